This is an optimization exercise on Yosys and OpenROAD, whose aim is small area, a short achievable clock period and few clock cycles per item, not a production implementation. In this exercise RTL edits were held to simulation tests only and were not proved equivalent to the original. Runs are listed by start time; runs that overlapped did not see each other's results, and the first one shown may already differ from the original design. Some runs may be left out. An edit can pass the tests and still lose a function that they never use.

==> flow/design.v <==
module psg_envpass (
    input  wire        clk,
    input  wire        rst,
    input  wire        ld_we,
    input  wire [2:0]  ld_track,
    input  wire [3:0]  ld_addr,
    input  wire [31:0] ld_data,
    input  wire        cmd_valid,
    input  wire [1:0]  cmd_op,
    output wire        cmd_ready,
    output reg         res_valid,
    output reg  [5:0]  res_upd,
    output reg  [5:0]  res_env,
    output reg  [95:0] res_val,
    output reg         res_done
);
    localparam OP_TRIG = 2'd0;
    localparam OP_REL  = 2'd1;
    localparam OP_TICK = 2'd2;
    localparam [15:0] CUTOFF_MAX = 16'd20000;
    localparam S_IDLE  = 3'd0;
    localparam S_EVAL  = 3'd1;
    localparam S_MUL   = 3'd2;
    localparam S_DIV   = 3'd3;
    localparam S_APPLY = 3'd4;
    localparam S_TERM  = 3'd5;
    reg [31:0] pts [0:71];
    reg [31:0] hdr [0:5];
    always @(posedge clk) begin
        if (ld_we && ld_track < 3'd6) begin
            if (ld_addr < 4'd12)
                pts[ld_track * 12 + ld_addr] <= ld_data;
            else if (ld_addr == 4'd12)
                hdr[ld_track] <= ld_data;
        end
    end
    reg [15:0] tick [0:5];
    reg [3:0]  pnt  [0:5];
    reg        released;
    reg        live;
    reg [2:0]  state;
    reg [2:0]  k;
    reg signed [16:0] diff;      
    reg [15:0]        num;       
    reg [15:0]        den;       
    reg signed [15:0] ay;
    reg               neg;
    reg [31:0]        quo;       
    reg [16:0]        rem;
    reg [5:0]         cnt;
    assign cmd_ready = (state == S_IDLE);
    wire [31:0] h       = hdr[k];
    wire [7:0]  h_n     = h[7:0];
    wire [7:0]  h_sus   = h[15:8];
    wire [7:0]  h_ls    = h[23:16];
    wire [7:0]  h_le    = h[31:24];
    wire [3:0]  ci      = pnt[k];
    wire [15:0] ct      = tick[k];
    wire [6:0]  base    = k * 12;
    wire [31:0] pa      = pts[base + ci];
    wire [31:0] pb      = pts[base + ci + 4'd1];
    wire [15:0] t1      = ct + 16'd1;
    wire        hold    = ((ci == h_sus) && !released) || ({4'd0, ci} == h_n - 8'd1);
    wire        arrive  = (t1 >= pb[31:16]);
    wire [3:0]  i_next  = ci + 4'd1;
    wire        do_loop = ({4'd0, i_next} == h_le) && (h_ls < 8'd12) && !released;
    wire [3:0]  i_arr   = do_loop ? h_ls[3:0] : i_next;
    wire [31:0] p_arr   = pts[base + i_arr];
    wire [15:0] t_arr   = do_loop ? p_arr[31:16] : t1;
    reg signed [15:0] v;
    always @* begin
        if (state == S_APPLY)
            v = ay + (neg ? -quo[15:0] : quo[15:0]);
        else if (hold)
            v = pa[15:0];
        else
            v = p_arr[15:0];
    end
    reg [15:0] conv;
    always @* begin
        case (k)
            3'd1:    conv = (v > 16'sd255)  ? 16'd255 :
                            (v < -16'sd255) ? -16'd255 : v;
            3'd2:    conv = v[15] ? 16'd0 : v;
            3'd4:    conv = v[15] ? 16'd0 :
                            (v > $signed(CUTOFF_MAX)) ? CUTOFF_MAX : v;
            default: conv = v[15] ? 16'd0 :
                            (v > 16'sd255) ? 16'd255 : v;
        endcase
    end
    reg haspts, allend;
    integer j;
    integer m;
    always @* begin
        haspts = 1'b0;
        allend = 1'b1;
        for (j = 0; j < 6; j = j + 1) begin
            if (hdr[j][7:0] != 8'd0) begin
                haspts = 1'b1;
                if ({4'd0, pnt[j]} != hdr[j][7:0] - 8'd1)
                    allend = 1'b0;
            end
        end
    end
    wire term = (haspts && allend) || (hdr[0][7:0] == 8'd0 && released);
    wire [32:0] sub  = {16'd0, rem[15:0], quo[31]} - {17'd0, den};
    wire [16:0] adiff = diff[16] ? (17'd0 - diff) : diff;
    always @(posedge clk) begin
        if (rst) begin
            state     <= S_IDLE;
            live      <= 1'b0;
            released  <= 1'b0;
            res_valid <= 1'b0;
            res_upd   <= 6'd0;
            res_env   <= 6'd0;
            res_val   <= 96'd0;
            res_done  <= 1'b0;
            k         <= 3'd0;
        end else begin
            res_valid <= 1'b0;
            case (state)
                S_IDLE: begin
                    if (cmd_valid) begin
                        case (cmd_op)
                            OP_TRIG: begin
                                for (m = 0; m < 6; m = m + 1) begin
                                    tick[m] <= 16'd0;
                                    pnt[m]  <= 4'd0;
                                end
                                released <= 1'b0;
                                live     <= 1'b1;
                            end
                            OP_REL: released <= 1'b1;
                            OP_TICK: begin
                                res_upd  <= 6'd0;
                                res_env  <= 6'd0;
                                res_val  <= 96'd0;
                                res_done <= 1'b0;
                                k        <= 3'd0;
                                state    <= live ? S_EVAL : S_TERM;
                            end
                            default: ;
                        endcase
                    end
                end
                S_EVAL: begin
                    if (h_n == 8'd0) begin
                        if (ct == 16'd0) begin
                            res_upd[k] <= 1'b1;
                            tick[k]    <= 16'd1;
                        end
                        k     <= k + 3'd1;
                        state <= (k == 3'd5) ? S_TERM : S_EVAL;
                    end else if (hold || arrive) begin
                        if (!hold) begin
                            tick[k] <= t_arr;
                            pnt[k]  <= i_arr;
                        end
                        res_upd[k] <= 1'b1;
                        res_env[k] <= 1'b1;
                        res_val[k*16 +: 16] <= conv;
                        k     <= k + 3'd1;
                        state <= (k == 3'd5) ? S_TERM : S_EVAL;
                    end else begin
                        tick[k] <= t1;
                        diff    <= $signed({pb[15], pb[15:0]}) - $signed({pa[15], pa[15:0]});
                        num     <= t1 - pa[31:16];
                        den     <= pb[31:16] - pa[31:16];
                        ay      <= pa[15:0];
                        state   <= S_MUL;
                    end
                end
                S_MUL: begin
                    neg   <= diff[16];
                    quo   <= adiff * num;
                    rem   <= 17'd0;
                    cnt   <= 6'd32;
                    state <= S_DIV;
                end
                S_DIV: begin
                    if (sub[32]) begin
                        rem <= {rem[15:0], quo[31]};
                        quo <= {quo[30:0], 1'b0};
                    end else begin
                        rem <= sub[16:0];
                        quo <= {quo[30:0], 1'b1};
                    end
                    cnt <= cnt - 6'd1;
                    if (cnt == 6'd1)
                        state <= S_APPLY;
                end
                S_APPLY: begin
                    res_upd[k] <= 1'b1;
                    res_env[k] <= 1'b1;
                    res_val[k*16 +: 16] <= conv;
                    k     <= k + 3'd1;
                    state <= (k == 3'd5) ? S_TERM : S_EVAL;
                end
                S_TERM: begin
                    if (live && term) begin
                        live     <= 1'b0;
                        res_done <= 1'b1;
                    end
                    res_valid <= 1'b1;
                    state     <= S_IDLE;
                end
                default: state <= S_IDLE;
            endcase
        end
    end
endmodule
==> flow/run.sh <==
#!/bin/bash
# synth_recipe.tcl (not shown) runs the flow's synth.tcl, then flattens the netlist and writes it again
# the make line also repeats each setting of config.mk as NAME=value (left out here)
make -C /OpenROAD-flow-scripts/flow DESIGN_CONFIG=/design/flow/config.mk WORK_HOME=/design/flow/orfs CLKGATE_MAP_FILE= SYNTH_SCRIPT=/design/flow/synth_recipe.tcl finish
==> flow/config.mk <==
export PLATFORM = sky130hd
export DESIGN_NAME = psg_envpass
export DESIGN_NICKNAME = psg_envpass
export VERILOG_FILES = /design/flow/design.v
export SDC_FILE = /design/flow/constraint.sdc
export NUM_CORES = 4
export LEC_CHECK = 0
export CAP_MARGIN = 20
export CORE_MARGIN = 2
export CORE_UTILIZATION = 28
export PLACE_DENSITY = 0.33
export SLEW_MARGIN = 20
==> flow/constraint.sdc <==
create_clock -name core_clock -period 12.0 [get_ports {clk}]
set_input_delay 2.4000 -clock core_clock [delete_from_list [all_inputs] [get_ports {clk}]]
set_output_delay 2.4000 -clock core_clock [all_outputs]
set_load 0.01 [all_outputs]
==> qor.txt, run 1 <==
status: finished clean
clock root cell: clkbuf_16
yosys warns: 1
crit path max-delay cell type: o211ai_1
I/O pin total: 156
number of nets still failing antenna checks after routing: 0
Worst EP required: 12.90 ns
Die ar.: 617000 um2
endpoint of the worst register-to-register path: res_val[26]
CTS sink cnt: 2961
initial detailed-routing violation count: 19123
Routed WL: 927000 um
worst hold start: res_val[33]
DP HPWL: 587000 um
Hold Path Class: flop to flop
Clock Path Buffers: 4
starting density of the core: 28.1%
pin count of the biggest net entering global routing: 131
max_cap viols: 0
filler cell count: 60601
kind of critical path: flop to flop
DR DRC count: 0
routed length per instance: 39.0 um
synth unique cells: 95
first-pass GRT wire length: 1240000 um
RSZ-0062 raised after global routing: no
FMAX: 85.2 MHz
critical path arrival: 12.63 ns
Synth top area share: 49.9%
CTS tree: done
Startpoint Class: flop
P&R area growth vs syn: 15.3%
Reg2Reg Setup Slack: 0.27 ns
FP Rows: 287
ys flop type: edfxtp_1
grt ovf: 0
most common cell after layout, fill and taps aside: nand2_1
antenna violations before repair: 86
clk latency of the worst-skew pair: 1.05 ns
crit share post-route: 97.8%
share of cells above drive strength 1: 14.9%
crit-path max cell delay: 1.06 ns
Die Height: 786 um
commonest cells after routing, fill and taps aside: 4108 x nand2_1, 2840 x edfxtp_1, 1271 x nand3_1
CTS H-tree depth: 5
Mapped Area: 171000 um2
crit path capture type: flop
hold buffer count at cts: 0
post-synthesis sequential area ratio: 51.3%
TritonRoute pass-1 iters: 6
IO Port Bufs: 155
post-DR vias/cell: 5.94
Worst Tran Pin Value: 1.34 ns
area leader, netlist: edfxtp_1
Seq cells post-synth: 2961
vias in the first global route: 134816
critical path fanouts, max: 25
Nets: 15821
core area: 610000 um2
CP most frequent cell: buf_4
crit path time final: 11.73 ns
Clock transition at path regs: 0.06 ns
Fin Clk Skew: 0.0680 ns
Final Max Slew Viols: 0
setup repair bufs after CTS: 0
GRT Total Usage: 29.1%
Setup Viol. Count Final: 0
WHS Endpoint: res_val[33]
R2R cell count: 31
Syn Inst Count: 15312
Synth async-reset ratio: 0%
vias: 141033
Mean Syn Cell Area: 11.2 um2
Max-Slew Margin vs Limit: 10.3%
WHS Path Cells: 2
chip width: 786 um
gpl congestion: 0.912
Num CTS Buffers: 386
setup total negative slack: 0 ns
Fin. Hold Viols: 0
largest cells by area after synthesis: edfxtp_1 50%, mux4_2 12%, nand2_1 9.0%
number of synthesized flops with an enable pin: 2840
## worst max path at each step
| stage | startpoint | endpoint | slack, ns | depth (start not counted) |
|---|---|---|---|---|
| after floorplan | flop | tick[5][15] | 0.02 | 45 |
| after global placement | flop | tick[0][1] | 0.01 | 28 |
| after detailed placement | flop | res_val[26] | 0.20 | 31 |
| after CTS | flop | res_val[26] | 0.18 | 31 |
| after global routing | flop | res_val[26] | 0.03 | 34 |
| final | flop | res_val[26] | 0.27 | 31 |
## layer usage
layer | global-route usage [%] | wire length (um)
met1 | 39.9 | 390000
met2 | 44.6 | 407000
met3 | 5.78 | 80400
met4 | 12.9 | 48500
met5 | 0 | 198
## cell usage after synthesis (121+ instances only)
cell	count
o21ai_0	205
a21oi_1	444
and3_1	486
edfxtp_1	2840
ha_1	232
nor2_1	415
buf_2	144
a311oi_1	460
clkbuf_1	781
dfxtp_1	121
buf_1	263
and2_1	127
a211oi_1	165
mux4_2	910
fa_1	217
mux2i_1	307
inv_1	392
a31oi_1	250
nand2_1	4110
nand3_1	1272
## registers in the layout (all words and copies together) (netlist names), 17 cells and up, named ones only
signal / cells
pts: 2304
hdr: 256
tick: 128
res_val: 96
pnt: 32
quo: 32
diff: 17
## layout make-up
| class | instances | area (um2) | share of cell area, % |
|---|---|---|---|
| Clock inverter | 233 | 1970 | 0.999 |
| Inverter | 398 | 1510 | 0.768 |
| Antenna cell | 19 | 47.5 | 0.0241 |
| Sequential cell | 2961 | 87700 | 44.5 |
| Multi-Input combinational cell | 10814 | 78500 | 39.8 |
| Clock buffer | 471 | 10200 | 5.19 |
| Tap cell | 8092 | 10100 | 5.13 |
| Timing Repair Buffer | 766 | 7110 | 3.60 |
## worst max-delay path, delay by kind of cell, from the launching register on
kind / cells / cell delay, ns
AOI/OAI and AO/OA: 10 / 3.66
xor gates and xnor gates: 1 / 0.42
adders and majority gates: 4 / 1.56
buffers and inverters: 7 / 1.79
DFF: 1 / 0.54
muxes: 2 / 0.90
and+or+nand+nor: 7 / 2.63
## stage by stage
| stage | util (%) | setup WS, ns | hold WS [ns] | std cells | area [um2] |
|---|---|---|---|---|---|
| finish | 32.4 | 0.268 | 0.456 | 23754 | 197000 |
| global placement | 30.2 | 0.00971 | 0.457 | 23006 | 184000 |
| global route | 32.3 | 0.0349 | 0.471 | 23737 | 197000 |
| floorplan | - | 0.0180 | 0.463 | 15375 | 171000 |
| detailed placement | 30.3 | 0.201 | 0.441 | 23027 | 185000 |
| CTS | 32.3 | 0.180 | 0.458 | 23731 | 197000 |
## kinds of logic after synthesis
| kind of cell | synth area share [%] |
|---|---|
| XOR/XNOR | 1.01 |
| adder cells (fa/ha/maj) | 4.24 |
| other | 0.00219 |
| AND/OR/NAND/NOR | 17.2 |
| flip-flops | 51.3 |
| buffers and inverters | 3.65 |
| AO/OA/AOI/OAI | 8.50 |
| multiplexers | 14.1 |
## timing repair
item | CTS | global route
resized for setup | 0 | 3
endpoints found under the hold margin | 0 | 0
endpoints found under the setup margin | 0 | 21
Testbench counts, summed over its fixed seeds: cycles 759,561, ticks 9,029.
Power of run 1 is not shown: the default activity estimate is doubtful for this run.
==> inputs of run 2 (changes only) <==
==> flow/design.v (replaced) <==
module psg_envpass (
    input  wire        clk,
    input  wire        rst,
    input  wire        ld_we,
    input  wire [2:0]  ld_track,
    input  wire [3:0]  ld_addr,
    input  wire [31:0] ld_data,
    input  wire        cmd_valid,
    input  wire [1:0]  cmd_op,
    output wire        cmd_ready,
    output reg         res_valid,
    output reg  [5:0]  res_upd,
    output reg  [5:0]  res_env,
    output wire [95:0] res_val,
    output reg         res_done
);
    localparam OP_TRIG = 2'd0;
    localparam OP_REL  = 2'd1;
    localparam OP_TICK = 2'd2;
    localparam NU = 12;
    localparam VW = 63;
    function [15:0] conv;
        input [2:0]  k;
        input [15:0] v;
        begin
            case (k)
                3'd1:    conv = ($signed(v) > 16'sd255)  ? 16'd255 :
                                ($signed(v) < -16'sd255) ? 16'hff01 : v;
                3'd2:    conv = v[15] ? 16'd0 : v;
                3'd4:    conv = v[15] ? 16'd0 :
                                (v > 16'd20000) ? 16'd20000 : v;
                default: conv = v[15] ? 16'd0 :
                                (v > 16'd255) ? 16'd255 : v;
            endcase
        end
    endfunction
    function same;
        input [2:0]  k;
        input [15:0] a;
        input [15:0] b;
        reg hi_a, hi_b, lo_a, lo_b;
        begin
            case (k)
                3'd1: begin
                    hi_a = $signed(a) > 16'sd255;  hi_b = $signed(b) > 16'sd255;
                    lo_a = $signed(a) < -16'sd255; lo_b = $signed(b) < -16'sd255;
                end
                3'd2: begin
                    hi_a = 1'b0; hi_b = 1'b0;
                    lo_a = a[15]; lo_b = b[15];
                end
                3'd4: begin
                    hi_a = $signed(a) > 16'sd20000; hi_b = $signed(b) > 16'sd20000;
                    lo_a = a[15]; lo_b = b[15];
                end
                default: begin
                    hi_a = $signed(a) > 16'sd255; hi_b = $signed(b) > 16'sd255;
                    lo_a = a[15]; lo_b = b[15];
                end
            endcase
            same = (hi_a && hi_b) || (lo_a && lo_b) || (a == b);
        end
    endfunction
    function [VW-1:0] pack;
        input [95:0] w;
        begin
            pack = {w[87:80], w[78:64], w[55:48], w[46:32], w[24:16], w[7:0]};
        end
    endfunction
    function [95:0] unpack;
        input [VW-1:0] p;
        begin
            unpack = {8'd0, p[62:55], 1'b0, p[54:40], 8'd0, p[39:32],
                      1'b0, p[31:17], {7{p[16]}}, p[16:8], 8'd0, p[7:0]};
        end
    endfunction
    reg        lw_v;
    reg [2:0]  lw_t;
    reg [3:0]  lw_a;
    reg [31:0] lw_d;
    always @(posedge clk) begin
        if (rst)
            lw_v <= 1'b0;
        else
            lw_v <= ld_we;
        lw_t <= ld_track;
        lw_a <= ld_addr;
        lw_d <= ld_data;
    end
    reg [15:0] px [0:5][1:11];
    reg [15:0] py [0:5][0:11];
    reg [3:0]  hn [0:5];
    reg [3:0]  hs [0:5];
    reg [3:0]  hls[0:5];
    reg [3:0]  hle[0:5];
    integer wk, wj;
    always @(posedge clk) begin
        for (wk = 0; wk < 6; wk = wk + 1) begin
            for (wj = 0; wj < 12; wj = wj + 1) begin
                if (lw_v && lw_t == wk && lw_a == wj) begin
                    if (wj != 0) px[wk][wj] <= lw_d[31:16];
                    py[wk][wj] <= lw_d[15:0];
                end
            end
            if (lw_v && lw_t == wk && lw_a == 4'd12) begin
                hn[wk]  <= lw_d[3:0];
                hs[wk]  <= (lw_d[15:8]  < 8'd12) ? lw_d[11:8]  : 4'hf;
                hls[wk] <= (lw_d[23:16] < 8'd12) ? lw_d[19:16] : 4'hf;
                hle[wk] <= (lw_d[31:24] < 8'd12) ? lw_d[27:24] : 4'hf;
            end
        end
    end
    reg [15:0] nt   [0:5];    
    reg [15:0] nx   [0:5];    
    reg [3:0]  pnt  [0:5];
    reg [11:0] poh  [0:5];    
    reg        released;
    reg        live;
    reg        rdy;
    reg        cv;            
    reg [1:0]  cop;
    reg [5:0]  pend;          
    reg [5:0]  fix;           
    assign cmd_ready = rdy;
    reg [15:0] pa_x [0:5];
    reg [15:0] pa_y [0:5];
    reg [15:0] pb_y [0:5];
    reg [15:0] pc_x [0:5];       
    reg        t_nz   [0:5];
    reg        t_hold [0:5];
    reg        t_arr  [0:5];
    reg        t_loop [0:5];
    reg        t_end  [0:5];     
    reg        t_same [0:5];     
    reg [15:0] t_val  [0:5];     
    reg [13:0] oh [0:5];
    reg [3:0]  pcs;
    integer k, jj;
    always @* begin
        for (k = 0; k < 6; k = k + 1) begin
            oh[k] = {2'b00, poh[k]};
            pa_x[k] = 16'd0; pa_y[k] = 16'd0; pb_y[k] = 16'd0; pc_x[k] = 16'd0;
            for (jj = 0; jj < 12; jj = jj + 1) begin
                if (jj >= 1) pa_x[k] = pa_x[k] | (px[k][jj] & {16{oh[k][jj]}});
                pa_y[k] = pa_y[k] | (py[k][jj] & {16{oh[k][jj]}});
                if (jj >= 1) pb_y[k] = pb_y[k] | (py[k][jj] & {16{oh[k][jj-1]}});
                if (jj >= 1) pc_x[k] = pc_x[k] | (px[k][jj] & {16{fix[k] ? oh[k][jj-1] : (jj >= 2 ? oh[k][jj-2] : 1'b0)}});
            end
            t_nz[k]   = (hn[k] == 4'd0);
            t_hold[k] = ((pnt[k] == hs[k]) && !released) || (pnt[k] == hn[k] - 4'd1);
            t_arr[k]  = (nt[k] >= nx[k]);
            t_loop[k] = (pnt[k] + 4'd1 == hle[k]) && (hls[k] != 4'hf) && !released;
            if (t_nz[k])
                t_end[k] = 1'b1;
            else if (!t_hold[k] && t_arr[k])
                t_end[k] = t_loop[k] ? (hls[k] == hn[k] - 4'd1)
                                     : (pnt[k] + 4'd1 == hn[k] - 4'd1);
            else
                t_end[k] = (pnt[k] == hn[k] - 4'd1);
            t_same[k] = same(k[2:0], pa_y[k], pb_y[k]);
            t_val[k] = conv(k[2:0], (t_hold[k] || !t_arr[k]) ? pa_y[k] : pb_y[k]);
        end
    end
    wire haspts = !(t_nz[0] && t_nz[1] && t_nz[2] && t_nz[3] && t_nz[4] && t_nz[5]);
    wire allend = t_end[0] && t_end[1] && t_end[2] && t_end[3] && t_end[4] && t_end[5];
    wire term   = (haspts && allend) || (t_nz[0] && released);
    wire can     = ((pend & (pend - 6'd1)) == 6'd0) && (fix == 6'd0);
    wire proc    = cv && can;
    wire accept  = cmd_valid && rdy;
    wire do_tick = proc && cop == OP_TICK;
    wire do_trig = proc && cop == OP_TRIG;
    wire do_rel  = proc && cop == OP_REL;
    reg [5:0]    n_zp, n_int, n_fix;
    reg [95:0]   n_val;
    integer q;
    always @* begin
        n_zp = 6'd0; n_int = 6'd0; n_fix = 6'd0; n_val = 96'd0;
        for (q = 0; q < 6; q = q + 1) begin
            if (live) begin
                if (t_nz[q]) begin
                    n_zp[q] = (nt[q] == 16'd1);
                end else if (!t_hold[q] && !t_arr[q] && !t_same[q]) begin
                    n_int[q] = 1'b1;
                end else if (!t_hold[q] && t_arr[q] && t_loop[q]) begin
                    n_fix[q] = 1'b1;
                end else begin
                    n_val[q*16 +: 16] = t_val[q];
                end
            end
        end
    end
    wire [5:0] isel  = pend & (~pend + 6'd1);
    wire [5:0] pnext = pend & ~isel;
    reg          t0_v;
    reg          t0_live;
    reg [5:0]    t0_zp, t0_int;
    reg          t0_done;
    reg [VW-1:0] t0_val;
    wire t0_go = t0_v && (pnext == 6'd0) && (fix == 6'd0);
    reg          dl_v    [1:NU];
    reg          dl_live [1:NU];
    reg [5:0]    dl_zp   [1:NU];
    reg [5:0]    dl_int  [1:NU];
    reg          dl_done [1:NU];
    reg [VW-1:0] dl_val  [1:NU];
    reg [5:0] pend_n, fix_n;
    reg       cv_n;
    always @* begin
        cv_n   = accept || (cv && !proc);
        pend_n = do_tick ? n_int : pnext;
        fix_n  = do_tick ? n_fix : 6'd0;
    end
    wire [95:0] t0_val_u = unpack(t0_val);
    reg [95:0] fixv;
    integer m;
    always @* begin
        fixv = t0_val_u;
        for (m = 0; m < 6; m = m + 1)
            if (fix[m])
                fixv[m*16 +: 16] = conv(m[2:0], pa_y[m]);
    end
    always @(posedge clk) begin
        if (rst) begin
            live     <= 1'b0;
            released <= 1'b0;
            rdy      <= 1'b1;
            cv       <= 1'b0;
            pend     <= 6'd0;
            fix      <= 6'd0;
            t0_v     <= 1'b0;
        end else begin
            cv   <= cv_n;
            pend <= pend_n;
            fix  <= fix_n;
            rdy  <= !cv_n || (((pend_n & (pend_n - 6'd1)) == 6'd0) && (fix_n == 6'd0));
            if (t0_go)
                t0_v <= 1'b0;
            if (do_tick)
                t0_v <= 1'b1;
            if (do_trig) begin
                released <= 1'b0;
                live     <= 1'b1;
            end
            if (do_rel)
                released <= 1'b1;
            if (do_tick && live && term)
                live <= 1'b0;
        end
        if (accept)
            cop <= cmd_op;
        for (m = 0; m < 6; m = m + 1) begin
            if (lw_v && lw_t == m && lw_a == pnt[m] + 4'd1)
                nx[m] <= lw_d[31:16];
            if (fix[m]) begin
                nt[m] <= pa_x[m] + 16'd1;
                nx[m] <= pc_x[m];
            end
            if (do_trig) begin
                nt[m]  <= 16'd1;
                pnt[m] <= 4'd0;
                poh[m] <= 12'd1;
                nx[m]  <= px[m][1];
            end
            if (do_tick && live) begin
                if (t_nz[m]) begin
                    if (nt[m] == 16'd1)
                        nt[m] <= 16'd2;
                end else if (!t_hold[m]) begin
                    if (!t_arr[m]) begin
                        nt[m] <= nt[m] + 16'd1;
                    end else if (t_loop[m]) begin
                        pnt[m] <= hls[m];
                        poh[m] <= 12'd1 << hls[m];
                    end else begin
                        pnt[m] <= pnt[m] + 4'd1;
                        poh[m] <= {poh[m][10:0], 1'b0};
                        nt[m]  <= nt[m] + 16'd1;
                        nx[m]  <= pc_x[m];
                    end
                end
            end
        end
        if (fix != 6'd0)
            t0_val <= pack(fixv);
        if (do_tick) begin
            t0_live <= live;
            t0_zp   <= n_zp;
            t0_int  <= n_int;
            t0_done <= live && term;
            t0_val  <= pack(n_val);
        end
    end
    reg [15:0] s_pax, s_pay, s_pbx, s_pby, s_t;
    reg [2:0]  s_tid;
    integer u;
    always @* begin
        s_pax = 16'd0; s_pay = 16'd0; s_pbx = 16'd0; s_pby = 16'd0; s_t = 16'd0;
        s_tid = 3'd0;
        for (u = 0; u < 6; u = u + 1) begin
            if (isel[u]) begin
                s_pax = s_pax | pa_x[u];
                s_pay = s_pay | pa_y[u];
                s_pbx = s_pbx | nx[u];
                s_pby = s_pby | pb_y[u];
                s_t   = s_t   | nt[u];
                s_tid = s_tid | u[2:0];
            end
        end
    end
    function [31:0] dstep;
        input [15:0] r;
        input [15:0] lo;
        input [15:0] den;
        input [17:0] den3;
        reg   [17:0] x;
        reg   [18:0] c1, c2, c3;
        begin
            x  = {r, lo[15:14]};
            c1 = {1'b0, x} - {3'd0, den};
            c2 = {1'b0, x} - {2'd0, den, 1'b0};
            c3 = {1'b0, x} - {1'b0, den3};
            if (!c3[18])
                dstep = {c3[15:0], lo[13:0], 2'd3};
            else if (!c2[18])
                dstep = {c2[15:0], lo[13:0], 2'd2};
            else if (!c1[18])
                dstep = {c1[15:0], lo[13:0], 2'd1};
            else
                dstep = {x[15:0], lo[13:0], 2'd0};
        end
    endfunction
    reg        u0_v;
    reg [2:0]  u0_tid;
    reg [15:0] u0_ax, u0_ay, u0_bx, u0_by, u0_t;
    reg        u1_v;
    reg [2:0]  u1_tid;
    reg [15:0] u1_ay, u1_da, u1_m, u1_den;
    reg        u1_neg;
    reg        u2_v;
    reg [2:0]  u2_tid;
    reg [15:0] u2_ay, u2_den;
    reg [17:0] u2_den3;
    reg        u2_neg;
    reg [19:0] u2_q0, u2_q1, u2_q2, u2_q3;
    reg        us_v   [3:NU-1];
    reg [2:0]  us_tid [3:NU-1];
    reg [15:0] us_ay  [3:NU-1];
    reg        us_neg [3:NU-1];
    reg [15:0] us_den [3:NU-1];
    reg [17:0] us_den3[3:NU-1];
    reg [15:0] us_r   [3:NU-1];
    reg [15:0] us_lo  [3:NU-1];
    wire [16:0] u0_dp = {u0_by[15], u0_by} - {u0_ay[15], u0_ay};
    wire [31:0] u2_p  = {12'd0, u2_q0} + {8'd0, u2_q1, 4'd0}
                      + {4'd0, u2_q2, 8'd0} + {u2_q3, 12'd0};
    reg [31:0] dv [4:NU-1];
    integer s;
    always @* begin
        for (s = 4; s < NU; s = s + 1)
            dv[s] = dstep(us_r[s-1], us_lo[s-1], us_den[s-1], us_den3[s-1]);
    end
    integer e;
    always @(posedge clk) begin
        if (rst) begin
            u0_v <= 1'b0;
            u1_v <= 1'b0;
            u2_v <= 1'b0;
            for (e = 3; e < NU; e = e + 1)
                us_v[e] <= 1'b0;
        end else begin
            u0_v <= (pend != 6'd0);
            u1_v <= u0_v;
            u2_v <= u1_v;
            us_v[3] <= u2_v;
            for (e = 4; e < NU; e = e + 1)
                us_v[e] <= us_v[e-1];
        end
        u0_tid <= s_tid;
        u0_ax  <= s_pax;
        u0_ay  <= s_pay;
        u0_bx  <= s_pbx;
        u0_by  <= s_pby;
        u0_t   <= s_t;
        u1_tid <= u0_tid;
        u1_ay  <= u0_ay;
        u1_neg <= u0_dp[16];
        u1_da  <= u0_dp[16] ? 16'd0 - u0_dp[15:0] : u0_dp[15:0];
        u1_m   <= u0_t + ~u0_ax;
        u1_den <= u0_bx - u0_ax;
        u2_tid  <= u1_tid;
        u2_ay   <= u1_ay;
        u2_neg  <= u1_neg;
        u2_den  <= u1_den;
        u2_den3 <= {2'b00, u1_den} + {1'b0, u1_den, 1'b0};
        u2_q0   <= u1_da * u1_m[3:0];
        u2_q1   <= u1_da * u1_m[7:4];
        u2_q2   <= u1_da * u1_m[11:8];
        u2_q3   <= u1_da * u1_m[15:12];
        us_tid[3]  <= u2_tid;
        us_ay[3]   <= u2_ay;
        us_neg[3]  <= u2_neg;
        us_den[3]  <= u2_den;
        us_den3[3] <= u2_den3;
        us_r[3]    <= u2_p[31:16];
        us_lo[3]   <= u2_p[15:0];
        for (e = 4; e < NU; e = e + 1) begin
            us_tid[e]  <= us_tid[e-1];
            us_ay[e]   <= us_ay[e-1];
            us_neg[e]  <= us_neg[e-1];
            us_den[e]  <= us_den[e-1];
            us_den3[e] <= us_den3[e-1];
            us_r[e]    <= dv[e][31:16];
            us_lo[e]   <= dv[e][15:0];
        end
    end
    wire [15:0] uq   = us_lo[NU-1];
    wire [15:0] uv   = us_neg[NU-1] ? (us_ay[NU-1] - uq) : (us_ay[NU-1] + uq);
    wire        uout = us_v[NU-1];
    wire [2:0]  utid = us_tid[NU-1];
    wire [95:0] uval = {conv(3'd5, uv), conv(3'd4, uv), conv(3'd3, uv),
                        conv(3'd2, uv), conv(3'd1, uv), conv(3'd0, uv)};
    reg  [VW-1:0] rv;                  
    wire [95:0]   dl_out = unpack(dl_val[NU]);
    wire [95:0]   uv_pk  = uval;
    assign res_val = unpack(rv);
    reg [VW-1:0] rv_n;
    reg [95:0]   rv_w;
    integer f;
    always @* begin
        rv_w = unpack(rv);
        for (f = 0; f < 6; f = f + 1) begin
            if (uout && utid == f)
                rv_w[f*16 +: 16] = uv_pk[f*16 +: 16];
            else if (dl_v[NU] && !dl_int[NU][f])
                rv_w[f*16 +: 16] = dl_out[f*16 +: 16];
        end
        rv_n = pack(rv_w);
    end
    reg [5:0] envm;
    always @* begin
        for (f = 0; f < 6; f = f + 1)
            envm[f] = dl_live[NU] && (hn[f] != 4'd0);
    end
    always @(posedge clk) begin
        if (rst) begin
            for (f = 1; f <= NU; f = f + 1)
                dl_v[f] <= 1'b0;
            res_valid <= 1'b0;
        end else begin
            dl_v[1] <= t0_go;
            for (f = 2; f <= NU; f = f + 1)
                dl_v[f] <= dl_v[f-1];
            res_valid <= dl_v[NU];
        end
        dl_live[1] <= t0_live;
        dl_zp[1]   <= t0_zp;
        dl_int[1]  <= t0_int;
        dl_done[1] <= t0_done;
        dl_val[1]  <= t0_val;
        for (f = 2; f <= NU; f = f + 1) begin
            dl_live[f] <= dl_live[f-1];
            dl_zp[f]   <= dl_zp[f-1];
            dl_int[f]  <= dl_int[f-1];
            dl_done[f] <= dl_done[f-1];
            dl_val[f]  <= dl_val[f-1];
        end
        if (dl_v[NU]) begin
            res_upd  <= envm | dl_zp[NU];
            res_env  <= envm;
            res_done <= dl_done[NU];
        end
        rv <= rv_n;
    end
endmodule
==> flow/flow/run.sh (new file) <==
#!/bin/bash
set -euo pipefail
bash standard.sh SETUP_SLACK_MARGIN=7.5 TNS_END_PERCENT=10 finish > standard_flow.log 2>&1
==> flow/standard.sh (new file) <==
#!/bin/bash
# synth_recipe.tcl (not shown) runs the flow's synth.tcl, then flattens the netlist and writes it again
# the make line also repeats each setting of config.mk as NAME=value (left out here)
make -C /OpenROAD-flow-scripts/flow DESIGN_CONFIG=/design/flow/config.mk WORK_HOME=/design/flow/orfs CLKGATE_MAP_FILE= SYNTH_SCRIPT=/design/flow/synth_recipe.tcl "${@:-finish}"
--- a/flow/config.mk
+++ b/flow/config.mk
@@ -7,2 +7,3 @@
 export LEC_CHECK = 0
+export ABC_AREA = 1
 export CAP_MARGIN = 20
removed: flow/run.sh
==> run 2 against run 1 <==
  * Register-to-register slack improved by 6.9 ns
  * Wire length increased by 9.3%
  * Cell count increased by 41%
  * Maximum frequency increased by 140%
  * Critical path depth decreased by 16
  * Non-clock buffer count decreased by 166
==> qor.txt, run 2 <==
Hold Path Class: flop to flop
critical path fanouts, max: 28 (+12%)
synth unique cells: 74 (-22%)
TritonRoute pass-1 iters: 7 (+1)
CTS tree: done
Crit Reg-Reg Startpoint: poh[3][10]
XOR/XNOR Fraction of Synth Area: 2.65% (+1.6 points)
crit path max-delay cell type: nor2_1
most frequent cell after synthesis: nand2_1
multi-input logic area: 80300 um2 (+2.2%)
post-DR vias/cell: 4.96 (-16%)
Synth top area share: 35.0% (-15 points)
Routed WL: 1010000 um (+9.3%)
Final Max Slew Viols: 0 (unchanged)
clk latency of the worst-skew pair: 1.14 ns (+0.09 ns)
most frequent cells after synthesis: 6851 x nand2_1, 2459 x edfxtp_1, 2294 x dfxtp_1
share of cells above drive strength 1: 7.56% (-7.3 points)
top flop regs: py x1152, px x1056, dl_val x756
met3 WL post-DR: 58700 um (-27%)
Worst Tran Pin Value: 1.42 ns (+0.0836 ns)
FMAX: 207 MHz (+140%)
FP Rows: 318 (+11%)
I/O pin total: 156 (unchanged)
largest cells by area after synthesis: edfxtp_1 35%, dfxtp_1 22%, nand2_1 12%
Nets: 23988 (+52%)
CTS sink cnt: 4753 (+61%)
Metal-1 WL: 440000 um (+13%)
grt ovf: 0 (unchanged)
CP most frequent cell: nand2_1
Clock Path Buffers: 4 (unchanged)
Fin Clk Skew: 0.0632 ns (-0.00477 ns)
GRT Total Usage: 25.7% (-3.4 points)
antenna violations before repair: 146 (+70%)
core area: 750000 um2 (+23%)
DR top layer: met5
setup total negative slack: 0 ns (unchanged)
Clock transition at path regs: 0.06 ns (about the same)
Setup Viol. Count Final: 0 (unchanged)
kind of critical path: flop to flop
DP HPWL: 725000 um (+23%)
post-synthesis simple-gate area fraction: 18.9% (+1.7 points)
Core Util, Final: 32.8% (+0.43 points)
number of nets still failing antenna checks after routing: 0 (unchanged)
multiplexer area fraction after synthesis: 0.110% (-14 points)
critical path arrival: 5.64 ns (-6.99 ns)
Seq cells post-synth: 4753 (+61%)
Mean Syn Cell Area: 9.32 um2 (-17%)
hold buffer count at cts: 0 (unchanged)
main combinational cell family by area after synthesis: simple AND/OR/NAND/NOR gates
vias in the first global route: 160863 (+19%)
gpl congestion: 0.992 (+8.8%)
DR DRC count: 0 (unchanged)
commonest cells after routing, fill and taps aside: 6840 x nand2_1, 2459 x edfxtp_1, 2223 x inv_1
CTS H-tree depth: 6 (+1)
Synth async-reset ratio: 0% (unchanged)
area leader, netlist: edfxtp_1
Syn Inst Count: 22614 (+48%)
crit share post-route: 40.3% (-57 points)
first-pass GRT wire length: 1370000 um (+10%)
starting density of the core: 28.1% (+0.061 points)
status: finished clean
Mapped Area: 211000 um2 (+23%)
worst hold start: dl_zp[2][3]
routed length per instance: 30.2 um (-23%)
Fin. Hold Viols: 0 (unchanged)
filler cell count: 77229 (+27%)
DP Area: 226000 um2 (+22%)
RSZ-0062 raised after global routing: yes
Compound-Gate Fraction of Synth Area: 9.86% (+1.4 points)
vias: 166245 (+18%)
Die ar.: 760000 um2 (+23%)
clock root cell: clkbuf_16
number of synthesized flops with an enable pin: 2459 (-13%)
max_cap viols: 0 (unchanged)
crit path capture type: flop
P&R area growth vs syn: 16.6%
adder-cell share of the synthesized area: 6.00% (+1.8 points)
most common cell after layout, fill and taps aside: nand2_1
IO Port Bufs: 129 (-17%)
finished layout cell area: 246000 um2 (+25%)
post-synthesis sequential area ratio: 56.8% (+5.5 points)
CP top delay family: simple AND/OR/NAND/NOR gates
chip width: 872 um (+11%)
pin count of the biggest net entering global routing: 80 (-39%)
crit-path max cell delay: 0.95 ns (-0.11 ns)
max FFs per register: 1152 (-50%)
initial detailed-routing violation count: 15781 (-17%)
yosys warns: 38 (+37)
Num CTS Buffers: 581 (+51%)
Die Height: 872 um (+11%)
Largest Register: py
Buf/Inv on CP: 2 (-5)
CP Cell Sequence: buf_4 > nand2_1 > nand2_1 > nor2_1 > nand2_1 > nor2_1 > nand2_1 > nor2_1 > nand2_1 > nand3_1 > nand2_1 > inv_1 > nand3_1 > o2111ai_1 > o22ai_1
ys flop type: edfxtp_1
Worst EP required: 12.81 ns (-0.09 ns)
crit path time final: 4.84 ns (-6.89 ns)
met2 WL: 467000 um (+15%)
Startpoint Class: flop
CP Launch Point: poh[3][10]
Max-Slew Margin vs Limit: 4.16% (-6.2 points)
register area: 120000 um2 (+37%)
## run 2: cell count changes after synthesis, moves of 480 or more
cell	before	now
and3_1	486	6
dfxtp_1	121	2294
ha_1	232	751
inv_1	392	2233
mux4_2	910	0
nand2_1	4110	6851
nor2_1	415	1404
o21ai_0	205	982
## run 2: path summary, 6_finish.rpt
path	end	slack, ns	depth (start not counted)
setup / recovery	t0_val[35]	7.16	15
hold / removal	dl_zp[3][3]	0.30	0
setup reg to reg	t0_val[35]	7.16	15
hold reg to reg	dl_zp[3][3]	0.30	0
## run 2: cells by family after synthesis
family	count (synthesis)
compound gates	3371
xor+xnor	639
simple gates	9834
buf+inv	3080
flops	4753
fa+ha+maj	914
other cells	1
mux	22
## run 2: area by class of cell
| class | count | share of cell area (%) |
|---|---|---|
| diodes | 96 | 0.0977 |
| clock buffers | 802 | 6.64 |
| clock inverters | 264 | 1.24 |
| inverters | 2284 | 3.50 |
| multi-input cells | 14809 | 32.7 |
| flip-flops and latches | 4753 | 48.8 |
| well taps | 9920 | 5.05 |
| repair buffers | 600 | 2.00 |
## run 2: through the flow
step           hold slack, ns  instances  setup WS [ns]
3_5_place_dp            0.312      32348           6.73
5_1_grt                 0.289      33462           7.25
2_1_floorplan           0.310      22639           8.06
3_3_place_gp            0.310      32343           6.18
4_1_cts                 0.284      33422           7.26
6_report                0.298      33528           7.16
## run 2: what timing repair did
action	CTS	global route
gates resized for setup	28	42
gates cloned	2	1
pin swaps	4	2
setup endpoints to repair	420	294
setup buffers	6	7
## run 2: layer usage
layer,global-route usage [%],vias up
met5,0,-
met4,10.4,24
met3,3.65,1350
met2,42.2,5626
met1,34.2,82241
li1,-,77004
## run 2: worst reg2reg max path, cell delays in order (launching register included)
cell       delay, ns
dfxtp_2         0.58
buf_4           0.43
nand2_1         0.16
nand2_1         0.06
nor2_1          0.09
nand2_1         0.08
nor2_1          0.95
nand2_1         0.43
nor2_1          0.20
nand2_1         0.21
nand3_1         0.17
nand2_1         0.06
inv_1           0.13
nand3_1         0.31
o2111ai_1       0.49
o22ai_1         0.20
Testbench counts for the RTL of run 2, summed over its fixed seeds: cycles 35,697, ticks 9,029.
Power of run 2 is not shown: the default activity estimate is doubtful for this run.
==> inputs of run 3 (changes only) <==
--- a/flow/design.v
+++ b/flow/design.v
@@ -134,3 +134,3 @@
     reg        t_same [0:5];     
-    reg [15:0] t_val  [0:5];     
+    reg [3:0]  t_pnew [0:5];     
     reg [13:0] oh [0:5];
@@ -160,3 +160,8 @@
             t_same[k] = same(k[2:0], pa_y[k], pb_y[k]);
-            t_val[k] = conv(k[2:0], (t_hold[k] || !t_arr[k]) ? pa_y[k] : pb_y[k]);
+            if (t_hold[k] || !t_arr[k])
+                t_pnew[k] = pnt[k];
+            else if (t_loop[k])
+                t_pnew[k] = hls[k];
+            else
+                t_pnew[k] = pnt[k] + 4'd1;
         end
@@ -173,6 +178,8 @@
     reg [5:0]    n_zp, n_int, n_fix;
-    reg [95:0]   n_val;
+    reg [23:0]   n_pa;
     integer q;
     always @* begin
-        n_zp = 6'd0; n_int = 6'd0; n_fix = 6'd0; n_val = 96'd0;
+        n_zp = 6'd0; n_int = 6'd0; n_fix = 6'd0;
+        for (q = 0; q < 6; q = q + 1)
+            n_pa[q*4 +: 4] = t_pnew[q];
         for (q = 0; q < 6; q = q + 1) begin
@@ -185,4 +192,2 @@
                     n_fix[q] = 1'b1;
-                end else begin
-                    n_val[q*16 +: 16] = t_val[q];
                 end
@@ -197,4 +202,4 @@
     reg          t0_done;
-    reg [VW-1:0] t0_val;
-    wire t0_go = t0_v && (pnext == 6'd0) && (fix == 6'd0);
+    reg [23:0]   t0_pa;
+    wire t0_go = t0_v && (pnext == 6'd0);
     reg          dl_v    [1:NU];
@@ -204,3 +209,3 @@
     reg          dl_done [1:NU];
-    reg [VW-1:0] dl_val  [1:NU];
+    reg [23:0]   dl_pa   [1:NU];
     reg [5:0] pend_n, fix_n;
@@ -212,11 +217,3 @@
     end
-    wire [95:0] t0_val_u = unpack(t0_val);
-    reg [95:0] fixv;
     integer m;
-    always @* begin
-        fixv = t0_val_u;
-        for (m = 0; m < 6; m = m + 1)
-            if (fix[m])
-                fixv[m*16 +: 16] = conv(m[2:0], pa_y[m]);
-    end
     always @(posedge clk) begin
@@ -282,4 +279,2 @@
         end
-        if (fix != 6'd0)
-            t0_val <= pack(fixv);
         if (do_tick) begin
@@ -289,3 +284,3 @@
             t0_done <= live && term;
-            t0_val  <= pack(n_val);
+            t0_pa   <= n_pa;
         end
@@ -422,3 +417,19 @@
     reg  [VW-1:0] rv;                  
-    wire [95:0]   dl_out = unpack(dl_val[NU]);
+    reg [5:0] envm;
+    integer f;
+    always @* begin
+        for (f = 0; f < 6; f = f + 1)
+            envm[f] = dl_live[NU] && (hn[f] != 4'd0);
+    end
+    reg  [95:0]   dl_out;
+    integer g, h;
+    always @* begin
+        for (g = 0; g < 6; g = g + 1) begin
+            dl_out[g*16 +: 16] = 16'd0;
+            for (h = 0; h < 12; h = h + 1)
+                if (dl_pa[NU][g*4 +: 4] == h)
+                    dl_out[g*16 +: 16] = dl_out[g*16 +: 16] | py[g][h];
+            dl_out[g*16 +: 16] = envm[g] ? conv(g[2:0], dl_out[g*16 +: 16]) : 16'd0;
+        end
+    end
     wire [95:0]   uv_pk  = uval;
@@ -427,3 +438,2 @@
     reg [95:0]   rv_w;
-    integer f;
     always @* begin
@@ -438,7 +448,2 @@
     end
-    reg [5:0] envm;
-    always @* begin
-        for (f = 0; f < 6; f = f + 1)
-            envm[f] = dl_live[NU] && (hn[f] != 4'd0);
-    end
     always @(posedge clk) begin
@@ -458,3 +463,3 @@
         dl_done[1] <= t0_done;
-        dl_val[1]  <= t0_val;
+        dl_pa[1]   <= t0_pa;
         for (f = 2; f <= NU; f = f + 1) begin
@@ -464,3 +469,3 @@
             dl_done[f] <= dl_done[f-1];
-            dl_val[f]  <= dl_val[f-1];
+            dl_pa[f]   <= dl_pa[f-1];
         end
==> flow/flow/run.sh (replaced) <==
#!/bin/bash
set -euo pipefail
bash standard.sh SETUP_SLACK_MARGIN=8 TNS_END_PERCENT=10 finish > standard_flow.log 2>&1
--- a/flow/config.mk
+++ b/flow/config.mk
@@ -9,2 +9,4 @@
 export CAP_MARGIN = 20
+export CELL_PAD_IN_SITES_DETAIL_PLACEMENT = 1
+export CELL_PAD_IN_SITES_GLOBAL_PLACEMENT = 2
 export CORE_MARGIN = 2
==> run 3 against run 2 <==
  * Sequential share of layout area shrank 3.6 points
  * Synthesized area shrank 2.0%
  * Largest cell class unchanged
  * First-iteration DRC count grew 7.4%
==> qor.txt, run 3 <==
pin count of the biggest net entering global routing: 139 (+74%)
Nets: 24659 (+2.8%)
first-pass GRT wire length: 1560000 um (+14%)
Clock Path Buffers: 4 (unchanged)
Fin Clk Skew: 0.0618 ns (-0.00141 ns)
Die Height: 863 um (-0.99%)
CP Launch Point: rv[0]
CTS H-tree depth: 6 (unchanged)
Final Max Slew Viols: 0 (unchanged)
initial detailed-routing violation count: 16950 (+7.4%)
share of cells above drive strength 1: 8.49% (+0.93 points)
worst hold start: dl_live[5]
register area: 110000 um2 (-8.7%)
Reg2Reg Setup Slack: 7.62 ns (+0.46 ns)
crit-path max cell delay: 0.81 ns (-0.14 ns)
CTS sink cnt: 4246 (-11%)
ys flop type: edfxtp_1
Non-Filler Instances: 34118 (+1.8%)
crit path capture type: output pin
GRT Total Usage: 30.1% (+4.3 points)
synth unique cells: 82 (+11%)
vias in the first global route: 179422 (+12%)
gpl congestion: 0.963 (-2.9%)
Synth top area share: 35.2% (+0.14 points)
multi-input logic area: 86000 um2 (+7.1%)
multiplexer area fraction after synthesis: 0.0587% (-0.052 points)
Max-Slew Margin vs Limit: 12.3% (+8.2 points)
core area: 736000 um2 (-1.9%)
Routed WL: 1160000 um (+14%)
TritonRoute pass-1 iters: 8 (+1)
clock root cell: clkbuf_16
setup total negative slack: 0 ns (unchanged)
filler cell count: 84329 (+9.2%)
Die ar.: 745000 um2 (-2.0%)
most common cell after layout, fill and taps aside: nand2_1
Num CTS Buffers: 546 (-6.0%)
DP Area: 222000 um2 (-1.6%)
Syn Inst Count: 23238 (+2.8%)
kind of critical path: flop to output pin
P&R area growth vs syn: 17.3%
Clock transition at path regs: 0.06 ns (about the same)
clk latency of the worst-skew pair: 1.15 ns (about the same)
crit path max-delay cell type: edfxtp_1
number of synthesized flops with an enable pin: 2420 (-1.6%)
top flop regs: py x1152, px x1056, dl_pa x288
CP Cell Sequence: buf_2
XOR/XNOR Fraction of Synth Area: 2.62% (-0.035 points)
CP top delay family: flip-flops
max FFs per register: 1152 (unchanged)
area leader, netlist: edfxtp_1
Worst Tran Pin Value: 1.31 ns (-0.108 ns)
max_cap viols: 0 (unchanged)
crit share post-route: 38.5% (-1.9 points)
Fin. Hold Viols: 0 (unchanged)
Largest Register: py
R2R cell count: 14 (-1)
starting density of the core: 28.1% (about the same)
chip width: 863 um (-0.99%)
number of nets still failing antenna checks after routing: 0 (unchanged)
Crit Reg-Reg Startpoint: poh[5][7]
Startpoint Class: flop
largest cells by area after synthesis: edfxtp_1 35%, dfxtp_1 18%, nand2_1 13%
post-DR vias/cell: 5.22 (+5.3%)
Worst Setup EP: res_val[0]
CTS tree: done
antenna violations before repair: 167 (+14%)
Mean Syn Cell Area: 8.89 um2 (-4.6%)
vias: 178219 (+7.2%)
I/O pin total: 156 (unchanged)
yosys warns: 38 (unchanged)
most frequent cell after synthesis: nand2_1
post-synthesis sequential area ratio: 52.8% (-3.9 points)
DP HPWL: 838000 um (+16%)
Synth async-reset ratio: 0% (unchanged)
grt ovf: 0 (unchanged)
commonest cells after routing, fill and taps aside: 6865 x nand2_1, 2467 x inv_1, 2420 x edfxtp_1
RSZ-0062 raised after global routing: yes
endpoint of the worst register-to-register path: nx[5][13]
Mapped Area: 207000 um2 (-2.0%)
Setup Viol. Count Final: 0 (unchanged)
DR DRC count: 0 (unchanged)
critical path fanouts, max: 7 (-75%)
IO Port Bufs: 129 (unchanged)
FMAX: 217 MHz (+4.8%)
Compound-Gate Fraction of Synth Area: 11.9% (+2.0 points)
main combinational cell family by area after synthesis: simple AND/OR/NAND/NOR gates
post-synthesis simple-gate area fraction: 20.1% (+1.3 points)
status: finished clean
Stages on worst setup path: 1 (-14)
Seq cells post-synth: 4246 (-11%)
routed length per instance: 34.0 um (+12%)
hold buffer count at cts: 0 (unchanged)
finished layout cell area: 242000 um2 (-1.4%)
FP Rows: 315 (-0.94%)
Buf/Inv on CP: 1 (-1)
Worst EP required: 9.60 ns (-3.21 ns)
Hold Path Class: flop to flop
dpl cells: 32903 (+1.7%)
adder-cell share of the synthesized area: 6.13% (+0.12 points)
most frequent cells after synthesis: 6894 x nand2_1, 2495 x inv_1, 2420 x edfxtp_1
crit path time final: 4.62 ns (-0.223 ns)
critical path arrival: 2.22 ns (-3.42 ns)
run 3: changes by cell type after synthesis, sizes merged, moves of 40 or more:
cell	change
nand3	+185
a221oi	+189
nand4	+40
buf	-60
inv	+244
clkbuf	+135
o211ai	+57
nor2	+68
a32o	+46
o21ai	+154
dfxtp	-468
xor2	-45
a31oi	-42
nand2	+47
run 3: per-stage QoR:
| step | hold slack [ns] | utilization, % | setup slack [ns] |
|---|---|---|---|
| after CTS | 0.308 | 32.8 | 7.38 |
| final | 0.309 | 32.9 | 7.38 |
| after global routing | 0.308 | 32.9 | 7.41 |
| after global placement | 0.310 | 30.2 | 5.95 |
| after floorplan | 0.310 | - | 8.01 |
| after detailed placement | 0.313 | 30.2 | 6.00 |
run 3: worst min path at each step:
stage	end	slack, ns	depth (start not counted)
3_3_place_gp	dl_pa[8][13]	0.31	0
5_1_grt	u1_tid[0]	0.31	0
3_5_place_dp	dl_live[2]	0.31	0
6_report	dl_live[6]	0.31	0
2_1_floorplan	dl_done[10]	0.31	0
4_1_cts	dl_live[10]	0.31	0
run 3: final cells by class:
class | instances | share of cell area, %
antenna | 138 | 0.142
tap | 9827 | 5.07
sequential | 4246 | 45.2
clock inverter | 269 | 1.26
inverter | 2544 | 3.97
timing repair buffer | 759 | 2.62
multi-input combinational | 15603 | 35.5
clock buffer | 732 | 6.30
run 3: cells by family (layout without fill, tap and decap cells):
logic type | count (synthesis) | count (layout)
and+or+nand+nor | 10202 | 10203
DFF | 4246 | 4246
AOI/OAI and AO/OA | 3831 | 3831
buffers and inverters | 3415 | 4304
adders and majority gates | 914 | 914
xor gates and xnor gates | 618 | 618
muxes | 11 | 11
other | 1 | 164
run 3: repair_timing:
item	in CTS	in global routing
gates resized for setup	278	121
setup buffers	27	43
endpoints found under the setup margin	525	456
hold endpoints to repair	0	0
pin swaps	28	29
cloned	2	1
run 3: metal layers:
layer,vias to the layer above,routed length (um),global-route usage [%]
met5,-,80,0
met4,14,47300,10.3
met3,1355,70700,4.18
met2,5678,499000,46.2
met1,91302,542000,43.2
li1,79870,-,-
Testbench counts for the RTL of run 3, summed over its fixed seeds: cycles 35,697, ticks 9,029.
Power of run 3 is not shown: the default activity estimate is doubtful for this run.
==> inputs of run 4 (changes only) <==
--- a/flow/config.mk
+++ b/flow/config.mk
@@ -12,4 +12,6 @@
 export CORE_MARGIN = 2
-export CORE_UTILIZATION = 28
-export PLACE_DENSITY = 0.33
+export CORE_UTILIZATION = 32
+export CTS_BUF_LIST = sky130_fd_sc_hd__clkbuf_4 sky130_fd_sc_hd__clkbuf_8
+export CTS_CLUSTER_SIZE = 24
+export PLACE_DENSITY = 0.36
 export SLEW_MARGIN = 20
==> run 4 against run 3 <==
  * Critical path type unchanged
  * Die area is 12% lower
  * Worst hold slack got worse by 0.010 ns
  * Sequential share of layout area up 0.60 points
  * Still clean
==> qor.txt, run 4 <==
status: finished clean
top flop regs: py x1152, px x1056, dl_pa x288
Seq cells post-synth: 4246 (unchanged)
chip width: 808 um (-6.4%)
Buf/Inv on CP: 1 (unchanged)
synth unique cells: 82 (unchanged)
antenna violations before repair: 166 (-0.60%)
grt ovf: 0 (unchanged)
Syn Inst Count: 23238 (unchanged)
Fin. Hold Viols: 0 (unchanged)
clk latency of the worst-skew pair: 1.39 ns (+0.24 ns)
Core Util, Final: 37.1% (+4.2 points)
crit-path max cell delay: 0.84 ns (+0.03 ns)
GRT Total Usage: 32.8% (+2.7 points)
endpoint of the worst register-to-register path: nx[2][13]
FP Rows: 295 (-6.3%)
Nets: 24856 (+0.80%)
routed length per instance: 33.2 um (-2.1%)
Final Max Slew Viols: 0 (unchanged)
ys flop type: edfxtp_1
Largest Register: py
R2R cell count: 16 (+2)
DR DRC count: 0 (unchanged)
crit path capture type: output pin
starting density of the core: 32.1% (+4.0 points)
Setup Viol. Count Final: 0 (unchanged)
number of synthesized flops with an enable pin: 2420 (unchanged)
pin count of the biggest net entering global routing: 137 (-1.4%)
hold buffer count at cts: 0 (unchanged)
CTS tree: done
core area: 644000 um2 (-12%)
TritonRoute pass-1 iters: 6 (-2)
gr busiest metal: met2
most common cell after layout, fill and taps aside: nand2_1
Max-Slew Margin vs Limit: 11.1% (-1.2 points)
Hold Path Class: flop to flop
M2 GR Usage: 49.7% (+3.5 points)
Synth async-reset ratio: 0% (unchanged)
Stages on worst setup path: 1 (unchanged)
Mapped Area: 207000 um2 (unchanged)
Startpoint Class: flop
post-synthesis sequential area ratio: 52.8% (unchanged)
largest cells by area after synthesis: edfxtp_1 35%, dfxtp_1 18%, nand2_1 13%
setup total negative slack: 0 ns (unchanged)
Global Route met1 Usage: 46.1% (+2.9 points)
share of cells above drive strength 1: 10.3% (+1.8 points)
critical path arrival: 2.46 ns (+0.24 ns)
Clock Path Buffers: 4 (unchanged)
Worst EP required: 9.60 ns (about the same)
Reg2Reg Setup Slack: 7.61 ns (about the same)
max FFs per register: 1152 (unchanged)
number of nets still failing antenna checks after routing: 0 (unchanged)
CP top delay family: flip-flops
commonest cells after routing, fill and taps aside: 6876 x nand2_1, 2469 x inv_1, 2420 x edfxtp_1
post-DR vias/cell: 5.42 (+3.8%)
P&R area growth vs syn: 15.7%
yosys warns: 38 (unchanged)
gpl congestion: 0.984 (+2.2%)
IO Port Bufs: 129 (unchanged)
most frequent cell after synthesis: nand2_1
Non-Filler Instances: 33323 (-2.3%)
most frequent cells after synthesis: 6894 x nand2_1, 2495 x inv_1, 2420 x edfxtp_1
first-pass GRT wire length: 1500000 um (-3.8%)
WHS Path Cells: 0 (unchanged)
WHS Endpoint: dl_int[8][1]
Routed WL: 1110000 um (-4.4%)
Worst Tran Pin Value: 1.33 ns (+0.0178 ns)
DP HPWL: 798000 um (-4.8%)
initial detailed-routing violation count: 18767 (+11%)
CTS sink cnt: 4246 (unchanged)
vias: 180714 (+1.4%)
worst hold start: dl_int[7][1]
FMAX: 206 MHz (-5.1%)
GR Util met3: 5.55% (+1.4 points)
CP Cell Sequence: buf_2
Die Height: 808 um (-6.4%)
crit share post-route: 40.5% (+2.1 points)
Crit Reg-Reg Startpoint: fix[3]
max_cap viols: 0 (unchanged)
Die ar.: 652000 um2 (-12%)
area leader, netlist: edfxtp_1
Clock transition at path regs: 0.06 ns (about the same)
RSZ-0062 raised after global routing: yes
vias in the first global route: 180970 (+0.86%)
Mean Syn Cell Area: 8.89 um2 (unchanged)
Num CTS Buffers: 781 (+43%)
Synth top area share: 35.2% (unchanged)
filler cell count: 74430 (-12%)
CTS H-tree depth: 6 (unchanged)
I/O pin total: 156 (unchanged)
critical path fanouts, max: 9 (+2)
kind of critical path: flop to output pin
Fin Clk Skew: 0.100 ns (+0.0383 ns)
dpl cells: 31678 (-3.7%)
crit path time final: 4.86 ns (+0.249 ns)
crit path max-delay cell type: edfxtp_1
clock root cell: clkbuf_8
run 4: timing repair:
action | 4_1_cts | 5_1_grt
setup endpoints to repair | 454 | 461
gates resized for setup | 349 | 70
pin swaps | 23 | 2
setup buffers | 41 | 0
gates cloned | 2 | 1
run 4: layout make-up:
| class | count | area (um2) | share of cell area [%] |
|---|---|---|---|
| flip-flops and latches | 4246 | 110000 | 45.8 |
| well taps | 8613 | 10800 | 4.50 |
| multi-input cells | 15602 | 85900 | 35.9 |
| repair buffers | 722 | 6100 | 2.55 |
| clock inverters | 355 | 3120 | 1.30 |
| clock buffers | 1109 | 13900 | 5.81 |
| diodes | 132 | 330 | 0.138 |
| inverters | 2544 | 9600 | 4.01 |
run 4: worst max-delay path by stage:
stage,slack (ns),from,end
2_1_floorplan,8.01,u1_da[2],u2_q0[18]
3_3_place_gp,6.61,us_lo[11][0],rv[61]
3_5_place_dp,6.74,us_neg[11],rv[61]
4_1_cts,7.06,rv[3],res_val[3]
5_1_grt,7.15,rv[3],res_val[3]
6_report,7.14,rv[3],res_val[3]
run 4: kinds of logic (layout without fill, tap and decap cells):
logic type	Yosys count	in the layout	share of synthesized area (%)
xor+xnor	618	618	2.62
simple gates	10202	10202	20.1
mux	11	11	0.0587
buf+inv	3415	4730	6.36
fa+ha+maj	914	914	6.13
flops	4246	4246	52.8
other cells	1	158	0.00181
compound gates	3831	3831	11.9
run 4: stage by stage:
stage	hold WS, ns	cell area, um2	setup slack (ns)
CTS	0.294	239000	7.06
global route	0.308	239000	7.15
detailed placement	0.313	221000	6.74
floorplan	0.310	207000	8.01
global placement	0.310	220000	6.61
finish	0.299	239000	7.14
run 4: routing by layer:
| metal | vias up | wire length [um] |
|---|---|---|
| li1 | 80381 | - |
| met1 | 91878 | 501000 |
| met2 | 6861 | 473000 |
| met3 | 1570 | 78100 |
| met4 | 24 | 55100 |
| met5 | - | 151 |
Power of run 4 is not shown: the default activity estimate is doubtful for this run.
==> inputs of run 5 (changes only) <==
--- a/flow/design.v
+++ b/flow/design.v
@@ -20,2 +20,3 @@
     localparam NU = 12;
+    localparam ND = NU + 1;
     localparam VW = 63;
@@ -204,8 +205,8 @@
     wire t0_go = t0_v && (pnext == 6'd0);
-    reg          dl_v    [1:NU];
-    reg          dl_live [1:NU];
-    reg [5:0]    dl_zp   [1:NU];
-    reg [5:0]    dl_int  [1:NU];
-    reg          dl_done [1:NU];
-    reg [23:0]   dl_pa   [1:NU];
+    reg          dl_v    [1:ND];
+    reg          dl_live [1:ND];
+    reg [5:0]    dl_zp   [1:ND];
+    reg [5:0]    dl_int  [1:ND];
+    reg          dl_done [1:ND];
+    reg [23:0]   dl_pa   [1:ND];
     reg [5:0] pend_n, fix_n;
@@ -338,3 +339,27 @@
     reg        u2_neg;
-    reg [19:0] u2_q0, u2_q1, u2_q2, u2_q3;
+    reg [23:0] u2_ls, u2_lc, u2_hs, u2_hc;
+    wire [23:0] mlo_s0_0 = ({8'd0, u1_da & {16{u1_m[0]}}} << 0) ^ ({8'd0, u1_da & {16{u1_m[1]}}} << 1) ^ ({8'd0, u1_da & {16{u1_m[2]}}} << 2);
+    wire [23:0] mlo_c0_0 = {((({8'd0, u1_da & {16{u1_m[0]}}} << 0) & ({8'd0, u1_da & {16{u1_m[1]}}} << 1)) | (({8'd0, u1_da & {16{u1_m[0]}}} << 0) & ({8'd0, u1_da & {16{u1_m[2]}}} << 2)) | (({8'd0, u1_da & {16{u1_m[1]}}} << 1) & ({8'd0, u1_da & {16{u1_m[2]}}} << 2))), 1'b0};
+    wire [23:0] mlo_s0_1 = ({8'd0, u1_da & {16{u1_m[3]}}} << 3) ^ ({8'd0, u1_da & {16{u1_m[4]}}} << 4) ^ ({8'd0, u1_da & {16{u1_m[5]}}} << 5);
+    wire [23:0] mlo_c0_1 = {((({8'd0, u1_da & {16{u1_m[3]}}} << 3) & ({8'd0, u1_da & {16{u1_m[4]}}} << 4)) | (({8'd0, u1_da & {16{u1_m[3]}}} << 3) & ({8'd0, u1_da & {16{u1_m[5]}}} << 5)) | (({8'd0, u1_da & {16{u1_m[4]}}} << 4) & ({8'd0, u1_da & {16{u1_m[5]}}} << 5))), 1'b0};
+    wire [23:0] mlo_s1_0 = mlo_s0_0 ^ mlo_c0_0 ^ mlo_s0_1;
+    wire [23:0] mlo_c1_0 = {((mlo_s0_0 & mlo_c0_0) | (mlo_s0_0 & mlo_s0_1) | (mlo_c0_0 & mlo_s0_1)), 1'b0};
+    wire [23:0] mlo_s1_1 = mlo_c0_1 ^ ({8'd0, u1_da & {16{u1_m[6]}}} << 6) ^ ({8'd0, u1_da & {16{u1_m[7]}}} << 7);
+    wire [23:0] mlo_c1_1 = {((mlo_c0_1 & ({8'd0, u1_da & {16{u1_m[6]}}} << 6)) | (mlo_c0_1 & ({8'd0, u1_da & {16{u1_m[7]}}} << 7)) | (({8'd0, u1_da & {16{u1_m[6]}}} << 6) & ({8'd0, u1_da & {16{u1_m[7]}}} << 7))), 1'b0};
+    wire [23:0] mlo_s2_0 = mlo_s1_0 ^ mlo_c1_0 ^ mlo_s1_1;
+    wire [23:0] mlo_c2_0 = {((mlo_s1_0 & mlo_c1_0) | (mlo_s1_0 & mlo_s1_1) | (mlo_c1_0 & mlo_s1_1)), 1'b0};
+    wire [23:0] mlo_s3_0 = mlo_s2_0 ^ mlo_c2_0 ^ mlo_c1_1;
+    wire [23:0] mlo_c3_0 = {((mlo_s2_0 & mlo_c2_0) | (mlo_s2_0 & mlo_c1_1) | (mlo_c2_0 & mlo_c1_1)), 1'b0};
+    wire [23:0] mhi_s0_0 = ({8'd0, u1_da & {16{u1_m[8]}}} << 0) ^ ({8'd0, u1_da & {16{u1_m[9]}}} << 1) ^ ({8'd0, u1_da & {16{u1_m[10]}}} << 2);
+    wire [23:0] mhi_c0_0 = {((({8'd0, u1_da & {16{u1_m[8]}}} << 0) & ({8'd0, u1_da & {16{u1_m[9]}}} << 1)) | (({8'd0, u1_da & {16{u1_m[8]}}} << 0) & ({8'd0, u1_da & {16{u1_m[10]}}} << 2)) | (({8'd0, u1_da & {16{u1_m[9]}}} << 1) & ({8'd0, u1_da & {16{u1_m[10]}}} << 2))), 1'b0};
+    wire [23:0] mhi_s0_1 = ({8'd0, u1_da & {16{u1_m[11]}}} << 3) ^ ({8'd0, u1_da & {16{u1_m[12]}}} << 4) ^ ({8'd0, u1_da & {16{u1_m[13]}}} << 5);
+    wire [23:0] mhi_c0_1 = {((({8'd0, u1_da & {16{u1_m[11]}}} << 3) & ({8'd0, u1_da & {16{u1_m[12]}}} << 4)) | (({8'd0, u1_da & {16{u1_m[11]}}} << 3) & ({8'd0, u1_da & {16{u1_m[13]}}} << 5)) | (({8'd0, u1_da & {16{u1_m[12]}}} << 4) & ({8'd0, u1_da & {16{u1_m[13]}}} << 5))), 1'b0};
+    wire [23:0] mhi_s1_0 = mhi_s0_0 ^ mhi_c0_0 ^ mhi_s0_1;
+    wire [23:0] mhi_c1_0 = {((mhi_s0_0 & mhi_c0_0) | (mhi_s0_0 & mhi_s0_1) | (mhi_c0_0 & mhi_s0_1)), 1'b0};
+    wire [23:0] mhi_s1_1 = mhi_c0_1 ^ ({8'd0, u1_da & {16{u1_m[14]}}} << 6) ^ ({8'd0, u1_da & {16{u1_m[15]}}} << 7);
+    wire [23:0] mhi_c1_1 = {((mhi_c0_1 & ({8'd0, u1_da & {16{u1_m[14]}}} << 6)) | (mhi_c0_1 & ({8'd0, u1_da & {16{u1_m[15]}}} << 7)) | (({8'd0, u1_da & {16{u1_m[14]}}} << 6) & ({8'd0, u1_da & {16{u1_m[15]}}} << 7))), 1'b0};
+    wire [23:0] mhi_s2_0 = mhi_s1_0 ^ mhi_c1_0 ^ mhi_s1_1;
+    wire [23:0] mhi_c2_0 = {((mhi_s1_0 & mhi_c1_0) | (mhi_s1_0 & mhi_s1_1) | (mhi_c1_0 & mhi_s1_1)), 1'b0};
+    wire [23:0] mhi_s3_0 = mhi_s2_0 ^ mhi_c2_0 ^ mhi_c1_1;
+    wire [23:0] mhi_c3_0 = {((mhi_s2_0 & mhi_c2_0) | (mhi_s2_0 & mhi_c1_1) | (mhi_c2_0 & mhi_c1_1)), 1'b0};
     reg        us_v   [3:NU-1];
@@ -348,4 +373,4 @@
     wire [16:0] u0_dp = {u0_by[15], u0_by} - {u0_ay[15], u0_ay};
-    wire [31:0] u2_p  = {12'd0, u2_q0} + {8'd0, u2_q1, 4'd0}
-                      + {4'd0, u2_q2, 8'd0} + {u2_q3, 12'd0};
+    wire [31:0] u2_p  = {8'd0, u2_ls} + {8'd0, u2_lc}
+                      + {u2_hs, 8'd0} + {u2_hc, 8'd0};
     reg [31:0] dv [4:NU-1];
@@ -389,6 +414,6 @@
         u2_den3 <= {2'b00, u1_den} + {1'b0, u1_den, 1'b0};
-        u2_q0   <= u1_da * u1_m[3:0];
-        u2_q1   <= u1_da * u1_m[7:4];
-        u2_q2   <= u1_da * u1_m[11:8];
-        u2_q3   <= u1_da * u1_m[15:12];
+        u2_ls   <= mlo_s3_0;
+        u2_lc   <= mlo_c3_0;
+        u2_hs   <= mhi_s3_0;
+        u2_hc   <= mhi_c3_0;
         us_tid[3]  <= u2_tid;
@@ -410,6 +435,17 @@
     end
-    wire [15:0] uq   = us_lo[NU-1];
-    wire [15:0] uv   = us_neg[NU-1] ? (us_ay[NU-1] - uq) : (us_ay[NU-1] + uq);
-    wire        uout = us_v[NU-1];
-    wire [2:0]  utid = us_tid[NU-1];
+    reg        uf_v;
+    reg [2:0]  uf_tid;
+    reg [15:0] uf_val;
+    wire [15:0] uq = us_lo[NU-1];
+    always @(posedge clk) begin
+        if (rst)
+            uf_v <= 1'b0;
+        else
+            uf_v <= us_v[NU-1];
+        uf_tid <= us_tid[NU-1];
+        uf_val <= us_neg[NU-1] ? (us_ay[NU-1] - uq) : (us_ay[NU-1] + uq);
+    end
+    wire [15:0] uv   = uf_val;
+    wire        uout = uf_v;
+    wire [2:0]  utid = uf_tid;
     wire [95:0] uval = {conv(3'd5, uv), conv(3'd4, uv), conv(3'd3, uv),
@@ -421,3 +457,3 @@
         for (f = 0; f < 6; f = f + 1)
-            envm[f] = dl_live[NU] && (hn[f] != 4'd0);
+            envm[f] = dl_live[ND] && (hn[f] != 4'd0);
     end
@@ -429,3 +465,3 @@
             for (h = 0; h < 12; h = h + 1)
-                if (dl_pa[NU][g*4 +: 4] == h)
+                if (dl_pa[ND][g*4 +: 4] == h)
                     dl_out[g*16 +: 16] = dl_out[g*16 +: 16] | py[g][h];
@@ -443,3 +479,3 @@
                 rv_w[f*16 +: 16] = uv_pk[f*16 +: 16];
-            else if (dl_v[NU] && !dl_int[NU][f])
+            else if (dl_v[ND] && !dl_int[ND][f])
                 rv_w[f*16 +: 16] = dl_out[f*16 +: 16];
@@ -450,3 +486,3 @@
         if (rst) begin
-            for (f = 1; f <= NU; f = f + 1)
+            for (f = 1; f <= ND; f = f + 1)
                 dl_v[f] <= 1'b0;
@@ -455,5 +491,5 @@
             dl_v[1] <= t0_go;
-            for (f = 2; f <= NU; f = f + 1)
+            for (f = 2; f <= ND; f = f + 1)
                 dl_v[f] <= dl_v[f-1];
-            res_valid <= dl_v[NU];
+            res_valid <= dl_v[ND];
         end
@@ -464,3 +500,3 @@
         dl_pa[1]   <= t0_pa;
-        for (f = 2; f <= NU; f = f + 1) begin
+        for (f = 2; f <= ND; f = f + 1) begin
             dl_live[f] <= dl_live[f-1];
@@ -471,6 +507,6 @@
         end
-        if (dl_v[NU]) begin
-            res_upd  <= envm | dl_zp[NU];
+        if (dl_v[ND]) begin
+            res_upd  <= envm | dl_zp[ND];
             res_env  <= envm;
-            res_done <= dl_done[NU];
+            res_done <= dl_done[ND];
         end
==> flow/flow/run.sh (replaced) <==
#!/bin/bash
set -euo pipefail
bash standard.sh SETUP_SLACK_MARGIN=8.3 TNS_END_PERCENT=10 \
    'CTS_ARGS=-sink_clustering_enable -repair_clock_nets -dont_use_dummy_load' \
    finish > standard_flow.log 2>&1
--- a/flow/config.mk
+++ b/flow/config.mk
@@ -12,6 +12,4 @@
 export CORE_MARGIN = 2
-export CORE_UTILIZATION = 32
-export CTS_BUF_LIST = sky130_fd_sc_hd__clkbuf_4 sky130_fd_sc_hd__clkbuf_8
-export CTS_CLUSTER_SIZE = 24
-export PLACE_DENSITY = 0.36
+export CORE_UTILIZATION = 30
+export PLACE_DENSITY = 0.35
 export SLEW_MARGIN = 20
==> run 5 against run 4 <==
  * First-iteration DRC count shrank 5.1%
  * Die area increased by 6.6%
  * Clock skew increased by 0.0029 ns
  * Core utilization decreased by 2.7 points
  * Sequential cell count increased by 63
  * Clock-buffer cell count decreased by 571
  * Sequential share of layout area is 1.1 points higher
  * Register-to-register slack improved by 0.19 ns
  * Critical endpoint is now res_val[27]
  * Largest cell class unchanged
==> qor.txt, run 5 <==
status: finished clean
first-pass GRT wire length: 1500000 um (-0.42%)
I/O pin total: 156 (unchanged)
max_cap viols: 0 (unchanged)
Synth top area share: 35.2% (about the same)
Core Util, Final: 34.4% (-2.7 points)
yosys warns: 38 (unchanged)
Clock Path Buffers: 4 (unchanged)
Clock transition at path regs: 0.05 ns (about the same)
initial detailed-routing violation count: 17819 (-5.1%)
CTS sink cnt: 4309 (+1.5%)
hold buffer count at cts: 0 (unchanged)
vias: 175888 (-2.7%)
share of cells above drive strength 1: 7.09% (-3.2 points)
area leader, netlist: edfxtp_1
Setup Viol. Count Final: 0 (unchanged)
met3 WL post-DR: 75400 um (-3.4%)
kind of critical path: flop to output pin
Synth async-reset ratio: 0% (unchanged)
CTS H-tree depth: 6 (unchanged)
crit path time final: 4.21 ns (-0.650 ns)
crit share post-route: 35.1% (-5.4 points)
Mean Syn Cell Area: 8.90 um2 (about the same)
FMAX: 237 MHz (+15%)
TritonRoute pass-1 iters: 7 (+1)
P&R area growth vs syn: 14.2%
max FFs per register: 1152 (unchanged)
CTS tree: done
Mapped Area: 207000 um2 (about the same)
starting density of the core: 30.1% (-1.9 points)
fin worst setup slack: 7.79 ns (+0.650 ns)
post-synthesis sequential area ratio: 53.5% (+0.62 points)
Max-Slew Margin vs Limit: 16.2% (+5.1 points)
gpl congestion: 0.965 (-1.9%)
number of nets still failing antenna checks after routing: 0 (unchanged)
Largest Register: py
clock root cell: clkbuf_16
RSZ-0062 raised after global routing: yes
Syn Inst Count: 23220 (-0.077%)
synth unique cells: 82 (unchanged)
Nets: 24606 (-1.0%)
Die Height: 834 um (+3.3%)
filler cell count: 78577 (+5.6%)
ys flop type: edfxtp_1
met2 WL: 471000 um (-0.40%)
IO Port Bufs: 129 (unchanged)
most frequent cells after synthesis: 7015 x nand2_1, 2603 x inv_1, 2420 x edfxtp_1
FP Rows: 304 (+3.1%)
vias in the first global route: 176503 (-2.5%)
commonest cells after routing, fill and taps aside: 6993 x nand2_1, 2564 x inv_1, 2420 x edfxtp_1
crit path capture type: output pin
Min Hold Slack: 0.305 ns (+0.00556 ns)
CP most frequent cell: buf_6
Seq cells post-synth: 4309 (+1.5%)
setup total negative slack: 0 ns (unchanged)
Metal-1 WL: 516000 um (+3.0%)
clk latency of the worst-skew pair: 1.13 ns (-0.26 ns)
Final Max Slew Viols: 0 (unchanged)
most frequent cell after synthesis: nand2_1
critical path arrival: 1.81 ns (-0.65 ns)
Hold Path Class: flop to flop
Worst EP required: 9.60 ns (about the same)
CP Cell Sequence: buf_6 > buf_6
top flop regs: py x1152, px x1056, dl_pa x312
chip width: 834 um (+3.3%)
Routed WL: 1110000 um (-0.24%)
Post-Place Worst Slack: 6.93 ns (+0.194 ns)
Worst Tran Pin Value: 1.25 ns (-0.0792 ns)
core area: 686000 um2 (+6.4%)
GRT Total Usage: 30.9% (-1.9 points)
largest cells by area after synthesis: edfxtp_1 35%, dfxtp_1 18%, nand2_1 13%
DP HPWL: 783000 um (-1.8%)
routed length per instance: 33.6 um (+1.0%)
grt ovf: 0 (unchanged)
crit-path max cell delay: 0.46 ns (-0.38 ns)
post-DR vias/cell: 5.34 (-1.5%)
pin count of the biggest net entering global routing: 75 (-45%)
Fin Clk Skew: 0.103 ns (+0.00292 ns)
most common cell after layout, fill and taps aside: nand2_1
Fin. Hold Viols: 0 (unchanged)
Startpoint Class: flop
crit path max-delay cell type: edfxtp_1
critical path fanouts, max: 6 (-3)
Num CTS Buffers: 538 (-31%)
DR DRC count: 0 (unchanged)
number of synthesized flops with an enable pin: 2420 (unchanged)
antenna violations before repair: 149 (-10%)
DR top layer: met5
Die ar.: 695000 um2 (+6.6%)
## run 5: final cells by class
cell class,count,area [um2],area share [%]
flip-flops and latches,4309,111000,46.9
multi-input cells,15421,84000,35.6
clock buffers,538,13500,5.70
well taps,9180,11500,4.87
inverters,2644,10100,4.26
repair buffers,736,6050,2.56
diodes,87,218,0.0922
## run 5: worst paths after layout
path	slack (ns)	cells past startpoint	end	startpoint
worst max-delay path	7.79	2	res_val[27]	rv[16]
worst min-delay path	0.30	0	us_den3[3][2]	u2_den3[2]
worst max register to register	7.80	12	rv[34]	dl_pa[13][13]
worst min register to register	0.30	0	us_den3[3][2]	u2_den3[2]
## run 5: cells by family (layout without fill, tap and decap cells)
family	Yosys count	count (layout)	share of synthesized area (%)
flops	4309	4309	53.5
simple gates	10319	10319	20.2
buf+inv	3515	3918	6.54
xor+xnor	533	533	2.26
other cells	1	113	0.00181
compound gates	3617	3617	11.1
fa+ha+maj	911	911	6.33
mux	15	15	0.0781
## run 5: worst max-delay path, delay by kind of cell, from the launching register on
family                 cells  cell delay [ns]
buffers and inverters      2             0.28
flip-flops                 1             0.46
## run 5: what timing repair did
action | in CTS | in global routing
cloned | 1 | 0
gates resized for setup | 291 | 134
pin swaps | 6 | 2
endpoints found under the setup margin | 892 | 807
setup buffers | 47 | 21
## run 5: routing by layer
layer	GRT usage (%)	vias up
met1	44.6	89770
met4	10.3	48
met2	46.8	6153
met3	5.19	1446
met5	0	-
li1	-	78471
## run 5: through the flow
stage / cell area, um2 / instances
finish: 236000 / 32915
detailed placement: 221000 / 32219
CTS: 235000 / 32805
floorplan: 207000 / 23245
global placement: 221000 / 32218
global route: 236000 / 32842
Testbench counts for the RTL of run 5, summed over its fixed seeds: cycles 35,889, ticks 9,029.
Power of run 5 is not shown: the default activity estimate is doubtful for this run.

-- port drivers added, routing unchanged --
No port has a modelled driver above. Below, the same layouts with a new extraction and two added sets of constraints.
Step 1 assumes that a clkbuf_16 drives the clock port and a buf_2 every other input.
Step 2 also shifts input and output timing later by t, the mid clock arrival at the registers, as if the neighbouring blocks saw the same clock.
Slacks: no drivers / after step 1 / after step 2; pairs: no drivers / after step 1.
| run | t, ns | setup slack, ns | worst setup path at the end | worst data-port slew with drivers (ns) |
|---|---|---|---|---|
| run 1 | 1.149 | 0.268 / 0.268 / 0.268 | register to register | 0.23 |
| run 2 | 1.251 | 7.162 / 7.162 / 7.162 | register to register | 0.09 |
| run 3 | 1.256 | 7.385 / 7.246 / 7.625 | register to register | 0.31 |
| run 4 | 1.476 | 7.136 / 7.004 / 7.609 | register to register | 0.11 |
| run 5 | 1.206 | 7.786 / 7.652 / 7.803 | register to register | 0.08 |
After both steps setup and hold are still met in every run listed.
